This design comes from an exercise in tuning for small area, a short achievable clock period and few clock cycles per item on the open sky130 flow, not from production work. In this exercise RTL edits were held to simulation tests only and were not proved equivalent to the original. Order is by start time. A run may have started before the one above it ended, and the first run may already hold edits. Not every run is shown, and edits may drop behaviour that the tests do not exercise. No activity file was given, so power comes from the tool's default toggle rates.

[flow/run.sh]
#!/bin/bash
# synth_recipe.tcl (not shown) runs the flow's synth.tcl, then flattens the netlist and writes it again
# the make line also repeats each setting of config.mk as NAME=value (left out here)
make -C /OpenROAD-flow-scripts/flow DESIGN_CONFIG=/design/flow/config.mk WORK_HOME=/design/flow/orfs CLKGATE_MAP_FILE= SYNTH_SCRIPT=/design/flow/synth_recipe.tcl finish
[flow/config.mk]
export PLATFORM = sky130hd
export DESIGN_NAME = ppc_encode
export DESIGN_NICKNAME = ppc_encode
export VERILOG_FILES = /design/flow/design.v
export SDC_FILE = /design/flow/constraint.sdc
export NUM_CORES = 8
export LEC_CHECK = 0
export CAP_MARGIN = 20
export CORE_MARGIN = 2
export CORE_UTILIZATION = 40
export PLACE_DENSITY = 0.6
export SLEW_MARGIN = 20
[flow/constraint.sdc]
create_clock -name core_clock -period 10.0 [get_ports {clk}]
set_input_delay 2.0000 -clock core_clock [delete_from_list [all_inputs] [get_ports {clk}]]
set_output_delay 2.0000 -clock core_clock [all_outputs]
set_load 0.01 [all_outputs]
[flow/design.v]
module ppc_encode (
    input  wire         clk,
    input  wire         rst,         
    input  wire         wr_en,
    input  wire [7:0]   wr_addr,
    input  wire [31:0]  wr_data,
    output wire         busy,
    output wire [11:0]  status,
    output wire [6:0]   rxlen,
    output wire [511:0] raw
);
    localparam [3:0] R_NONE = 4'd0, R_OK = 4'd1, R_INCOMPLETE = 4'd3,
                     R_RANGE = 4'd4, R_AMBIG = 4'd5, R_UNKNOWN = 4'd6,
                     R_BADDESC = 4'd7, R_BADCMD = 4'd8;
    reg        lock;
    reg [6:0]  rxlen_r;
    reg [3:0]  present;
    reg        c_sa, c_sb;
    reg [31:0] fv     [0:3];
    reg [6:0]  d_rawlen;
    reg [5:0]  d_bitlen;
    reg        d_order;       
    reg        d_strict;      
    reg        d_nomatch;     
    reg [15:0] d_hdr, d_ftr, d_low, d_high;
    reg        d_st_en;
    reg        d_st_w2;
    reg [5:0]  d_st_pos;
    reg [15:0] d_sa   [0:1];
    reg [15:0] d_sb   [0:1];
    reg        f_en   [0:3];
    reg        f_kind [0:3];   
    reg        f_req  [0:3];
    reg [5:0]  f_start[0:3];
    reg [5:0]  f_end  [0:3];
    reg [31:0] f_min  [0:3];
    reg [31:0] f_max  [0:3];
    reg        e_valid[0:7];
    reg [1:0]  e_field[0:7];
    reg [31:0] e_value[0:7];
    reg [31:0] e_pat  [0:7];
    reg [3:0]  res_code;
    reg [3:0]  res_field;
    reg        res_wenum;
    reg        res_ovalid;
    reg [31:0] hm;            
    reg        st_on;         
    reg        st_a;          
    reg [31:0] p_mask [0:3];  
    reg [3:0]  p_fail;        
    reg [3:0]  p_valid;       
    reg        proc_go;       
    reg [1:0]  proc_f;
    reg [1:0]  eng;
    integer i, k;
    reg cfg_ok;
    always @(*) begin
        cfg_ok = 1'b1;
        if (d_rawlen[0] || d_rawlen < 7'd4 || d_rawlen > 7'd64) cfg_ok = 1'b0;
        if ({1'b0, d_bitlen} > (d_rawlen >> 1)) cfg_ok = 1'b0;
        for (k = 0; k < 4; k = k + 1) begin
            if (f_en[k]) begin
                if (f_start[k] > f_end[k]) cfg_ok = 1'b0;
                if (f_end[k] >= d_bitlen) cfg_ok = 1'b0;
                if ({1'b0, f_end[k]} - {1'b0, f_start[k]} + 7'd1 > 7'd32) cfg_ok = 1'b0;
                if (f_min[k] > f_max[k]) cfg_ok = 1'b0;
            end
        end
        if (d_st_en && ({1'b0, d_st_pos} + {6'd0, d_st_w2} + 7'd1 > {1'b0, d_bitlen}))
            cfg_ok = 1'b0;
        for (k = 0; k < 8; k = k + 1) begin
            if (e_valid[k] && !(f_en[e_field[k]] && f_kind[e_field[k]])) cfg_ok = 1'b0;
        end
    end
    wire [31:0] pv      = fv[proc_f];
    wire        pkind   = f_kind[proc_f];
    wire [4:0]  pstart  = f_start[proc_f][4:0];
    wire [4:0]  pend    = f_end[proc_f][4:0];
    wire [4:0]  pwm1    = pend - pstart;                  
    reg [31:0] wmask;
    always @(*) begin
        for (k = 0; k < 32; k = k + 1) wmask[k] = (k <= pwm1);
    end
    wire p_over = |(pv & ~wmask);
    wire p_rfail = (pv < f_min[proc_f]) || (pv > f_max[proc_f]) || p_over;
    reg [7:0]  hit;
    reg [7:0]  hit1;
    reg [31:0] pat;
    always @(*) begin
        for (k = 0; k < 8; k = k + 1)
            hit[k] = e_valid[k] && (e_field[k] == proc_f) && (e_value[k] == pv);
        for (k = 0; k < 8; k = k + 1)
            hit1[k] = hit[k] && ((hit & ((8'd1 << k) - 8'd1)) == 8'd0);
        pat = 32'd0;
        for (k = 0; k < 8; k = k + 1)
            pat = pat | (e_pat[k] & {32{hit1[k]}});
    end
    wire        prev    = !pkind && !d_order;
    wire [31:0] psrc    = pkind ? pat : pv;
    wire [4:0]  psh     = prev ? ~pend : pstart;
    wire [31:0] pshl    = psrc << psh;
    reg  [31:0] pshr;
    reg  [31:0] le_end;
    always @(*) begin
        for (k = 0; k < 32; k = k + 1) begin
            pshr[k]   = pshl[31 - k];
            le_end[k] = (k <= pend);
        end
    end
    wire [31:0] pmask   = (prev ? pshr : pshl) & le_end;
    wire        pfail   = pkind ? !(|hit) : p_rfail;
    reg [3:0]  ev_code;
    reg [3:0]  ev_field;
    reg        ev_wenum;
    reg [31:0] ev_hm;
    reg        ev_ston;
    reg [3:0]  reqf, rngf, unm, use_f;
    reg        supp;
    always @(*) begin
        for (k = 0; k < 4; k = k + 1) begin
            reqf[k]  = f_en[k] && f_req[k] && !present[k];
            rngf[k]  = f_en[k] && !f_kind[k] && present[k] && p_fail[k];
            unm[k]   = f_en[k] &&  f_kind[k] && present[k] && p_fail[k];
            use_f[k] = f_en[k] && present[k] && !unm[k];
        end
        supp     = d_nomatch && (unm != 4'd0);
        ev_wenum = (unm != 4'd0);
        ev_ston  = d_st_en && !supp;
        ev_hm    = 32'd0;
        for (k = 0; k < 4; k = k + 1)
            if (use_f[k]) ev_hm = ev_hm | p_mask[k];
        if (supp) ev_hm = 32'd0;
        ev_code  = R_OK;
        ev_field = 4'hF;
        if (reqf != 4'd0) begin
            ev_code  = R_INCOMPLETE;
            ev_field = reqf[0] ? 4'd0 : reqf[1] ? 4'd1 : reqf[2] ? 4'd2 : 4'd3;
        end else if (d_st_en && !c_sa && !c_sb) begin
            ev_code  = R_INCOMPLETE;
            ev_field = 4'hE;
        end else if (rngf != 4'd0) begin
            ev_code  = R_RANGE;
            ev_field = rngf[0] ? 4'd0 : rngf[1] ? 4'd1 : rngf[2] ? 4'd2 : 4'd3;
        end else if (d_st_en && c_sa && c_sb) begin
            ev_code  = R_AMBIG;
            ev_field = 4'hE;
        end else if (d_strict && unm != 4'd0) begin
            ev_code  = R_UNKNOWN;
            ev_field = unm[0] ? 4'd0 : unm[1] ? 4'd1 : unm[2] ? 4'd2 : 4'd3;
        end
    end
    wire ev_ok = (ev_code == R_OK);
    wire host_wr  = wr_en && (eng == 2'd0);
    wire cmd_wr   = host_wr && (wr_addr == 8'h00);
    wire fv_wr    = host_wr && (wr_addr[7:2] == 6'b000010);
    wire need_rp  = ((p_valid | ~present) != 4'hF);
    wire enc_now  = cmd_wr && (wr_data == 32'd2) && lock && cfg_ok && !need_rp;
    wire ev_take  = !rst && ev_ok && (enc_now || eng == 2'd2);
    wire [31:0] wd   = wr_data & {32{~rst}};
    wire        d_we = rst || (host_wr && !lock);
    always @(posedge clk) begin
        if (d_we && (rst || wr_addr == 8'h10)) d_rawlen <= wd[6:0];
        if (d_we && (rst || wr_addr == 8'h11)) d_bitlen <= wd[5:0];
        if (d_we && (rst || wr_addr == 8'h15)) begin
            d_order   <= wd[0];
            d_strict  <= wd[2];
            d_nomatch <= wd[3];
        end
        if (d_we && (rst || wr_addr == 8'h17)) d_hdr  <= wd[15:0];
        if (d_we && (rst || wr_addr == 8'h18)) d_ftr  <= wd[15:0];
        if (d_we && (rst || wr_addr == 8'h19)) d_low  <= wd[15:0];
        if (d_we && (rst || wr_addr == 8'h1A)) d_high <= wd[15:0];
        if (d_we && (rst || wr_addr == 8'h1B)) begin
            d_st_en  <= wd[0];
            d_st_w2  <= wd[1];
            d_st_pos <= wd[13:8];
        end
        if (d_we && (rst || wr_addr == 8'h1C)) d_sa[0] <= wd[15:0];
        if (d_we && (rst || wr_addr == 8'h1D)) d_sa[1] <= wd[15:0];
        if (d_we && (rst || wr_addr == 8'h1E)) d_sb[0] <= wd[15:0];
        if (d_we && (rst || wr_addr == 8'h1F)) d_sb[1] <= wd[15:0];
        for (i = 0; i < 4; i = i + 1) begin
            if (d_we && (rst || wr_addr == 8'h20 + 4 * i)) begin
                f_en[i]    <= wd[0];
                f_kind[i]  <= wd[1];
                f_req[i]   <= wd[2];
                f_start[i] <= wd[13:8];
                f_end[i]   <= wd[21:16];
            end
            if (d_we && (rst || wr_addr == 8'h21 + 4 * i)) f_min[i] <= wd;
            if (d_we && (rst || wr_addr == 8'h22 + 4 * i)) f_max[i] <= wd;
        end
        for (i = 0; i < 8; i = i + 1) begin
            if (d_we && (rst || wr_addr == 8'h30 + 4 * i)) begin
                e_valid[i] <= wd[0];
                e_field[i] <= wd[3:2];
            end
            if (d_we && (rst || wr_addr == 8'h31 + 4 * i)) e_value[i] <= wd;
            if (d_we && (rst || wr_addr == 8'h32 + 4 * i)) e_pat[i]   <= wd;
        end
        if (fv_wr) fv[wr_addr[1:0]] <= wr_data;
        if (rst || (host_wr && wr_addr == 8'h04)) begin
            present <= wd[3:0];
            c_sa    <= wd[8];
            c_sb    <= wd[9];
        end
        for (i = 0; i < 4; i = i + 1) begin
            if (proc_go && proc_f == i) begin
                p_mask[i] <= pmask;
                p_fail[i] <= pfail;
            end
        end
        if (ev_take) begin
            hm    <= ev_hm;
            st_on <= ev_ston;
            st_a  <= c_sa;
        end
    end
    always @(posedge clk) begin
        if (rst) begin
            lock       <= 1'b0;
            rxlen_r    <= 7'd0;
            res_code   <= R_NONE;
            res_field  <= 4'hF;
            res_wenum  <= 1'b0;
            res_ovalid <= 1'b0;
            p_valid    <= 4'd0;
            proc_go    <= 1'b0;
            proc_f     <= 2'd0;
            eng        <= 2'd0;
        end else begin
            if (host_wr && wr_addr == 8'h02 && wr_data[0]) lock <= 1'b1;
            if (host_wr && wr_addr == 8'h03) rxlen_r <= wr_data[6:0];
            if (proc_go) p_valid[proc_f] <= 1'b1;
            if (fv_wr) p_valid[wr_addr[1:0]] <= 1'b0;
            if (eng == 2'd0) begin
                proc_go <= fv_wr && lock;
                proc_f  <= wr_addr[1:0];
            end
            case (eng)
                2'd0: begin
                    if (cmd_wr && wr_data != 32'd0) begin
                        res_field  <= 4'hF;
                        res_wenum  <= 1'b0;
                        res_ovalid <= 1'b0;
                        if (wr_data != 32'd2) begin
                            res_code <= R_BADCMD;
                        end else if (!lock || !cfg_ok) begin
                            res_code <= R_BADDESC;
                        end else if (need_rp) begin
                            res_code <= R_NONE;
                            proc_go  <= 1'b1;
                            proc_f   <= 2'd0;
                            eng      <= 2'd1;
                        end else begin
                            res_code   <= ev_code;
                            res_field  <= ev_field;
                            if (ev_ok) begin
                                res_wenum  <= ev_wenum;
                                res_ovalid <= 1'b1;
                                rxlen_r    <= d_rawlen;
                            end
                        end
                    end
                end
                2'd1: begin
                    proc_f <= proc_f + 2'd1;
                    if (proc_f == 2'd3) begin
                        proc_go <= 1'b0;
                        eng     <= 2'd2;
                    end
                end
                default: begin
                    res_code  <= ev_code;
                    res_field <= ev_field;
                    if (ev_ok) begin
                        res_wenum  <= ev_wenum;
                        res_ovalid <= 1'b1;
                        rxlen_r    <= d_rawlen;
                    end
                    eng <= 2'd0;
                end
            endcase
        end
    end
    assign busy   = (eng != 2'd0);
    assign status = {lock, cfg_ok, res_ovalid, res_wenum, res_field, res_code};
    assign rxlen  = rxlen_r;
    wire [4:0]  ftr_p = d_rawlen[5:1] - 5'd1;
    wire [4:0]  st_p  = d_st_pos[4:0];
    wire [15:0] st0   = st_a ? d_sa[0] : d_sb[0];
    wire [15:0] st1   = st_a ? d_sa[1] : d_sb[1];
    wire [31:0] dec_f = 32'd1 << ftr_p;
    wire [31:0] dec_s = 32'd1 << st_p;
    genvar g;
    generate
        for (g = 0; g < 32; g = g + 1) begin : g_pair
            wire is_f  = dec_f[g];
            wire is_s0 = !is_f && st_on && dec_s[g];
            wire is_s1;
            if (g == 0) begin : g_s1z
                assign is_s1 = 1'b0;
            end else begin : g_s1
                assign is_s1 = !is_f && st_on && d_st_w2 && dec_s[g - 1];
            end
            wire is_h  = !is_f && !is_s0 && !is_s1 &&  hm[g];
            wire is_l  = !is_f && !is_s0 && !is_s1 && !hm[g];
            wire [15:0] base = (g == 0) ? d_hdr : d_low;
            assign raw[16 * g +: 16] = ({16{is_f}}  & d_ftr) | ({16{is_s0}} & st0) |
                                       ({16{is_s1}} & st1)   | ({16{is_h}}  & d_high) |
                                       ({16{is_l}}  & base);
        end
    endgenerate
endmodule
==> impl_results.md, run 1 <==
* Status: finished clean
* F_max at 124 MHz
* Crit Path Max Fanout at 40
* Avg Inst Size Synth at 11.1 um2
* CP arrival at 8550 ps
* Fill cells at 17800
* Clock latency (worst-skew pair) at 820 ps
* Worst setup margin at 1950 ps
* Slew Limit Headroom at 0.131
* Iteration-0 DRC Markers at 15300
* PD cells at 169 nW/um2
* Critical path required time at 10510 ps
* Layout Cells excl Fill at 10300
* Vias in the first global route at 69100
* Setup_tns at 0 ps
* I/O Buffers at 574
* Final ANT Viol Nets at 0
* Commonest non-fill, non-tap cells in the layout: 1304 x edfxtp_1, 811 x nand2_1, 573 x clkdlybuf4s50_1, 524 x a22oi_1, 492 x a222oi_1
* Cell variety after synth at 120
* Slew Viols, Final at 0
* Sequential Area at 39700 um2
* Share of cells above drive strength 1 at 0.119
* Overall Global Routing Usage at 0.381
* Area share of the largest cell type after synthesis at 0.495
* Die Y at 449 um
* RSZ-0062 raised after global routing: no
* Inserted Clock Buffers at 143
* RR Startpoint: proc_f[0]$_SDFF_PP0_
* Synthesized Nets at 7520
* Die ar. at 201000 um2
* Cell chain of the critical path: buf_4 -> mux4_2 -> xnor2_1 -> nand4_1 -> or4_1 -> or4_1 -> nor2_1 -> nor2b_2 -> a21oi_1 -> a211oi_1 -> o32ai_1 -> o32ai_1 -> a221oi_1 -> mux2_2 -> a21oi_1
* Post-cts sizing count at 0
* Initial antenna violation count at 25
* Clock buffer depth at 3
* Fin. Hold Viols at 0
* Num Clock Sinks at 1330
* H-tree depth at 4
* Crit path launch: proc_f[0]$_SDFF_PP0_
* I/O pin total at 575
* Worst path slowest cell: nor2_1
* Max Cap Viol at 0
* Pre-Repair DR Iteration Count at 28
* CTS tree: done
* Ys Warns at 15
* Area growth from synthesis to layout at 18.5%
* Crit path capture type: flip-flop
* Post-DR wirelength/cell at 38.9 um
* Cts hold-fix bufs at 0
* DRT Wirelength at 401000 um
* Mapped Area at 79200 um2
* Ratio of final minimum period to clock period at 0.805
* Global placement routability congestion at 0.999
* Asr flop ratio synth at 0
* Starting Density at 0.402
* Max IR drop VDD at 0.195 mV
* Worst Setup Path Type: reg2reg
* Final setup viols at 0
* DP HPWL at 268000 um
* Vias per cell at 7.16
* Cell leakage power at 33.7 nW
* Slew @ Worst Pin at 1300 ps
* Largest area contributor in the netlist: edfxtp_1
* Core area at 197000 um2
* Residual DRC at 0
* Grt ovf at 0
* Multi-input logic area at 36900 um2
* Post-place setup slack at 2050 ps
* Sequential area share after synthesis at 0.501
* Fin Hold WS at 470 ps
* Number of synthesized flops with an enable pin at 1304
* Hold WC Path Type: reg2reg
* Rows at 163
* Total power at 15.8 mW
* Clock Skews at 41.0 ps
* # placed instances at 10000
* Die W at 449 um
* Clock slew seen by the registers of the worst setup and hold paths at 60 ps
* Postcts setup bufs at 0
* First-pass GRT wire length at 551000 um
* Gate Count Post-Synth at 7162
* Commonest non-fill, non-tap cell in the layout: edfxtp_1
* Nets at 7906
* Minimum clock period after layout at 8050 ps
* Largest net degree at the start of global routing at 76
* Hold Startpoint: res_wenum$_SDFFE_PP0P_
* CP peak stage delay at 900 ps
* DR vias at 73800
* Leading post-synthesis cells by cell area: edfxtp_1 49%, a222oi_1 6.2%, a22oi_1 5.0%, ha_1 4.9%, nand2_1 3.8%
* Clk root buf: clkbuf_16
* CP startpoint kind: flip-flop
* Most common flop cell mapped by yosys: edfxtp_1
* Seq cells post-synth at 1330
path summary, 6_finish.rpt:
| kind | endpoint | slack [ps] | depth (start not counted) |
|---|---|---|---|
| setup / recovery | p_mask[2][1]$_DFFE_PP_ | 1950 | 15 |
| hold / removal | res_wenum$_SDFFE_PP0P_ | 470 | 2 |
| setup reg to reg | p_mask[2][1]$_DFFE_PP_ | 1950 | 15 |
| hold reg to reg | res_wenum$_SDFFE_PP0P_ | 470 | 2 |
layout make-up:
class / instances / area share
diodes: 11 / 0.000293
well taps: 2640 / 0.0352
multi-input cells: 4898 / 0.394
flip-flops and latches: 1330 / 0.423
repair buffers: 901 / 0.0877
inverters: 274 / 0.0110
clock inverters: 74 / 0.00849
clock buffers: 181 / 0.0408
critical path: cells and delay by family (launching register included):
kind | cells | cell delay (ps)
buf+inv | 1 | 510
compound gates | 6 | 2170
simple gates | 5 | 2710
flops | 1 | 830
xor+xnor | 1 | 330
mux | 2 | 1130
power breakdown:
part | switching (mW) | internal (mW) | total, mW | leakage, nW
clock network | 2.30 | 3.04 | 5.34 | 2.24
logic | 2.51 | 1.23 | 3.74 | 18.9
registers | 0.223 | 6.53 | 6.76 | 12.6
routing by layer:
layer | routed length [um] | vias up | track usage
met3 | 49400 | 1878 | 0.111
met1 | 142000 | 36000 | 0.466
met2 | 171000 | 6533 | 0.572
met4 | 38400 | 12 | 0.281
li1 | - | 29500 | -
met5 | 77 | - | 0.000473
per-stage QoR:
stage / utilization / area [um2]
global placement: 0.452 / 89100
detailed placement: 0.452 / 89100
global route: 0.476 / 93800
floorplan: - / 79200
finish: 0.476 / 93800
CTS: 0.476 / 93700
state kept, by name, summed over array words and instances (netlist names), 16 cells and up:
| signal | cells |
|---|---|
| e_field | 16 |
| p_mask | 128 |
| f_end | 24 |
| d_low | 16 |
| e_value | 256 |
| f_start | 24 |
| fv | 128 |
| d_sb | 32 |
| hm | 32 |
| d_high | 16 |
| e_pat | 256 |
| d_sa | 32 |
| d_ftr | 16 |
| f_min | 128 |
| d_hdr | 16 |
| f_max | 128 |
cell families (layout without fill, tap and decap cells):
logic type,Yosys count,count (layout),synth area share
adders and majority gates,317,317,0.0506
muxes,276,276,0.0426
DFF,1330,1330,0.501
buffers and inverters,934,1430,0.0472
other,0,11,0
AOI/OAI and AO/OA,2165,2165,0.213
and+or+nand+nor,1865,1865,0.115
xor gates and xnor gates,275,275,0.0306
synthesized netlist by cell type, drive strengths merged, types with 12 or more instances:
cell     count
a211oi      50
a21o       102
a21oi      236
a221o       51
a221oi      37
a222oi     492
a22oi      525
a2bb2oi     12
a31oi       34
and2        31
and3        41
buf         81
clkbuf     579
dfxtp       26
edfxtp    1304
ha         309
inv        274
mux2        73
mux2i      167
mux4        36
nand2      812
nand2b      67
nand3      137
nand3b      12
nand4      147
nor2       202
nor2b       87
nor3       136
nor4        88
nor4b       29
o2111ai     15
o211ai      26
o21a        37
o21ai      248
o21bai      24
o221ai      95
o22ai       39
o31ai       26
or3         17
xnor2      223
xor2        52
Testbench counts, summed over its fixed seeds: cycles 3,774, encodes 384.
==> inputs of run 2 (changes only) <==
==> flow/design.v (replaced) <==
module ppc_encode (
    input  wire         clk,
    input  wire         rst,         
    input  wire         wr_en,
    input  wire [7:0]   wr_addr,
    input  wire [31:0]  wr_data,
    output wire         busy,
    output wire [11:0]  status,
    output wire [6:0]   rxlen,
    output wire [511:0] raw
);
    localparam [3:0] R_NONE = 4'd0, R_OK = 4'd1, R_INCOMPLETE = 4'd3,
                     R_RANGE = 4'd4, R_AMBIG = 4'd5, R_UNKNOWN = 4'd6,
                     R_BADDESC = 4'd7, R_BADCMD = 4'd8;
    integer i, k;
    function [1:0] cmp32(input [31:0] a, input [31:0] b);
        reg [31:0] l, g;
        integer m, w;
        begin
            l = ~a & b;
            g = a & ~b;
            for (w = 1; w < 32; w = w * 2)
                for (m = 0; m < 32; m = m + 2 * w) begin
                    l[m] = l[m + w] | (~g[m + w] & l[m]);
                    g[m] = g[m + w] | (~l[m + w] & g[m]);
                end
            cmp32 = {l[0], g[0]};
        end
    endfunction
    reg        lock;
    reg [6:0]  rxlen_r;
    reg [3:0]  present;
    reg        c_sa, c_sb;
    reg [31:0] fv     [0:3];
    reg [6:0]  d_rawlen;
    reg [5:0]  d_bitlen;
    reg        d_order;       
    reg        d_strict;      
    reg        d_nomatch;     
    reg [15:0] d_hdr, d_ftr, d_low, d_high;
    reg        d_st_en;
    reg        d_st_w2;
    reg [5:0]  d_st_pos;
    reg [15:0] d_sa   [0:1];
    reg [15:0] d_sb   [0:1];
    reg        f_en   [0:3];
    reg        f_kind [0:3];   
    reg        f_req  [0:3];
    reg [5:0]  f_start[0:3];
    reg [5:0]  f_end  [0:3];
    reg [31:0] f_min  [0:3];
    reg [31:0] f_max  [0:3];
    reg        e_valid[0:7];
    reg [1:0]  e_field[0:7];
    reg [31:0] e_value[0:7];
    reg [31:0] e_pat  [0:7];
    reg [3:0]  mm_ok;         
    reg        ent_ok;        
    reg [3:0]  res_code;
    reg [3:0]  res_field;
    reg        res_wenum;
    reg        res_ovalid;
    reg [31:0] sel_f, sel_s0, sel_s1, sel_h, sel_l;
    reg [15:0] st0_r, st1_r;
    reg [31:0] pa_v;          
    reg [7:0]  pa_hit;        
    reg        pa_kind;       
    reg        pa_rev;
    reg [4:0]  pa_sh;
    reg [4:0]  pa_end;
    reg [4:0]  pa_wm1;
    reg [1:0]  pa_f;          
    reg        pa_go;         
    reg [31:0] p_mask [0:3];  
    reg [3:0]  p_fail;        
    reg [3:0]  p_valid;       
    reg [1:0]  eng;
    reg [2:0]  rp_n;          
    wire host_wr = wr_en && (eng == 2'd0);
    wire cmd_wr  = host_wr && (wr_addr == 8'h00);
    wire fv_wr   = host_wr && (wr_addr[7:2] == 6'b000010);
    wire [31:0] wd   = wr_data & {32{~rst}};
    wire        d_we = rst || (host_wr && !lock);
    function dw(input [7:0] a);
        dw = d_we && (rst || wr_addr == a);
    endfunction
    reg        rl_ok;         
    reg        bl_ok;         
    reg [3:0]  se_ok;         
    reg [3:0]  eb_ok;         
    reg        st_ok;         
    wire       w_rl = dw(8'h10);
    wire       w_bl = dw(8'h11);
    wire       w_st = dw(8'h1B);
    wire [31:0] wv   = wr_data;
    wire       nx_rl = rst ? 1'b0 :
                       w_rl ? (!wv[0] && wv[6:0] >= 7'd4 && wv[6:0] <= 7'd64) : rl_ok;
    wire       nx_bl = rst ? 1'b1 :
                       w_rl ? (d_bitlen <= wv[6:1]) :
                       w_bl ? (wv[5:0] <= d_rawlen[6:1]) : bl_ok;
    wire       nx_st = rst ? 1'b1 :
                       w_st ? (!wv[0] || {1'b0, wv[13:8]} + {6'd0, wv[1]} + 7'd1 <= {1'b0, d_bitlen}) :
                       w_bl ? (!d_st_en || {1'b0, d_st_pos} + {6'd0, d_st_w2} + 7'd1 <= {1'b0, wv[5:0]}) :
                       st_ok;
    reg  [3:0]  nx_se, nx_eb, nx_mm, nx_en, nx_kind;
    reg         nx_valid [0:7];
    reg  [1:0]  nx_field [0:7];
    wire [1:0]  cm_f   = lock ? pa_f : wr_addr[3:2];
    wire [31:0] cm_a   = lock ? pa_v : wr_data;
    wire [1:0]  cm_min = cmp32(cm_a, f_min[cm_f]);      
    wire [1:0]  cm_max = cmp32(cm_a, f_max[cm_f]);      
    wire        mm_new = rst || (wr_addr[0] ? !cm_max[0] : !cm_min[1]);
    always @(*) begin
        for (k = 0; k < 4; k = k + 1) begin
            nx_en[k]   = dw(8'h20 + 4 * k) ? wd[0] : f_en[k];
            nx_kind[k] = dw(8'h20 + 4 * k) ? wd[1] : f_kind[k];
            nx_se[k]   = rst ? 1'b1 :
                         dw(8'h20 + 4 * k) ? (wv[13:8] <= wv[21:16]) : se_ok[k];
            nx_eb[k]   = rst ? 1'b0 :
                         dw(8'h20 + 4 * k) ? (wv[21:16] < d_bitlen) :
                         w_bl ? (f_end[k] < wv[5:0]) : eb_ok[k];
            nx_mm[k]   = (dw(8'h21 + 4 * k) || dw(8'h22 + 4 * k)) ? mm_new : mm_ok[k];
        end
        for (k = 0; k < 8; k = k + 1) begin
            nx_valid[k] = dw(8'h30 + 4 * k) ? wd[0]   : e_valid[k];
            nx_field[k] = dw(8'h30 + 4 * k) ? wd[3:2] : e_field[k];
        end
    end
    reg nx_ent;
    always @(*) begin
        nx_ent = 1'b1;
        for (k = 0; k < 8; k = k + 1)
            if (nx_valid[k] && !(nx_en[nx_field[k]] && nx_kind[nx_field[k]])) nx_ent = 1'b0;
    end
    reg cfg_ok;
    always @(*) begin
        cfg_ok = rl_ok && bl_ok && st_ok && ent_ok;
        for (k = 0; k < 4; k = k + 1)
            if (f_en[k] && !(se_ok[k] && eb_ok[k] && mm_ok[k])) cfg_ok = 1'b0;
    end
    wire        rp_step = (eng == 2'd1) && !rp_n[2];
    wire [1:0]  a_f     = rp_step ? rp_n[1:0] : wr_addr[1:0];
    wire [31:0] rp_v    = rp_n[1] ? (rp_n[0] ? fv[3] : fv[2]) :
                                    (rp_n[0] ? fv[1] : fv[0]);
    wire [31:0] a_v     = rp_step ? rp_v : wr_data;
    reg  [7:0]  a_hit;
    reg  [7:0]  a_hit1;
    always @(*) begin
        for (k = 0; k < 8; k = k + 1)
            a_hit[k] = e_valid[k] && (e_field[k] == a_f) && (e_value[k] == a_v);
        for (k = 0; k < 8; k = k + 1)
            a_hit1[k] = a_hit[k] && ((a_hit & ((8'd1 << k) - 8'd1)) == 8'd0);
    end
    wire        a_kind  = f_kind[a_f];
    wire [4:0]  a_start = f_start[a_f][4:0];
    wire [4:0]  a_end   = f_end[a_f][4:0];
    wire        a_rev   = !a_kind && !d_order;
    wire        pkind   = pa_kind;
    wire [4:0]  pend    = pa_end;
    wire [4:0]  pwm1    = pa_wm1;                         
    reg [31:0] wmask;
    always @(*) begin
        for (k = 0; k < 32; k = k + 1) wmask[k] = (k <= pwm1);
    end
    wire       p_over = |(pa_v & ~wmask);
    wire       p_rfail = cm_min[1] || cm_max[0] || p_over;
    reg [31:0] pat;
    always @(*) begin
        pat = 32'd0;
        for (k = 0; k < 8; k = k + 1)
            pat = pat | (e_pat[k] & {32{pa_hit[k]}});
    end
    wire        prev    = pa_rev;
    wire [31:0] psrc    = pkind ? pat : pa_v;
    wire [4:0]  psh     = pa_sh;
    wire [31:0] pshl    = psrc << psh;
    reg  [31:0] pshr;
    reg  [31:0] le_end;
    always @(*) begin
        for (k = 0; k < 32; k = k + 1) begin
            pshr[k]   = pshl[31 - k];
            le_end[k] = (k <= pend);
        end
    end
    wire [31:0] pmask   = (prev ? pshr : pshl) & le_end;
    wire        pfail   = pkind ? (pa_hit == 8'd0) : p_rfail;
    reg [3:0]  ev_code;
    reg [3:0]  ev_field;
    reg        ev_wenum;
    reg [31:0] ev_hm;
    reg        ev_ston;
    reg [3:0]  reqf, rngf, unm, use_f;
    reg        supp;
    always @(*) begin
        for (k = 0; k < 4; k = k + 1) begin
            reqf[k]  = f_en[k] && f_req[k] && !present[k];
            rngf[k]  = f_en[k] && !f_kind[k] && present[k] && p_fail[k];
            unm[k]   = f_en[k] &&  f_kind[k] && present[k] && p_fail[k];
            use_f[k] = f_en[k] && present[k] && !unm[k];
        end
        supp     = d_nomatch && (unm != 4'd0);
        ev_wenum = (unm != 4'd0);
        ev_ston  = d_st_en && !supp;
        ev_hm    = 32'd0;
        for (k = 0; k < 4; k = k + 1)
            if (use_f[k]) ev_hm = ev_hm | p_mask[k];
        if (supp) ev_hm = 32'd0;
        ev_code  = R_OK;
        ev_field = 4'hF;
        if (reqf != 4'd0) begin
            ev_code  = R_INCOMPLETE;
            ev_field = reqf[0] ? 4'd0 : reqf[1] ? 4'd1 : reqf[2] ? 4'd2 : 4'd3;
        end else if (d_st_en && !c_sa && !c_sb) begin
            ev_code  = R_INCOMPLETE;
            ev_field = 4'hE;
        end else if (rngf != 4'd0) begin
            ev_code  = R_RANGE;
            ev_field = rngf[0] ? 4'd0 : rngf[1] ? 4'd1 : rngf[2] ? 4'd2 : 4'd3;
        end else if (d_st_en && c_sa && c_sb) begin
            ev_code  = R_AMBIG;
            ev_field = 4'hE;
        end else if (d_strict && unm != 4'd0) begin
            ev_code  = R_UNKNOWN;
            ev_field = unm[0] ? 4'd0 : unm[1] ? 4'd1 : unm[2] ? 4'd2 : 4'd3;
        end
    end
    wire ev_ok = (ev_code == R_OK);
    wire [4:0]  ftr_p = d_rawlen[5:1] - 5'd1;
    wire [31:0] dec_f = 32'd1 << ftr_p;
    wire [31:0] dec_s = 32'd1 << d_st_pos[4:0];
    wire [31:0] ev_s0 = ~dec_f & dec_s & {32{ev_ston}};
    wire [31:0] ev_s1 = ~dec_f & {dec_s[30:0], 1'b0} & {32{ev_ston && d_st_w2}};
    wire [31:0] ev_sp = dec_f | ev_s0 | ev_s1;
    wire need_rp = ((p_valid | ~present) != 4'hF);
    wire sel_take = (wr_en && wr_addr == 8'h00 && wr_data[1]) || (eng == 2'd2);
    always @(posedge clk) begin
        if (w_rl) d_rawlen <= wd[6:0];
        if (w_bl) d_bitlen <= wd[5:0];
        if (w_st) begin
            d_st_en  <= wd[0];
            d_st_w2  <= wd[1];
            d_st_pos <= wd[13:8];
        end
        rl_ok    <= nx_rl;
        bl_ok    <= nx_bl;
        st_ok    <= nx_st;
        se_ok    <= nx_se;
        eb_ok    <= nx_eb;
        mm_ok    <= nx_mm;
        ent_ok   <= nx_ent;
        if (dw(8'h15)) begin
            d_order   <= wd[0];
            d_strict  <= wd[2];
            d_nomatch <= wd[3];
        end
        if (dw(8'h17)) d_hdr  <= wd[15:0];
        if (dw(8'h18)) d_ftr  <= wd[15:0];
        if (dw(8'h19)) d_low  <= wd[15:0];
        if (dw(8'h1A)) d_high <= wd[15:0];
        if (dw(8'h1C)) d_sa[0] <= wd[15:0];
        if (dw(8'h1D)) d_sa[1] <= wd[15:0];
        if (dw(8'h1E)) d_sb[0] <= wd[15:0];
        if (dw(8'h1F)) d_sb[1] <= wd[15:0];
        for (i = 0; i < 4; i = i + 1) begin
            f_en[i]    <= nx_en[i];
            f_kind[i]  <= nx_kind[i];
            if (dw(8'h20 + 4 * i)) begin
                f_req[i]   <= wd[2];
                f_start[i] <= wd[13:8];
                f_end[i]   <= wd[21:16];
            end
            if (dw(8'h21 + 4 * i)) f_min[i] <= wd;
            if (dw(8'h22 + 4 * i)) f_max[i] <= wd;
        end
        for (i = 0; i < 8; i = i + 1) begin
            e_valid[i] <= nx_valid[i];
            e_field[i] <= nx_field[i];
            if (dw(8'h31 + 4 * i)) e_value[i] <= wd;
            if (dw(8'h32 + 4 * i)) e_pat[i]   <= wd;
        end
        if (fv_wr) fv[wr_addr[1:0]] <= wr_data;
        if (rst || (host_wr && wr_addr == 8'h04)) begin
            present <= wd[3:0];
            c_sa    <= wd[8];
            c_sb    <= wd[9];
        end
        pa_v   <= a_v;
        pa_hit <= a_hit1;
        pa_f   <= a_f;
        pa_kind <= a_kind;
        pa_rev  <= a_rev;
        pa_sh   <= a_rev ? ~a_end : a_start;
        pa_end  <= a_end;
        pa_wm1  <= a_end - a_start;
        for (i = 0; i < 4; i = i + 1) begin
            if (pa_go && pa_f == i) begin
                p_mask[i] <= pmask;
                p_fail[i] <= pfail;
            end
        end
        if (sel_take) begin
            sel_f  <= dec_f;
            sel_s0 <= ev_s0;
            sel_s1 <= ev_s1;
            sel_h  <= ~ev_sp &  ev_hm;
            sel_l  <= ~ev_sp & ~ev_hm;
            st0_r  <= c_sa ? d_sa[0] : d_sb[0];
            st1_r  <= c_sa ? d_sa[1] : d_sb[1];
        end
    end
    always @(posedge clk) begin
        if (rst) begin
            lock       <= 1'b0;
            rxlen_r    <= 7'd0;
            res_code   <= R_NONE;
            res_field  <= 4'hF;
            res_wenum  <= 1'b0;
            res_ovalid <= 1'b0;
            p_valid    <= 4'd0;
            pa_go      <= 1'b0;
            eng        <= 2'd0;
            rp_n       <= 3'd0;
        end else begin
            if (host_wr && wr_addr == 8'h02 && wr_data[0]) lock <= 1'b1;
            if (host_wr && wr_addr == 8'h03) rxlen_r <= wr_data[6:0];
            pa_go <= (fv_wr && lock) || rp_step;
            if (pa_go) p_valid[pa_f] <= 1'b1;
            if (fv_wr) p_valid[wr_addr[1:0]] <= 1'b0;
            case (eng)
                2'd0: begin
                    if (cmd_wr && wr_data != 32'd0) begin
                        res_field  <= 4'hF;
                        res_wenum  <= 1'b0;
                        res_ovalid <= 1'b0;
                        if (wr_data != 32'd2) begin
                            res_code <= R_BADCMD;
                        end else if (!lock || !cfg_ok) begin
                            res_code <= R_BADDESC;
                        end else if (need_rp) begin
                            res_code <= R_NONE;
                            rp_n     <= 3'd0;
                            eng      <= 2'd1;
                        end else begin
                            res_code   <= ev_code;
                            res_field  <= ev_field;
                            if (ev_ok) begin
                                res_wenum  <= ev_wenum;
                                res_ovalid <= 1'b1;
                                rxlen_r    <= d_rawlen;
                            end
                        end
                    end
                end
                2'd1: begin
                    rp_n <= rp_n + 3'd1;
                    if (rp_n == 3'd4) eng <= 2'd2;
                end
                default: begin
                    res_code  <= ev_code;
                    res_field <= ev_field;
                    if (ev_ok) begin
                        res_wenum  <= ev_wenum;
                        res_ovalid <= 1'b1;
                        rxlen_r    <= d_rawlen;
                    end
                    eng <= 2'd0;
                end
            endcase
        end
    end
    assign busy   = (eng != 2'd0);
    assign status = {lock, cfg_ok, res_ovalid, res_wenum, res_field, res_code};
    assign rxlen  = rxlen_r;
    genvar g;
    generate
        for (g = 0; g < 32; g = g + 1) begin : g_pair
            wire [15:0] base = (g == 0) ? d_hdr : d_low;
            assign raw[16 * g +: 16] = ({16{sel_f[g]}}  & d_ftr)  |
                                       ({16{sel_s0[g]}} & st0_r)  |
                                       ({16{sel_s1[g]}} & st1_r)  |
                                       ({16{sel_h[g]}}  & d_high) |
                                       ({16{sel_l[g]}}  & base);
        end
    endgenerate
endmodule
==> flow/flow/run.sh (new file) <==
#!/bin/bash
set -e
cat >> config.mk <<EOC
export BUFFER_PORTS_ARGS = -buffer_cell sky130_fd_sc_hd__buf_2
export PLACE_PINS_ARGS = -min_distance 2
export SETUP_SLACK_MARGIN = 5.5
export FASTROUTE_TCL = $(pwd)/flow/fastroute.tcl
export DONT_USE_CELLS = sky130_fd_sc_hd__a222oi_1
EOC
bash standard.sh > standard.log 2>&1
==> flow/flow/fastroute.tcl (new file) <==
# Global routing layers: as the platform's, but met1 (the cell pin and power
# rail layer) keeps only 30% of its capacity for global routes, so the
# detailed router does not have to clear crowded met1 around cell pins.
set_global_routing_layer_adjustment met1 0.7
set_global_routing_layer_adjustment met2-met5 0.2
set_routing_layers -clock met3-met5
set_routing_layers -signal met1-met5
==> flow/standard.sh (new file) <==
#!/bin/bash
# synth_recipe.tcl (not shown) runs the flow's synth.tcl, then flattens the netlist and writes it again
# the make line also repeats each setting of config.mk as NAME=value (left out here)
make -C /OpenROAD-flow-scripts/flow DESIGN_CONFIG=/design/flow/config.mk WORK_HOME=/design/flow/orfs CLKGATE_MAP_FILE= SYNTH_SCRIPT=/design/flow/synth_recipe.tcl "${@:-finish}"
--- a/flow/config.mk
+++ b/flow/config.mk
@@ -10,3 +10,8 @@
 export CORE_UTILIZATION = 40
 export PLACE_DENSITY = 0.6
 export SLEW_MARGIN = 20
+export BUFFER_PORTS_ARGS = -buffer_cell sky130_fd_sc_hd__buf_2
+export PLACE_PINS_ARGS = -min_distance 2
+export SETUP_SLACK_MARGIN = 5.5
+export FASTROUTE_TCL = /design/flow/flow/fastroute.tcl
+export DONT_USE_CELLS = sky130_fd_sc_hd__a222oi_1
removed: flow/run.sh
==> run 2 against run 1 <==
Compared with the run above: cell count fell by 1.9%; global-route usage rose by 12 points; sequential cell count rose by 229; hold slack improved by 24 ps; still clean on timing, DRC and antenna; first-iteration DRC count fell by 65%; synthesized cell count fell by 5.4%; wire length rose by 2.4%; largest power group unchanged; sequential share of layout area rose by 5.8 points; sequential power rose by 14%; critical path type is now reg2out; combinational power fell by 44%.
==> impl_results.md, run 2 <==
* Cell variety after synth at 92 (-23%)
* Setup_tns at 0 ps (unchanged)
* CTS tree: done
* Initial antenna violation count at 72 (+190%)
* Max IR drop VDD at 0.146 mV (-25%)
* Post-DR wirelength/cell at 40.6 um (+4.4%)
* Multi-input logic area at 31700 um2 (-14%)
* Nets at 7373 (-6.7%)
* Sequential Power Share at 0.487 (+0.060)
* Worst Setup Path Type: reg2out
* CP arrival at 2700 ps (-5850 ps)
* Most numerous cell in the Yosys netlist: edfxtp_1
* DRT Wirelength at 410000 um (+2.4%)
* Most frequent cells after synthesis: 1429 x edfxtp_1, 1180 x a22oi_1, 684 x clkbuf_1, 665 x nand2_1, 554 x nand3_1
* Fin Hold WS at 493 ps (+23.5 ps)
* Asr flop ratio synth at 0 (unchanged)
* Vias per cell at 6.72 (-6.2%)
* Largest area contributor in the netlist: edfxtp_1
* PD cells at 168 nW/um2 (-0.35%)
* F_max at 213 MHz (+71%)
* Cts hold-fix bufs at 0 (unchanged)
* Sw Share at 0.268 (-0.0499)
* Most common flop cell mapped by yosys: edfxtp_1
* Iteration-0 DRC Markers at 5426 (-65%)
* RR Startpoint: eng[0]$_SDFFE_PP0P_
* Ratio of final minimum period to clock period at 0.470 (-0.334)
* Clock latency (worst-skew pair) at 840 ps (+20 ps)
* Fin util at 0.479 (+0.00237)
* Area growth from synthesis to layout at 18.8%
* Reg2reg path depth at 11 (-4)
* Crit path capture type: output port
* Seq cells post-synth at 1559 (+17%)
* Synthesized Nets at 6885 (-8.4%)
* Final setup viols at 0 (unchanged)
* Avg Inst Size Synth at 11.8 um2 (+6.3%)
* Ys Warns at 17 (+2)
* CP startpoint kind: flip-flop
* Crit path launch: st0_r[9]$_DFFE_PP_
* Num Clock Sinks at 1559 (+17%)
* Starting Density at 0.403 (+0.00121)
* Share of cells above drive strength 1 at 0.229 (+0.110)
* Minimum clock period after layout at 4700 ps (-3340 ps)
* Slew @ Worst Pin at 1330 ps (+35.7 ps)
* Grt ovf at 0 (unchanged)
* Clock slew seen by the registers of the worst setup and hold paths at 60 ps (about the same)
* Critical Path End: raw[473]
* Hold WC Path Type: reg2reg
* Commonest non-fill, non-tap cells in the layout: 1429 x edfxtp_1, 1168 x a22oi_1, 664 x nand2_1, 571 x buf_2, 510 x nand3_1
* Largest net degree at the start of global routing at 157 (+110%)
* Residual DRC at 0 (unchanged)
* Biggest regs: e_pat x256, e_value x256
* Max Cap Viol at 0 (unchanged)
* Switching pwr at 4.26 mW (-15%)
* I/O Buffers at 574 (unchanged)
* Clk root buf: clkbuf_16
* Fill cells at 17600 (-1.2%)
* Sequential Area at 45500 um2 (+15%)
* Number of synthesized flops with an enable pin at 1429 (+9.6%)
* Mapped Area at 79600 um2 (+0.61%)
* Sequential area share after synthesis at 0.571 (+0.0702)
* Die ar. at 203000 um2 (+0.61%)
* Die W at 450 um (+0.30%)
* Power Internal at 11.6 mW (+7.8%)
* Clock Skews at 55.7 ps (+14.8 ps)
* Final ANT Viol Nets at 0 (unchanged)
* Leading post-synthesis cells by cell area: edfxtp_1 54%, a22oi_1 11%, nand3_1 3.5%, mux4_2 3.4%, dfxtp_1 3.3%
* Critical path required time at 8000 ps (-2510 ps)
* Rows at 163 (unchanged)
* Commonest non-fill, non-tap cell in the layout: edfxtp_1
* DR vias at 68000 (-8.0%)
* Slew Limit Headroom at 0.104 (-0.0270)
* Global placement routability congestion at 1.02 (+2.1%)
* Clock buffer depth at 3 (unchanged)
* Core area at 198000 um2 (+0.31%)
* Die Y at 450 um (+0.30%)
* First-pass GRT wire length at 557000 um (+1.1%)
* Cell leakage power at 32.4 nW (-3.8%)
* Clock power share at 0.381 (+0.044)
* Inserted Clock Buffers at 162 (+13%)
* R2r endpoint: pa_hit[7]$_DFF_P_
* Crit Path Max Fanout at 27 (-33%)
* RSZ-0062 raised after global routing: yes
* Fin. Hold Viols at 0 (unchanged)
* Pre-Repair DR Iteration Count at 8 (-71%)
* R2R Setup Slk at 5680 ps (+3730 ps)
* DP HPWL at 265000 um (-0.82%)
* Overall Global Routing Usage at 0.505 (+0.124)
* Gate Count Post-Synth at 6776 (-5.4%)
* Comb pwr share at 0.132 (-0.104)
* I/O pin total at 575 (unchanged)
* H-tree depth at 4 (unchanged)
* Status: finished clean
* Area share of the largest cell type after synthesis at 0.539 (+0.0441)
* Slew Viols, Final at 0 (unchanged)
* Vias in the first global route at 71900 (+4.1%)
[run 2: repair_timing]
action / 4_1_cts / 5_1_grt
setup buffers: 137 / 153
cloned: 0 / 4
setup endpoints to repair: 270 / 168
gates resized for setup: 98 / 102
pin swaps: 0 / 11
[run 2: per-layer routing]
| metal | global-route usage | up-vias | routed length [um] |
|---|---|---|---|
| met3 | 0.497 | 1767 | 97300 |
| met1 | 0.711 | 31600 | 110000 |
| met5 | 0.204 | - | 3450 |
| met2 | 0.563 | 7148 | 167000 |
| met4 | 0.280 | 124 | 32000 |
| li1 | - | 27300 | - |
[run 2: worst max-delay path, cell delays in order (launching register included)]
cell      delay (ps)
edfxtp_1         550
buf_8            260
a22oi_1          270
nand3_1          380
buf_2            290
[run 2: through the flow]
stage / std cells / worst slack [ps] / total power, mW / area [um2]
floorplan: 6776 / 4010 / 8.93 / 79800
global placement: 9444 / 4220 / 9.76 / 84800
detailed placement: 9445 / 4150 / 9.79 / 84800
CTS: 9880 / 5190 / 15.8 / 92000
global route: 10100 / 5330 / 16.3 / 94500
finish: 10100 / 5300 / 15.9 / 94600
[run 2: worst min-delay path by stage]
stage,cells after the start,start,end
after floorplan,2,e_valid[0]$_DFF_P_,e_valid[0]$_DFF_P_
after global placement,2,se_ok[1]$_SDFFE_PP1P_,se_ok[1]$_SDFFE_PP1P_
after CTS,2,p_valid[2]$_SDFF_PP0_,p_valid[2]$_SDFF_PP0_
after global routing,2,se_ok[1]$_SDFFE_PP1P_,se_ok[1]$_SDFFE_PP1P_
final,2,p_valid[2]$_SDFF_PP0_,p_valid[2]$_SDFF_PP0_
after detailed placement,2,se_ok[1]$_SDFFE_PP1P_,se_ok[1]$_SDFFE_PP1P_
[run 2: kinds of logic (layout without fill, tap and decap cells)]
kind of cell	Yosys count	in the layout	synth area share
adder cells (fa/ha/maj)	77	77	0.0118
AND/OR/NAND/NOR	1925	1925	0.114
XOR/XNOR	285	285	0.0313
AO/OA/AOI/OAI	1691	1691	0.155
buffers and inverters	855	1477	0.0427
other	0	70	0
flip-flops	1559	1559	0.571
multiplexers	384	384	0.0740
[run 2: power by group through the flow]
stage | logic, mW | registers [mW] | clock network (mW)
2_1_floorplan | 1.17 | 7.76 | 0
3_3_place_gp | 1.87 | 7.89 | 0
3_5_place_dp | 1.90 | 7.90 | 0
4_1_cts | 1.95 | 7.74 | 6.11
5_1_grt | 2.22 | 7.78 | 6.35
6_report | 2.11 | 7.74 | 6.06
[run 2: layout make-up]
type / instances / share of cell area
timing repair buffer: 1083 / 0.0875
clock buffer: 197 / 0.0454
sequential: 1559 / 0.481
inverter: 96 / 0.00385
antenna: 70 / 0.00185
multi-input combinational: 4362 / 0.335
clock inverter: 101 / 0.0106
tap: 2640 / 0.0349
Testbench counts for the RTL of run 2, summed over its fixed seeds: cycles 3,774, encodes 384.
==> inputs of run 3 (changes only) <==
--- a/flow/config.mk
+++ b/flow/config.mk
@@ -7,7 +7,7 @@
 export LEC_CHECK = 0
 export CAP_MARGIN = 20
 export CORE_MARGIN = 2
-export CORE_UTILIZATION = 40
+export CORE_UTILIZATION = 50
 export PLACE_DENSITY = 0.6
 export SLEW_MARGIN = 20
 export BUFFER_PORTS_ARGS = -buffer_cell sky130_fd_sc_hd__buf_2
==> run 3 against run 2 <==
Compared with the run above: still clean on timing, DRC and antenna; sequential power hardly changed; critical path depth did not move; wire length fell by 3.4%; total power grew 0.39%; setup slack gained 110 ps; global-route usage increased by 11 points; clock power grew 0.7%; largest cell class unchanged.
==> impl_results.md, run 3 <==
* Area share of the largest cell type after synthesis at 0.539 (unchanged)
* Critical path required time at 8000 ps (about the same)
* Fin util at 0.589 (+0.110)
* Minimum clock period after layout at 4590 ps (-109 ps)
* Final instance area at 93100 um2 (-1.6%)
* Comb pwr share at 0.133 (about the same)
* Clock slew seen by the registers of the worst setup and hold paths at 60 ps (about the same)
* Switching pwr at 4.28 mW (+0.48%)
* Grt ovf at 0 (unchanged)
* Sw Share at 0.268 (about the same)
* Rows at 146 (-10%)
* Commonest non-fill, non-tap cell in the layout: edfxtp_1
* Fill cells at 12800 (-27%)
* Post-DR wirelength/cell at 41.8 um (+2.9%)
* Asr flop ratio synth at 0 (unchanged)
* I/O pin total at 575 (unchanged)
* R2r endpoint: sel_h[11]$_DFFE_PP_
* Max IR drop VDD at 0.185 mV (+26%)
* # placed instances at 8889 (-5.9%)
* Layout Cells excl Fill at 9482 (-6.2%)
* Cts hold-fix bufs at 0 (unchanged)
* Hold WC Path Type: reg2reg
* First-pass GRT wire length at 543000 um (-2.6%)
* Pre-Repair DR Iteration Count at 11 (+3)
* Leading post-synthesis cells by cell area: edfxtp_1 54%, a22oi_1 11%, nand3_1 3.5%, mux4_2 3.4%, dfxtp_1 3.3%
* RR Startpoint: p_fail[1]$_DFFE_PP_
* DR vias at 67900 (-0.056%)
* Overall Global Routing Usage at 0.616 (+0.111)
* R2R Setup Slk at 5620 ps (-60 ps)
* Clk root buf: clkbuf_16
* Crit path capture type: output port
* Residual DRC at 0 (unchanged)
* Hold Startpoint: p_valid[0]$_SDFF_PP0_
* Clock Skews at 54.0 ps (-1.74 ps)
* Worst Setup Path Type: reg2out
* Inserted Clock Buffers at 159 (-1.9%)
* Clock latency (worst-skew pair) at 830 ps (about the same)
* Ys Warns at 17 (unchanged)
* Fin Hold WS at 487 ps (-6.27 ps)
* Slew Limit Headroom at 0.0209 (-0.0827)
* Sequential area share after synthesis at 0.571 (unchanged)
* CTS tree: done
* Starting Density at 0.503 (+0.100)
* Seq cells post-synth at 1559 (unchanged)
* Largest net degree at the start of global routing at 153 (-2.5%)
* Fin. Hold Viols at 0 (unchanged)
* DP Area at 84200 um2 (-0.75%)
* Number of synthesized flops with an enable pin at 1429 (unchanged)
* Commonest non-fill, non-tap cells in the layout: 1429 x edfxtp_1, 1174 x a22oi_1, 662 x nand2_1, 571 x buf_2, 518 x nand3_1
* Sequential Power Share at 0.485 (-0.002)
* I/O Buffers at 574 (unchanged)
* Hold path cells at 2 (unchanged)
* Final ANT Viol Nets at 0 (unchanged)
* Most numerous cell in the Yosys netlist: edfxtp_1
* H-tree depth at 4 (unchanged)
* Gate Count Post-Synth at 6776 (unchanged)
* Iteration-0 DRC Markers at 6472 (+19%)
* F_max at 218 MHz (+2.4%)
* Share of cells above drive strength 1 at 0.223 (-0.00544)
* Global placement routability congestion at 1.07 (+5.3%)
* Power Internal at 11.7 mW (+0.36%)
* Cell variety after synth at 92 (unchanged)
* Avg Inst Size Synth at 11.8 um2 (unchanged)
* Num Clock Sinks at 1559 (unchanged)
* Cell leakage power at 32.1 nW (-0.95%)
* Synthesized Nets at 6885 (unchanged)
* Initial antenna violation count at 70 (-2.8%)
* Final setup viols at 0 (unchanged)
* PD cells at 172 nW/um2 (+2.0%)
* CP arrival at 2590 ps (-110 ps)
* Reg2reg path depth at 8 (-3)
* Die ar. at 163000 um2 (-20%)
* Die Y at 403 um (-10%)
* Most frequent cells after synthesis: 1429 x edfxtp_1, 1180 x a22oi_1, 684 x clkbuf_1, 665 x nand2_1, 554 x nand3_1
* Vias per cell at 7.16 (+6.5%)
* Max Cap Viol at 0 (unchanged)
* RSZ-0062 raised after global routing: no
* DRT Wirelength at 396000 um (-3.4%)
* Vias in the first global route at 72100 (+0.34%)
* Nets at 7330 (-0.58%)
* CP startpoint kind: flip-flop
* Ratio of final minimum period to clock period at 0.459 (-0.0109)
* Area growth from synthesis to layout at 16.9%
* Setup_tns at 0 ps (unchanged)
* Hold path endpoint: p_valid[0]$_SDFF_PP0_
* Clock buffer depth at 3 (unchanged)
* Crit Path Max Fanout at 31 (+15%)
* Slew @ Worst Pin at 1460 ps (+126 ps)
* Most common flop cell mapped by yosys: edfxtp_1
* Mapped Area at 79600 um2 (unchanged)
* DP HPWL at 258000 um (-2.7%)
* Slew Viols, Final at 0 (unchanged)
* Die W at 403 um (-10%)
* Biggest regs: e_pat x256, e_value x256
* Status: finished clean
* Core area at 158000 um2 (-20%)
* Largest area contributor in the netlist: edfxtp_1
* Clock power share at 0.382 (about the same)
-- run 3: layer usage --
layer | share of wire | up-vias | routed length, um | track usage
met2 | 0.42 | 7078 | 167000 | 0.706
li1 | - | 27100 | - | -
met3 | 0.22 | 2078 | 88300 | 0.570
met5 | 0.011 | - | 4200 | 0.267
met1 | 0.25 | 31500 | 98700 | 0.809
met4 | 0.096 | 142 | 38000 | 0.410
-- run 3: logic make-up (layout without fill, tap and decap cells) --
group,after synthesis,count (layout),share of synthesized area
other,0,60,0
buffers and inverters,855,1429,0.0427
adder cells (fa/ha/maj),77,77,0.0118
AND/OR/NAND/NOR,1925,1925,0.114
multiplexers,384,384,0.0740
flip-flops,1559,1559,0.571
XOR/XNOR,285,285,0.0313
AO/OA/AOI/OAI,1691,1691,0.155
-- run 3: power groups by stage --
stage | Sequential, mW | Combinational (mW) | Clock, mW
after global routing | 7.78 | 2.21 | 6.36
after floorplan | 7.76 | 1.17 | 0
after CTS | 7.74 | 1.97 | 6.14
final | 7.75 | 2.12 | 6.10
after detailed placement | 7.92 | 1.86 | 0
after global placement | 7.91 | 1.84 | 0
-- run 3: worst max-delay path by stage --
| stage | start | end |
|---|---|---|
| 2_1_floorplan | wr_addr[0] | sel_f[0]$_DFFE_PP_ |
| 3_3_place_gp | wr_addr[2] | p_fail[0]$_DFFE_PP_ |
| 6_report | st1_r[2]$_DFFE_PP_ | raw[498] |
| 5_1_grt | d_ftr[6]$_DFFE_PP_ | raw[390] |
| 3_5_place_dp | wr_addr[2] | p_fail[0]$_DFFE_PP_ |
| 4_1_cts | eng[0]$_SDFFE_PP0P_ | pa_hit[7]$_DFF_P_ |
-- run 3: stage by stage --
stage,setup slack [ps],total power [mW]
2_1_floorplan,4010,8.93
3_3_place_gp,3930,9.75
3_5_place_dp,3910,9.78
4_1_cts,5470,15.9
5_1_grt,5450,16.4
6_report,5410,16.0
-- run 3: cell type report --
class	count	area (um2)	share of cell area
antenna	60	150	0.00161
clock buffer	203	4240	0.0455
clock inverter	87	1130	0.0121
inverter	96	360	0.00387
multi-input combinational	4362	31600	0.339
sequential	1559	45500	0.489
tap	2072	2590	0.0278
timing repair buffer	1043	7550	0.0811
-- run 3: what timing repair did --
item / in CTS / in global routing
gates cloned: 1 / 1
resized for setup: 50 / 101
setup buffers: 154 / 83
setup endpoints to repair: 326 / 120
pin swaps: 4 / 6
-- run 3: worst max-delay path, stage by stage (launching register included) --
cell and delay, ps:
edfxtp_1 350, buf_4 310, a22oi_1 300, nand3_2 430, buf_2 310
==> inputs of run 4 (changes only) <==
--- a/flow/flow/run.sh
+++ b/flow/flow/run.sh
@@ -6,5 +6,6 @@
 export SETUP_SLACK_MARGIN = 5.5
 export FASTROUTE_TCL = $(pwd)/flow/fastroute.tcl
 export DONT_USE_CELLS = sky130_fd_sc_hd__a222oi_1
+export CTS_CLUSTER_SIZE = 25
 EOC
 bash standard.sh > standard.log 2>&1
--- a/flow/config.mk
+++ b/flow/config.mk
@@ -7,7 +7,7 @@
 export LEC_CHECK = 0
 export CAP_MARGIN = 20
 export CORE_MARGIN = 2
-export CORE_UTILIZATION = 50
+export CORE_UTILIZATION = 40
 export PLACE_DENSITY = 0.6
 export SLEW_MARGIN = 20
 export BUFFER_PORTS_ARGS = -buffer_cell sky130_fd_sc_hd__buf_2
@@ -15,3 +15,4 @@
 export SETUP_SLACK_MARGIN = 5.5
 export FASTROUTE_TCL = /design/flow/flow/fastroute.tcl
 export DONT_USE_CELLS = sky130_fd_sc_hd__a222oi_1
+export CTS_CLUSTER_SIZE = 25
==> run 4 against run 3 <==
Compared with the run above: largest power group unchanged; setup slack got worse by 84 ps; non-clock buffer count increased by 51; synthesized area unchanged; still clean; sequential cell count did not move; sequential power hardly changed; sequential share of layout area down 0.85 points; highest routed layer unchanged; largest cell class unchanged.
==> impl_results.md, run 4 <==
* Vias per cell at 6.69 (-6.6%)
* H-tree depth at 4 (unchanged)
* CP startpoint kind: flip-flop
* I/O pin total at 575 (unchanged)
* Most frequent cells after synthesis: 1429 x edfxtp_1, 1180 x a22oi_1, 684 x clkbuf_1, 665 x nand2_1, 554 x nand3_1
* Post-place setup slack at 4150 ps (+242 ps)
* Total power at 15.9 mW (-0.29%)
* First-pass GRT wire length at 557000 um (+2.6%)
* Starting Density at 0.403 (-0.100)
* Vias in the first global route at 71900 (-0.31%)
* Area share of the largest cell type after synthesis at 0.539 (unchanged)
* Clock buffer depth at 3 (unchanged)
* Overall Global Routing Usage at 0.505 (-0.111)
* CTS tree: done
* Avg Inst Size Synth at 11.8 um2 (unchanged)
* Rows at 163 (+12%)
* Sequential area share after synthesis at 0.571 (unchanged)
* Area growth from synthesis to layout at 19.0%
* Asr flop ratio synth at 0 (unchanged)
* Commonest non-fill, non-tap cells in the layout: 1429 x edfxtp_1, 1168 x a22oi_1, 664 x nand2_1, 571 x buf_2, 510 x nand3_1
* Crit path capture type: output port
* Critical path required time at 8000 ps (about the same)
* Ys Warns at 17 (unchanged)
* Crit Path Max Fanout at 27 (-13%)
* Setup_tns at 0 ps (unchanged)
* Cts hold-fix bufs at 0 (unchanged)
* Residual DRC at 0 (unchanged)
* Cell variety after synth at 92 (unchanged)
* Final instance area at 94800 um2 (+1.8%)
* Inserted Clock Buffers at 162 (+1.9%)
* Global placement routability congestion at 1.02 (-5.1%)
* Gate Count Post-Synth at 6776 (unchanged)
* Layout Cells excl Fill at 10100 (+6.7%)
* Final setup viols at 0 (unchanged)
* Initial antenna violation count at 70 (unchanged)
* Cell chain of the critical path: buf_8 -> a22oi_1 -> nand3_1 -> buf_2
* Hold WC Path Type: reg2reg
* Die Y at 450 um (+12%)
* Pre-Repair DR Iteration Count at 10 (-1)
* Ratio of final minimum period to clock period at 0.468 (+0.00839)
* Biggest regs: e_pat x256, e_value x256
* Synthesized Nets at 6885 (unchanged)
* Fin util at 0.479 (-0.109)
* # placed instances at 9445 (+6.3%)
* RSZ-0062 raised after global routing: yes
* Largest area contributor in the netlist: edfxtp_1
* Max IR drop VDD at 0.145 mV (-22%)
* F_max at 214 MHz (-1.8%)
* DP Area at 84800 um2 (+0.75%)
* Most common flop cell mapped by yosys: edfxtp_1
* Final ANT Viol Nets at 0 (unchanged)
* DR vias at 67700 (-0.27%)
* Slew Limit Headroom at 0.0852 (+0.0643)
* Seq cells post-synth at 1559 (unchanged)
* Num Clock Sinks at 1559 (unchanged)
* Fin Hold WS at 493 ps (+6.26 ps)
* DP HPWL at 265000 um (+2.8%)
* CP arrival at 2680 ps (+90 ps)
* Minimum clock period after layout at 4680 ps (+83.9 ps)
* Fin. Hold Viols at 0 (unchanged)
* Nets at 7384 (+0.74%)
* Die W at 450 um (+12%)
* PD cells at 168 nW/um2 (-2.0%)
* Grt ovf at 0 (unchanged)
* Iteration-0 DRC Markers at 5355 (-17%)
* Worst Setup Path Type: reg2out
* Clock latency (worst-skew pair) at 840 ps (about the same)
* Cell leakage power at 32.5 nW (+1.2%)
* Slew Viols, Final at 0 (unchanged)
* Slew @ Worst Pin at 1360 ps (-98.9 ps)
* Clk root buf: clkbuf_16
* Worst setup margin at 5320 ps (-83.9 ps)
* Status: finished clean
* CP peak stage delay at 540 ps (+110 ps)
* Die ar. at 203000 um2 (+25%)
* Largest net degree at the start of global routing at 157 (+2.6%)
* Clock slew seen by the registers of the worst setup and hold paths at 60 ps (about the same)
* I/O Buffers at 574 (unchanged)
* Share of cells above drive strength 1 at 0.230 (+0.00659)
* DRT Wirelength at 412000 um (+4.0%)
* Commonest non-fill, non-tap cell in the layout: edfxtp_1
* Most numerous cell in the Yosys netlist: edfxtp_1
* Max Cap Viol at 0 (unchanged)
* Post-DR wirelength/cell at 40.7 um (-2.6%)
* Worst path slowest cell: edfxtp_1
* Number of synthesized flops with an enable pin at 1429 (unchanged)
* Clock Skews at 56.0 ps (+2.04 ps)
* Mapped Area at 79600 um2 (unchanged)
* Core area at 198000 um2 (+25%)
* Leading post-synthesis cells by cell area: edfxtp_1 54%, a22oi_1 11%, nand3_1 3.5%, mux4_2 3.4%, dfxtp_1 3.3%
-- run 4: changes by cell type in the layout (fill, tap and decap cells not counted), moves of 9 or more --
cell and delta:
clkbuf_1 -9, buf_12 +25, clkinv_1 +15, buf_6 +16
clkbuf_16 +10, nand3_4 +10, diode_2 +11
-- run 4: area by class of cell --
type	instances	area [um2]
Clock buffer	197	4300
Timing Repair Buffer	1094	8410
Clock inverter	101	1000
Fill cell	17500	103000
Inverter	96	364
Sequential cell	1559	45500
Tap cell	2640	3300
Antenna cell	71	178
Multi-Input combinational cell	4362	31700
-- run 4: kinds of logic (layout without fill, tap and decap cells) --
| family | Yosys count | in the layout | synth area share |
|---|---|---|---|
| simple gates | 1925 | 1925 | 0.114 |
| compound gates | 1691 | 1691 | 0.155 |
| flops | 1559 | 1559 | 0.571 |
| buf+inv | 855 | 1488 | 0.0427 |
| mux | 384 | 384 | 0.0740 |
| xor+xnor | 285 | 285 | 0.0313 |
| fa+ha+maj | 77 | 77 | 0.0118 |
| other cells | 0 | 71 | 0 |
-- run 4: layer usage --
layer	up-vias	track usage	wire length (um)	share of wire
met5	-	0.204	3070	0.0074
met4	120	0.281	32200	0.078
met3	1732	0.496	99400	0.24
met2	7113	0.563	169000	0.41
met1	31500	0.711	109000	0.26
li1	27300	-	-	-
-- run 4: repair_timing --
item | in CTS | in global routing
setup endpoints to repair | 270 | 168
setup buffers | 137 | 162
gates resized for setup | 98 | 106
gates cloned | 0 | 6
pin swaps | 0 | 10
-- run 4: path summary, 6_finish.rpt --
path | from | end | slack (ps) | cells past startpoint
worst max-delay path | st0_r[9]$_DFFE_PP_ | raw[473] | 5320 | 4
worst min-delay path | p_valid[2]$_SDFF_PP0_ | p_valid[2]$_SDFF_PP0_ | 490 | 2
worst max register to register | eng[0]$_SDFFE_PP0P_ | pa_hit[7]$_DFF_P_ | 5660 | 10
worst min register to register | p_valid[2]$_SDFF_PP0_ | p_valid[2]$_SDFF_PP0_ | 490 | 2
-- run 4: worst max-delay path: cells and delay by family (launching register included) --
family / cells / cell delay (ps)
flip-flops: 1 / 540
AO/OA/AOI/OAI: 1 / 270
buffers and inverters: 2 / 550
AND/OR/NAND/NOR: 1 / 370
-- run 4: power by group --
group | total (mW) | internal, mW | switching (mW)
sequential | 7.74 | 7.52 | 0.222
clock | 6.06 | 3.45 | 2.61
combinational | 2.12 | 0.685 | 1.44
==> inputs of run 5 (changes only) <==
==> flow/flow/run.sh (replaced) <==
#!/bin/bash
set -e
cat >> config.mk <<EOC
export BUFFER_PORTS_ARGS = -buffer_cell sky130_fd_sc_hd__buf_2
export PLACE_PINS_ARGS = -min_distance 2
export SETUP_SLACK_MARGIN = 5.25
export FASTROUTE_TCL = $(pwd)/flow/fastroute.tcl
export DONT_USE_CELLS = sky130_fd_sc_hd__a222oi_1
EOC
bash standard.sh > standard.log 2>&1
--- a/flow/config.mk
+++ b/flow/config.mk
@@ -7,12 +7,11 @@
 export LEC_CHECK = 0
 export CAP_MARGIN = 20
 export CORE_MARGIN = 2
-export CORE_UTILIZATION = 40
+export CORE_UTILIZATION = 50
 export PLACE_DENSITY = 0.6
 export SLEW_MARGIN = 20
 export BUFFER_PORTS_ARGS = -buffer_cell sky130_fd_sc_hd__buf_2
 export PLACE_PINS_ARGS = -min_distance 2
-export SETUP_SLACK_MARGIN = 5.5
+export SETUP_SLACK_MARGIN = 5.25
 export FASTROUTE_TCL = /design/flow/flow/fastroute.tcl
 export DONT_USE_CELLS = sky130_fd_sc_hd__a222oi_1
-export CTS_CLUSTER_SIZE = 25
==> run 5 against run 4 <==
Compared with the run above: critical path type unchanged; highest routed layer unchanged; clock skew decreased by 1.9 ps; largest power group unchanged; sequential power is essentially flat; total power barely moved.
==> impl_results.md, run 5 <==
* F_max at 208 MHz (-2.6%)
* Mapped Area at 79600 um2 (unchanged)
* RR Startpoint: p_fail[3]$_DFFE_PP_
* Cell variety after synth at 92 (unchanged)
* Post-DR wirelength/cell at 41.9 um (+3.0%)
* Cts hold-fix bufs at 0 (unchanged)
* Slew @ Worst Pin at 1290 ps (-69.3 ps)
* CTS tree: done
* Critical path required time at 8000 ps (about the same)
* Die W at 403 um (-10%)
* Final ANT Viol Nets at 0 (unchanged)
* Overall Global Routing Usage at 0.610 (+0.105)
* Initial antenna violation count at 63 (-10%)
* Most frequent cells after synthesis: 1429 x edfxtp_1, 1180 x a22oi_1, 684 x clkbuf_1, 665 x nand2_1, 554 x nand3_1
* Rows at 146 (-10%)
* H-tree depth at 4 (unchanged)
* Ratio of final minimum period to clock period at 0.480 (+0.0126)
* Global placement routability congestion at 1.07 (+5.3%)
* Iteration-0 DRC Markers at 6183 (+15%)
* Sequential Area at 45500 um2 (about the same)
* Avg Inst Size Synth at 11.8 um2 (unchanged)
* DP HPWL at 258000 um (-2.7%)
* Crit Path Max Fanout at 22 (-19%)
* Status: finished clean
* Cell leakage power at 31.2 nW (-3.9%)
* Hold WC Path Type: reg2reg
* Pre-Repair DR Iteration Count at 9 (-1)
* Seq cells post-synth at 1559 (unchanged)
* Layout Cells excl Fill at 9361 (-7.5%)
* Multi-input logic area at 31300 um2 (-1.2%)
* I/O Buffers at 574 (unchanged)
* CP startpoint kind: flip-flop
* Commonest non-fill, non-tap cell in the layout: edfxtp_1
* Clock latency (worst-skew pair) at 830 ps (about the same)
* Biggest regs: e_pat x256, e_value x256
* Largest net degree at the start of global routing at 153 (-2.5%)
* Max IR drop VDD at 0.184 mV (+28%)
* Sequential area share after synthesis at 0.571 (unchanged)
* Clk root buf: clkbuf_16
* R2R Setup Slk at 5470 ps (-190 ps)
* CP arrival at 2800 ps (+120 ps)
* Core area at 158000 um2 (-20%)
* Slew Viols, Final at 0 (unchanged)
* Die Y at 403 um (-10%)
* Clock slew seen by the registers of the worst setup and hold paths at 70 ps (about the same)
* Num Clock Sinks at 1559 (unchanged)
* Fin. Hold Viols at 0 (unchanged)
* Gate Count Post-Synth at 6776 (unchanged)
* Minimum clock period after layout at 4800 ps (+126 ps)
* Leading post-synthesis cells by cell area: edfxtp_1 54%, a22oi_1 11%, nand3_1 3.5%, mux4_2 3.4%, dfxtp_1 3.3%
* Crit path capture type: output port
* Asr flop ratio synth at 0 (unchanged)
* Die ar. at 163000 um2 (-20%)
* RSZ-0062 raised after global routing: no
* Hold Startpoint: d_order$_DFFE_PP_
* Hold path cells at 1 (-1)
* Ys Warns at 17 (unchanged)
* # placed instances at 8889 (-5.9%)
* Clock Skews at 54.1 ps (-1.92 ps)
* DRT Wirelength at 392000 um (-4.7%)
* Most common flop cell mapped by yosys: edfxtp_1
* Starting Density at 0.503 (+0.100)
* R2r endpoint: sel_h[26]$_DFFE_PP_
* Fill cells at 13000 (-26%)
* Synthesized Nets at 6885 (unchanged)
* First-pass GRT wire length at 538000 um (-3.5%)
* Grt ovf at 0 (unchanged)
* Fin util at 0.576 (+0.0968)
* Setup_tns at 0 ps (unchanged)
* Final setup viols at 0 (unchanged)
* Max Cap Viol at 0 (unchanged)
* Slew Limit Headroom at 0.134 (+0.0485)
* Clock buffer depth at 3 (unchanged)
* Largest area contributor in the netlist: edfxtp_1
* Residual DRC at 0 (unchanged)
* Most numerous cell in the Yosys netlist: edfxtp_1
* Vias per cell at 7.19 (+7.4%)
* Vias in the first global route at 71300 (-0.81%)
* Area share of the largest cell type after synthesis at 0.539 (unchanged)
* Commonest non-fill, non-tap cells in the layout: 1429 x edfxtp_1, 1180 x a22oi_1, 665 x nand2_1, 573 x buf_2, 537 x nand3_1
* Share of cells above drive strength 1 at 0.205 (-0.0245)
* I/O pin total at 575 (unchanged)
* Nets at 7213 (-2.3%)
* Worst Setup Path Type: reg2out
* Number of synthesized flops with an enable pin at 1429 (unchanged)
* Area growth from synthesis to layout at 14.5%
* PD cells at 175 nW/um2 (+3.9%)
* Hold path endpoint: pa_rev$_DFF_P_
* DR vias at 67300 (-0.63%)
* Inserted Clock Buffers at 159 (-1.9%)
* Reg2reg path depth at 8 (-2)
## run 5: cell counts after synthesis
Identical to the previous run, type by type.
## run 5: timing repair
item | 4_1_cts | 5_1_grt
endpoints found under the setup margin | 106 | 79
setup buffers | 48 | 70
gates cloned | 0 | 1
resized for setup | 12 | 38
pin swaps | 0 | 1
## run 5: report_power, final
group / switching, mW / total, mW / leakage, nW / internal, mW
clock network: 2.62 / 6.10 / 2.58 / 3.48
registers: 0.231 / 7.75 / 14.5 / 7.52
logic: 1.40 / 2.06 / 14.1 / 0.663
total: 4.25 / 15.9 / 31.2 / 11.7
## run 5: cell type report
class	count	area share
Sequential cell	1559	0.499
Multi-Input combinational cell	4362	0.343
Timing Repair Buffer	926	0.0646
Clock buffer	203	0.0465
Tap cell	2072	0.0284
Clock inverter	87	0.0124
Inverter	96	0.00395
Antenna cell	56	0.00154
## run 5: worst max-delay path by stage
stage                                    from                  end  slack [ps]  cells past startpoint
after global placement             wr_addr[2]  p_fail[0]$_DFFE_PP_        3930                     11
final                      d_low[1]$_DFFE_PP_             raw[129]        5200                      4
after CTS                 eng[0]$_SDFFE_PP0P_    pa_hit[7]$_DFF_P_        5250                     10
after floorplan                    wr_addr[0]   sel_f[0]$_DFFE_PP_        4010                      4
after global routing               wr_addr[3]   mm_ok[0]$_DFFE_PP_        5240                     11
after detailed placement           wr_addr[2]  p_fail[0]$_DFFE_PP_        3910                     11
## run 5: critical path, cell delays in order, from the launching register on
cell and delay, ps:
edfxtp_1 620, buf_6 320, nand2_1 150, nand3_2 480, buf_2 340
## run 5: per-stage QoR
step / hold slack, ps / power, mW / area (um2) / setup WS (ps)
3_3_place_gp: 472 / 9.75 / 84200 / 3930
6_report: 487 / 15.9 / 91200 / 5200
3_5_place_dp: 473 / 9.78 / 84200 / 3910
2_1_floorplan: 455 / 8.93 / 79800 / 4010
4_1_cts: 485 / 15.8 / 90000 / 5250
5_1_grt: 516 / 16.3 / 91100 / 5240
## run 5: routing by layer
layer	wire (um)	global-route usage	up-vias	share of wire
met4	36400	0.404	146	0.093
met2	166000	0.698	7008	0.42
met3	87400	0.569	1966	0.22
met1	99600	0.813	31300	0.25
li1	-	-	26900	-
met5	3190	0.206	-	0.0081
## run 5: cell families after synthesis
logic type,after synthesis,synth area share
xor gates and xnor gates,285,0.0313
and+or+nand+nor,1925,0.114
AOI/OAI and AO/OA,1691,0.155
buffers and inverters,855,0.0427
muxes,384,0.0740
adders and majority gates,77,0.0118
DFF,1559,0.571
==> inputs of run 6 (changes only) <==
==> flow/flow/run.sh (replaced) <==
#!/bin/bash
set -e
cat >> config.mk <<EOC
export BUFFER_PORTS_ARGS = -buffer_cell sky130_fd_sc_hd__buf_2
export PLACE_PINS_ARGS = -min_distance 2
export SETUP_SLACK_MARGIN = 5.5
export FASTROUTE_TCL = $(pwd)/flow/fastroute.tcl
export DONT_USE_CELLS = sky130_fd_sc_hd__a222oi_1
EOC
bash standard.sh > standard.log 2>&1
--- a/flow/config.mk
+++ b/flow/config.mk
@@ -7,11 +7,11 @@
 export LEC_CHECK = 0
 export CAP_MARGIN = 20
 export CORE_MARGIN = 2
-export CORE_UTILIZATION = 50
+export CORE_UTILIZATION = 45
 export PLACE_DENSITY = 0.6
 export SLEW_MARGIN = 20
 export BUFFER_PORTS_ARGS = -buffer_cell sky130_fd_sc_hd__buf_2
 export PLACE_PINS_ARGS = -min_distance 2
-export SETUP_SLACK_MARGIN = 5.25
+export SETUP_SLACK_MARGIN = 5.5
 export FASTROUTE_TCL = /design/flow/flow/fastroute.tcl
 export DONT_USE_CELLS = sky130_fd_sc_hd__a222oi_1
==> run 6 against run 5 <==
Compared with the run above: still clean; sequential cell count unchanged; die area up 11%; sequential power about the same.
==> impl_results.md, run 6 <==
* Cell variety after synth at 92 (unchanged)
* Area growth from synthesis to layout at 18.8%
* Core area at 176000 um2 (+11%)
* Commonest non-fill, non-tap cells in the layout: 1429 x edfxtp_1, 1174 x a22oi_1, 665 x nand2_1, 571 x buf_2, 535 x nand3_1
* Grt ovf at 0 (unchanged)
* Reg2reg path depth at 8 (unchanged)
* DRT Wirelength at 406000 um (+3.5%)
* Final ANT Viol Nets at 0 (unchanged)
* Rows at 154 (+5.5%)
* Residual DRC at 0 (unchanged)
* Share of cells above drive strength 1 at 0.227 (+0.0216)
* DP HPWL at 255000 um (-1.4%)
* I/O Buffers at 574 (unchanged)
* Hold path endpoint: e_valid[2]$_DFF_P_
* Hold Startpoint: e_valid[2]$_DFF_P_
* Synthesized Nets at 6885 (unchanged)
* Number of synthesized flops with an enable pin at 1429 (unchanged)
* H-tree depth at 4 (unchanged)
* Num Clock Sinks at 1559 (unchanged)
* Die ar. at 180000 um2 (+11%)
* DR vias at 68600 (+1.9%)
* Sequential Area at 45500 um2 (unchanged)
* CP startpoint kind: flip-flop
* Hold WC Path Type: reg2reg
* Delay-heaviest family, CP: buffers and inverters
* Most common flop cell mapped by yosys: edfxtp_1
* PD cells at 171 nW/um2 (-1.8%)
* R2r endpoint: sel_l[3]$_DFFE_PP_
* Ratio of final minimum period to clock period at 0.472 (-0.00842)
* Clk root buf: clkbuf_16
* Clock Skews at 45.8 ps (-8.30 ps)
* CP arrival at 2720 ps (-80 ps)
* Slew Limit Headroom at 0.0756 (-0.0581)
* Iteration-0 DRC Markers at 6065 (-1.9%)
* Global placement routability congestion at 1.02 (-4.8%)
* Sequential area share after synthesis at 0.571 (unchanged)
* Bufs and invs on worst path at 2 (unchanged)
* Status: finished clean
* Max Cap Viol at 0 (unchanged)
* Crit Path Max Fanout at 24 (+9.1%)
* Multi-input logic area at 31600 um2 (+0.85%)
* Nets at 7374 (+2.2%)
* First-pass GRT wire length at 557000 um (+3.6%)
* Initial antenna violation count at 54 (-14%)
* Overall Global Routing Usage at 0.569 (-0.0413)
* Fill cells at 14900 (+15%)
* Starting Density at 0.453 (-0.0507)
* Post-DR wirelength/cell at 41.5 um (-0.99%)
* Clock latency (worst-skew pair) at 830 ps (about the same)
* Hold path cells at 2 (+1)
* Worst Setup Path Type: reg2out
* Area share of the largest cell type after synthesis at 0.539 (unchanged)
* # placed instances at 9135 (+2.8%)
* CP peak stage delay at 500 ps (-120 ps)
* RSZ-0062 raised after global routing: yes
* Vias in the first global route at 73100 (+2.5%)
* Vias per cell at 7.01 (-2.6%)
* Asr flop ratio synth at 0 (unchanged)
* Cell leakage power at 32.8 nW (+4.9%)
* Slew @ Worst Pin at 1380 ps (+85.3 ps)
* RR Startpoint: f_en[3]$_DFF_P_
* Minimum clock period after layout at 4720 ps (-84.2 ps)
* Inserted Clock Buffers at 163 (+2.5%)
* R2R Setup Slk at 5600 ps (+130 ps)
* Most numerous cell in the Yosys netlist: edfxtp_1
* Ys Warns at 17 (unchanged)
* Leading post-synthesis cells by cell area: edfxtp_1 54%, a22oi_1 11%, nand3_1 3.5%, mux4_2 3.4%, dfxtp_1 3.3%
* Seq cells post-synth at 1559 (unchanged)
* Pre-Repair DR Iteration Count at 9 (unchanged)
* Commonest non-fill, non-tap cell in the layout: edfxtp_1
* Layout Cells excl Fill at 9788 (+4.6%)
* I/O pin total at 575 (unchanged)
* Slew Viols, Final at 0 (unchanged)
* Die Y at 425 um (+5.4%)
* Clock slew seen by the registers of the worst setup and hold paths at 60 ps (about the same)
* Most frequent cells after synthesis: 1429 x edfxtp_1, 1180 x a22oi_1, 684 x clkbuf_1, 665 x nand2_1, 554 x nand3_1
* Biggest regs: e_pat x256, e_value x256
* Die W at 425 um (+5.4%)
* Crit path capture type: output port
* Largest net degree at the start of global routing at 167 (+9.2%)
* Cell chain of the critical path: buf_6 -> a22oi_1 -> nand3_2 -> buf_2
* Final setup viols at 0 (unchanged)
* Critical path required time at 8000 ps (about the same)
* Clock buffer depth at 3 (unchanged)
* Max IR drop VDD at 0.128 mV (-30%)
* Setup_tns at 0 ps (unchanged)
* Gate Count Post-Synth at 6776 (unchanged)
* Mapped Area at 79600 um2 (unchanged)
* F_max at 212 MHz (+1.8%)
* CTS tree: done
* Fin. Hold Viols at 0 (unchanged)
* Largest area contributor in the netlist: edfxtp_1
* Avg Inst Size Synth at 11.8 um2 (unchanged)
* Worst path slowest cell: nand3_2
## run 6: cells by family after synthesis
group / share of synthesized area
DFF: 0.571
and+or+nand+nor: 0.114
adders and majority gates: 0.0118
AOI/OAI and AO/OA: 0.155
buffers and inverters: 0.0427
muxes: 0.0740
xor gates and xnor gates: 0.0313
## run 6: tightest hold or removal path, stage by stage, from the launching register on
cell and delay, ps:
dfxtp_1 310, nand2_1 50, a21oi_1 70
## run 6: worst max-delay path by stage
stage	startpoint	end	slack, ps	cells past startpoint
3_5_place_dp	wr_addr[2]	p_fail[2]$_DFFE_PP_	3450	11
3_3_place_gp	wr_addr[2]	p_fail[0]$_DFFE_PP_	3520	11
5_1_grt	d_high[0]$_DFFE_PP_	raw[16]	5330	4
4_1_cts	sel_f[11]$_DFFE_PP_	raw[181]	5500	3
2_1_floorplan	wr_addr[0]	sel_f[0]$_DFFE_PP_	4010	4
6_report	d_high[0]$_DFFE_PP_	raw[16]	5280	4
## run 6: metal layers
| layer | vias to the layer above | GRT usage | wire (um) |
|---|---|---|---|
| li1 | 27200 | - | - |
| met1 | 31700 | 0.768 | 104000 |
| met2 | 7503 | 0.626 | 166000 |
| met3 | 1968 | 0.552 | 95800 |
| met4 | 173 | 0.364 | 35200 |
| met5 | - | 0.272 | 5550 |
## run 6: layout make-up
type	count	share of cell area
diodes	40	0.00106
well taps	2340	0.0310
clock inverters	91	0.0122
repair buffers	1083	0.0901
flip-flops and latches	1559	0.481
clock buffers	217	0.0469
multi-input cells	4362	0.334
inverters	96	0.00381
## run 6: through the flow
stage                     area (um2)  total power [mW]  hold slack, ps   util  setup WS, ps
final                          94600              16.2             488  0.538          5280
after global routing           94500              16.6             513  0.537          5330
after CTS                      91700              16.1             487  0.521          5500
after detailed placement       84400              9.76             477  0.480          3450
after global placement         84400              9.72             472  0.480          3520
after floorplan                79800              8.93             455      -          4010
## run 6: where the power goes
group | internal (mW) | total [mW] | switching (mW) | leakage, nW
logic | 0.693 | 2.12 | 1.43 | 15.5
clock network | 3.72 | 6.35 | 2.63 | 2.71
registers | 7.52 | 7.75 | 0.224 | 14.5
total | 11.9 | 16.2 | 4.29 | 32.8
## run 6: repair_timing
action | CTS | global route
hold buffers | 0 | 0
cloned | 2 | 1
resized for setup | 64 | 93
setup buffers | 129 | 154
setup endpoints to repair | 321 | 167
pin swaps | 5 | 15
==> inputs of run 7 (changes only) <==
--- a/flow/flow/run.sh
+++ b/flow/flow/run.sh
@@ -6,5 +6,6 @@
 export SETUP_SLACK_MARGIN = 5.5
 export FASTROUTE_TCL = $(pwd)/flow/fastroute.tcl
 export DONT_USE_CELLS = sky130_fd_sc_hd__a222oi_1
+export CTS_CLUSTER_SIZE = 25
 EOC
 bash standard.sh > standard.log 2>&1
--- a/flow/config.mk
+++ b/flow/config.mk
@@ -7,7 +7,7 @@
 export LEC_CHECK = 0
 export CAP_MARGIN = 20
 export CORE_MARGIN = 2
-export CORE_UTILIZATION = 45
+export CORE_UTILIZATION = 50
 export PLACE_DENSITY = 0.6
 export SLEW_MARGIN = 20
 export BUFFER_PORTS_ARGS = -buffer_cell sky130_fd_sc_hd__buf_2
@@ -15,3 +15,4 @@
 export SETUP_SLACK_MARGIN = 5.5
 export FASTROUTE_TCL = /design/flow/flow/fastroute.tcl
 export DONT_USE_CELLS = sky130_fd_sc_hd__a222oi_1
+export CTS_CLUSTER_SIZE = 25
==> run 7 against run 6 <==
Compared with the run above: still clean; sequential cell count stayed put; clock skew up 8.2 ps; highest routed layer unchanged; fmax is 2.7% higher; cell area fell by 1.6%; core utilization is 5.1 points higher; cell count is 3.1% lower; sequential power is essentially flat; largest power group unchanged.
==> impl_results.md, run 7 <==
* Cts hold-fix bufs at 0 (unchanged)
* Crit path capture type: output port
* Die Y at 403 um (-5.1%)
* Clock latency (worst-skew pair) at 830 ps (about the same)
* Crit Path Max Fanout at 31 (+29%)
* Area growth from synthesis to layout at 16.9%
* Most frequent cells after synthesis: 1429 x edfxtp_1, 1180 x a22oi_1, 684 x clkbuf_1, 665 x nand2_1, 554 x nand3_1
* Clock slew seen by the registers of the worst setup and hold paths at 60 ps (about the same)
* CP arrival at 2590 ps (-130 ps)
* Nets at 7330 (-0.60%)
* Inserted Clock Buffers at 159 (-2.5%)
* Asr flop ratio synth at 0 (unchanged)
* Minimum clock period after layout at 4590 ps (-126 ps)
* Vias in the first global route at 72100 (-1.3%)
* Hold path endpoint: p_valid[0]$_SDFF_PP0_
* Worst Setup Path Type: reg2out
* RSZ-0062 raised after global routing: no
* Cell chain of the critical path: buf_4 -> a22oi_1 -> nand3_2 -> buf_2
* Residual DRC at 0 (unchanged)
* Critical path required time at 8000 ps (about the same)
* I/O Buffers at 574 (unchanged)
* Slew Limit Headroom at 0.0209 (-0.0547)
* CP startpoint kind: flip-flop
* Clock power share at 0.382 (-0.009)
* Slew @ Worst Pin at 1460 ps (+82.9 ps)
* Switching pwr at 4.28 mW (-0.14%)
* First-pass GRT wire length at 543000 um (-2.5%)
* Commonest non-fill, non-tap cell in the layout: edfxtp_1
* Die W at 403 um (-5.1%)
* Fill cells at 12800 (-14%)
* Max Cap Viol at 0 (unchanged)
* Cell variety after synth at 92 (unchanged)
* Share of cells above drive strength 1 at 0.223 (-0.00365)
* Sequential Power Share at 0.485 (+0.007)
* Iteration-0 DRC Markers at 6472 (+6.7%)
* Power Internal at 11.7 mW (-2.0%)
* Sequential area share after synthesis at 0.571 (unchanged)
* F_max at 218 MHz (+2.7%)
* Avg Inst Size Synth at 11.8 um2 (unchanged)
* Gate Count Post-Synth at 6776 (unchanged)
* Hold Startpoint: p_valid[0]$_SDFF_PP0_
* Number of synthesized flops with an enable pin at 1429 (unchanged)
* Ratio of final minimum period to clock period at 0.459 (-0.0126)
* Cell leakage power at 32.1 nW (-1.9%)
* Global placement routability congestion at 1.07 (+5.1%)
* Post-DR wirelength/cell at 41.8 um (+0.66%)
* Status: finished clean
* Reg2reg path depth at 8 (unchanged)
* R2R Setup Slk at 5620 ps (+20 ps)
* RR Startpoint: p_fail[1]$_DFFE_PP_
* Commonest non-fill, non-tap cells in the layout: 1429 x edfxtp_1, 1174 x a22oi_1, 662 x nand2_1, 571 x buf_2, 518 x nand3_1
* Grt ovf at 0 (unchanged)
* Fin. Hold Viols at 0 (unchanged)
* Largest net degree at the start of global routing at 153 (-8.4%)
* Sw Share at 0.268 (+0.00372)
* Vias per cell at 7.16 (+2.2%)
* Clock Skews at 54.0 ps (+8.18 ps)
* Fin Hold WS at 487 ps (-0.553 ps)
* Num Clock Sinks at 1559 (unchanged)
* DRT Wirelength at 396000 um (-2.5%)
* Clock buffer depth at 3 (unchanged)
* Die ar. at 163000 um2 (-9.9%)
* I/O pin total at 575 (unchanged)
* Biggest regs: e_pat x256, e_value x256
* Most numerous cell in the Yosys netlist: edfxtp_1
* Hold path cells at 2 (unchanged)
* Crit path launch: st1_r[2]$_DFFE_PP_
* Comb pwr share at 0.133 (+0.002)
* Rows at 146 (-5.2%)
* Worst path slowest cell: nand3_2
* Most common flop cell mapped by yosys: edfxtp_1
* Largest area contributor in the netlist: edfxtp_1
* Initial antenna violation count at 70 (+30%)
* Slew Viols, Final at 0 (unchanged)
* Pre-Repair DR Iteration Count at 11 (+2)
* Max IR drop VDD at 0.185 mV (+44%)
* Area share of the largest cell type after synthesis at 0.539 (unchanged)
* Clk root buf: clkbuf_16
* DR vias at 67900 (-0.97%)
* Synthesized Nets at 6885 (unchanged)
* Mapped Area at 79600 um2 (unchanged)
* Bufs and invs on worst path at 2 (unchanged)
* Delay-heaviest family, CP: buffers and inverters
* Starting Density at 0.503 (+0.0507)
* Final ANT Viol Nets at 0 (unchanged)
* Seq cells post-synth at 1559 (unchanged)
* H-tree depth at 4 (unchanged)
* Final setup viols at 0 (unchanged)
* DP HPWL at 258000 um (+1.4%)
* R2r endpoint: sel_h[11]$_DFFE_PP_
* Overall Global Routing Usage at 0.616 (+0.0473)
* Leading post-synthesis cells by cell area: edfxtp_1 54%, a22oi_1 11%, nand3_1 3.5%, mux4_2 3.4%, dfxtp_1 3.3%
* CTS tree: done
* Setup_tns at 0 ps (unchanged)
* CP peak stage delay at 430 ps (-70 ps)
* Core area at 158000 um2 (-10%)
* Hold WC Path Type: reg2reg
* Ys Warns at 17 (unchanged)
* PD cells at 172 nW/um2 (about the same)
==> run 7: changes by cell type in the layout (fill, tap and decap cells not counted), sizes merged <==
cell    previous run  this run
inv              104       103
clkbuf           219       209
buf             1080      1036
diode             40        60
clkinv            55        57
bufinv            22        17
==> run 7: layer usage <==
metal,up-vias,wire length [um],track usage
li1,27100,-,-
met1,31500,98700,0.809
met2,7078,167000,0.706
met3,2078,88300,0.570
met4,142,38000,0.410
met5,-,4200,0.267
==> run 7: cell type report <==
| type | count | area, um2 | share of cell area |
|---|---|---|---|
| antenna | 60 | 150 | 0.00161 |
| clock buffer | 203 | 4240 | 0.0455 |
| clock inverter | 87 | 1130 | 0.0121 |
| inverter | 96 | 360 | 0.00387 |
| multi-input combinational | 4362 | 31600 | 0.339 |
| sequential | 1559 | 45500 | 0.489 |
| tap | 2072 | 2590 | 0.0278 |
| timing repair buffer | 1043 | 7550 | 0.0811 |
==> run 7: worst max-delay path by stage <==
stage          slack (ps)                   to  cells after the start
2_1_floorplan        4010   sel_f[0]$_DFFE_PP_                      4
3_3_place_gp         3930  p_fail[0]$_DFFE_PP_                     11
3_5_place_dp         3910  p_fail[0]$_DFFE_PP_                     11
4_1_cts              5470    pa_hit[7]$_DFF_P_                     11
5_1_grt              5450             raw[390]                      4
6_report             5410             raw[498]                      4
==> run 7: cell families (layout without fill, tap and decap cells) <==
logic type | after synthesis | count (layout) | share of synthesized area
flops | 1559 | 1559 | 0.571
mux | 384 | 384 | 0.0740
xor+xnor | 285 | 285 | 0.0313
simple gates | 1925 | 1925 | 0.114
other cells | 0 | 60 | 0
compound gates | 1691 | 1691 | 0.155
fa+ha+maj | 77 | 77 | 0.0118
buf+inv | 855 | 1429 | 0.0427
==> run 7: repair_timing <==
action | CTS | global route
endpoints found under the setup margin | 326 | 120
setup buffers | 154 | 83
cloned | 1 | 1
gates resized for setup | 50 | 101
pin swaps | 4 | 6
==> run 7: metrics by stage <==
| step | utilization | total power [mW] | cell area [um2] | worst slack [ps] | std cells |
|---|---|---|---|---|---|
| floorplan | - | 8.93 | 79800 | 4010 | 6776 |
| global placement | 0.532 | 9.75 | 84200 | 3930 | 8889 |
| detailed placement | 0.532 | 9.78 | 84200 | 3910 | 8889 |
| CTS | 0.578 | 15.9 | 91400 | 5470 | 9334 |
| global route | 0.588 | 16.4 | 93100 | 5450 | 9457 |
| finish | 0.589 | 16.0 | 93100 | 5410 | 9482 |
==> run 7: worst reg2reg max path, delay by kind of cell, from the launching register on <==
family	cells	cell delay (ps)
AO/OA/AOI/OAI	3	1680
buffers and inverters	1	310
AND/OR/NAND/NOR	4	1520
flip-flops	1	530
==> run 7: power groups by stage <==
stage / clock (mW) / sequential, mW / combinational, mW
after floorplan: 0 / 7.76 / 1.17
after global placement: 0 / 7.91 / 1.84
after detailed placement: 0 / 7.92 / 1.86
after CTS: 6.14 / 7.74 / 1.97
after global routing: 6.36 / 7.78 / 2.21
final: 6.10 / 7.75 / 2.12

afterwards: timing with drivers on the ports:
The flow's constraints put no driver on any port. The routed layouts listed below were extracted and timed again, unchanged, in two steps.
Step 1, drivers: a clkbuf_16 drives clk and a buf_2 each remaining input, both assumed.
Step 2, shift: input delay + t, output delay - t, t = (earliest + latest rising clock arrival at the registers) / 2. This alone moves slack from input paths to output paths.
Three values: ideal ports, drivers, drivers and shift; two values: the first two.
| run | t, ns | slack for setup (ns) | worst hold slack (ns) |
|---|---|---|---|
| run 1 | 0.875 | 1.955 / 1.955 / 1.955 | 0.470 / 0.470 / 0.470 |
| run 2 | 0.890 | 5.299 / 5.223 / 4.645 | 0.493 / 0.493 / 0.493 |
| run 3 | 0.885 | 5.408 / 5.329 / 4.566 | 0.487 / 0.487 / 0.487 |
| run 4 | 0.891 | 5.324 / 5.249 / 4.645 | 0.493 / 0.493 / 0.493 |
| run 5 | 0.888 | 5.198 / 5.118 / 4.400 | 0.487 / 0.487 / 0.487 |
| run 6 | 0.901 | 5.282 / 5.192 / 4.629 | 0.488 / 0.488 / 0.488 |
| run 7 | 0.885 | 5.408 / 5.329 / 4.566 | 0.487 / 0.487 / 0.487 |
After both steps setup and hold are still met in every run listed.
